From an optimization exercise on the open Yosys and OpenROAD flow, aimed at a short achievable clock period and few clock cycles; shortcuts taken in it are not production practice.
In this exercise RTL edits were held to simulation tests only and were not proved equivalent to the original.
Order is by start time. A run may have started before the one above it ended, and the first run may already hold edits.
The series may have gaps, and a smaller design here may also do less where the tests do not look.
Power is estimated from default activity; no workload was simulated.

===== flow/run.sh =====
#!/bin/bash
# synth_recipe.tcl (not shown) runs the flow's synth.tcl, then flattens the netlist and writes it again
# the make line also repeats each setting of config.mk as NAME=value (left out here)
make -C /OpenROAD-flow-scripts/flow DESIGN_CONFIG=/design/flow/config.mk WORK_HOME=/design/flow/orfs CLKGATE_MAP_FILE= SYNTH_SCRIPT=/design/flow/synth_recipe.tcl finish

===== flow/config.mk =====
export PLATFORM = sky130hd
export DESIGN_NAME = esp_frame_rx
export DESIGN_NICKNAME = esp_frame_rx
export VERILOG_FILES = /design/flow/design.v
export SDC_FILE = /design/flow/constraint.sdc
export NUM_CORES = 4
export LEC_CHECK = 0
export CAP_MARGIN = 20
export CORE_MARGIN = 2
export CORE_UTILIZATION = 40
export PLACE_DENSITY = 0.6
export SETUP_SLACK_MARGIN = 5
export SLEW_MARGIN = 20
export TNS_END_PERCENT = 10

===== flow/constraint.sdc =====
create_clock -name core_clock -period 12.0 [get_ports {clk}]
set_input_delay 2.4000 -clock core_clock [delete_from_list [all_inputs] [get_ports {clk}]]
set_output_delay 2.4000 -clock core_clock [all_outputs]
set_load 0.01 [all_outputs]

===== flow/design.v =====
module esp_frame_rx (
    input  wire        clk,
    input  wire        rst,
    input  wire        cmd_valid,
    output wire        cmd_ready,
    input  wire [7:0]  cmd_op,
    input  wire [15:0] cmd_n,
    output reg         rsp_valid,
    output reg  [2:0]  rsp_tag,
    output reg  [3:0]  rsp_code,
    output reg  [8:0]  rsp_a,
    output reg  [7:0]  rsp_b,
    input  wire [6:0]  rd_idx,
    output wire [7:0]  rd_data,
    output wire        src_rd,
    input  wire [1:0]  src_stat,
    input  wire [7:0]  src_data
);
    localparam [7:0] DS = 8'hA5;
    localparam [7:0] DE = 8'h5A;
    localparam [7:0] OP_BUFFER = 8'h01;
    localparam [7:0] OP_PEEK   = 8'h02;
    localparam [7:0] OP_SLICE  = 8'h03;
    localparam [7:0] OP_DRAIN  = 8'h04;
    localparam [7:0] OP_RECV   = 8'h12;
    localparam [2:0] T_READY  = 3'd0;
    localparam [2:0] T_WBLOCK = 3'd1;
    localparam [2:0] T_ERR    = 3'd2;
    localparam [2:0] T_FAULT  = 3'd3;
    localparam [2:0] T_REFUSE = 3'd4;
    localparam [3:0] E_EARLY_END   = 4'd4;
    localparam [3:0] E_CRC         = 4'd5;
    localparam [3:0] E_MISSING_END = 4'd6;
    localparam [3:0] E_TRANSPORT   = 4'd7;
    function [7:0] crc8_byte;
        input [7:0] c_in;
        input [7:0] b;
        integer k;
        reg [7:0] c;
        begin
            c = c_in ^ b;
            for (k = 0; k < 8; k = k + 1)
                c = c[0] ? ((c >> 1) ^ 8'h8C) : (c >> 1);
            crc8_byte = c;
        end
    endfunction
    localparam [8191:0] APOW_TAB = 8192'h9a4d261393d369348040201008040201180c8643b9c46231fa7dbe5f55d0e8f40a85c261ba572b15dbed76bb06d86cb6bdde6f37a6eef77b9148a452388d46236ab55a2d7c54aad5512894cab48b45a27e3f9fcf19f2f9fcd6eb753acbb359acf1783c1efe8ec7e3e070b85cce0783c192c964320b974b25399c4ea7eacce6734d2613094969349a40201088840201800c8643a1dc6231187dbe5faf2ae8f4fa85c261b05d2b150aed76bbdd036cb6dbde6f371b53f77bbd48a452a91c462391b55a2d163eaad56a2894cae5da45a2513f9fcf678cf9fc7eeb753a1d6559acd6783c1e0f7fc7e3f170b85c2ee783c1e0c9643299054b25929c4ea7d3f5e673392613090424349a4d201088c4420180408643a1d06e31180cbe5faf5795f4fa7dc261b0d8ae150a8576bbddee81b6dbed6f371b8d297bbddea452a9540e2391485a2d168b1fd56ab594cae5f26da251289fcf67b3c6fc7e3f753a1d8eb2acd6eb3c1e0f07bfe3f178b85c2e97f3c1e070643299cc822592c94ea7d3697a73399c13090402129a4d261088c4622180402043a1d0e8b7180c865faf572b4afa7dbe61b0d86cd70a85c2bbddeef7c0dbed76371b8d4614bdde6f52a954aa879148a42d168b458f6ab55acae5f2f936512894cf67b359637e3f9f3a1d8ec7d9d6eb751e0f0783dff1783c5c2e974b79e070b83299cce64192c964a7d369343d399c4e09040201894d261388c4623190402010a1d0e8f45b0c8643af572b15a57dbe5fb0d86cb66b85c261ddeef77b60ed76bb1b8d46238ade6f37a954aad5c348a452168b45a247b55a2de5f2f9fc9b2894ca67b359acb13f9fcf1d8ec7e3eceb753a0f0783c1ef783c1e2e974b25bc70b85c99cce673a0c96432d369349a9e9c4ea70402018044261309c4623118c8201088d0e8f4faad8643a1572b150ad2be5fafd86cb6db35c261b0eef77bbd3076bbdd8d462391c56f371b54aad56ae1a452a98b45a251a35a2d16f2f9fc7ecd94cae5b359acd6589fcf678ec7e3f1f6753a1d0783c1e0773c1e0f974b25925eb85c2ecce673395064329969349a4d4f4ea7d302018040221309046231180ce41088c4e8f4fa7d5643a1d02b150a85e95faf576cb6dbed1a61b0d8f77bbdde98bbddee46239148e2371b8daad56ab5f052a95445a25128d12d168bf9fc7e3f66cae5f259acd6eb2ccf67b3c7e3f178fb3a1d8e83c1e0703b1e0f074b2592c92f5c2e97e673399ca83299cc349a4d2627a7d369018040201109040231180c867288c462f4fa7dbeaba1d0e8150a85c274af572bb6dbed760db0d86c7bbdde6f4cddeef7239148a4711b8d46d56ab55af8a954aaa251289468168b45fc7e3f9f33e5f2f9acd6eb759667b359e3f1783cfd1d8ec7c1e070b89d0f07832592c964172e974b73399c4ed499cce69a4d261393d36934;
    function [255:0] pre_or;
        input [255:0] v;
        integer s;
        reg [255:0] x;
        begin
            x = v;
            for (s = 1; s < 256; s = s * 2)
                x = x | (x << s);
            pre_or = x;
        end
    endfunction
    function [255:0] suf_or;
        input [255:0] v;
        integer s;
        reg [255:0] x;
        begin
            x = v;
            for (s = 1; s < 256; s = s * 2)
                x = x | (x >> s);
            suf_or = x;
        end
    endfunction
    function [7:0] enc256;
        input [255:0] oh;
        integer b, i;
        reg [7:0] r;
        begin
            r = 8'd0;
            for (b = 0; b < 8; b = b + 1)
                for (i = 0; i < 256; i = i + 1)
                    if ((i >> b) & 1)
                        r[b] = r[b] | oh[i];
            enc256 = r;
        end
    endfunction
    function [255:0] window;
        input [8:0] lo;
        input [8:0] hi;
        begin
            window = ({256{1'b1}} << lo) & ~({256{1'b1}} << hi);
        end
    endfunction
    function [7:0] pick_next;
        input [127:0]  oh;
        input [1023:0] rv;
        integer i;
        reg [7:0] r;
        begin
            r = 8'd0;
            for (i = 0; i < 128; i = i + 1)
                r = r | (rv[8*((i+1)%128) +: 8] & {8{oh[i]}});
            pick_next = r;
        end
    endfunction
    reg [1023:0] ring;    
    reg [1023:0] rsv;     
    reg [127:0]  rds;     
    reg [127:0]  rde;     
    reg [6:0]    head;
    reg [6:0]    tail;
    reg [7:0]    count;
    reg          fval;    
    reg [6:0]    fptr;    
    reg [7:0]    fcnt;    
    reg [7:0]    flen;    
    reg [7:0]    s_last;  
    reg [6:0]    base;    
    reg          faulted;
    reg [7:0]    n_reg;   
    localparam [1:0] S_IDLE = 2'd0;
    localparam [1:0] S_BUF  = 2'd1;
    localparam [1:0] S_DRN  = 2'd2;
    reg [1:0] state;
    wire idle = (state == S_IDLE);
    wire full = count[7];
    assign cmd_ready = idle;
    assign src_rd  = !rst && (state == S_BUF) && !full;
    wire [2047:0] ring2 = {ring, ring};
    wire [1023:0] r1    = ring2 >> {base[1:0], 3'b000};
    reg  [255:0]  grp;                                    
    integer g;
    always @(*)
        for (g = 0; g < 32; g = g + 1)
            grp[8*g +: 8] = r1[{g[4:0], rd_idx[1:0], 3'b000} +: 8];
    wire [4:0] gsel = base[6:2] + rd_idx[6:2];
    assign rd_data = grp[{gsel, 3'b000} +: 8];
    wire [6:0]  l7     = flen[6:0];
    wire        f_wb   = (fcnt < 8'd4) || ({1'b0, fcnt} < {1'b0, flen} + 9'd4);
    wire [6:0]  fe     = fptr + l7;                      
    wire [1023:0] ring_r2 = {ring[15:0], ring[1023:16]};  
    wire [1023:0] ring_r3 = {ring[23:0], ring[1023:24]};  
    wire [1023:0] rsv_r1  = {rsv[7:0],   rsv[1023:8]};    
    wire [127:0]  rde_r3  = {rde[2:0],   rde[127:3]};
    wire        end_ok = rde_r3[fe];                          
    wire [7:0]  crc_b  = ring_r2[{fe, 3'b000} +: 8];          
    wire [7:0]  end_b  = ring_r3[{fe, 3'b000} +: 8];          
    wire [7:0]  s_end  = rsv_r1[{fe, 3'b000} +: 8];           
    wire [7:0]  s_beg  = rsv[{fptr, 3'b000} +: 8];            
    wire [63:0] am     = APOW_TAB[{l7, 6'b000000} +: 64];
    reg  [7:0]  crc_c;
    integer r;
    always @(*)
        for (r = 0; r < 8; r = r + 1)
            crc_c[r] = s_end[r] ^ (^(am[8*r +: 8] & s_beg));
    wire crc_ok = (crc_c == crc_b);
    wire [255:0] ds2 = {rds, rds};
    wire [255:0] de2 = {rde, rde};
    wire [8:0]   f_lo = {2'b00, fptr};
    wire [8:0]   f_hi = f_lo + {1'b0, fcnt};              
    wire [255:0] de_in   = de2 & window(f_lo + 9'd1, f_lo + {1'b0, flen} + 9'd3);
    wire [255:0] de_suf  = suf_or(de_in);
    wire [255:0] de_last = de_in & ~(de_suf >> 1);
    wire         de_any  = de_suf[0];
    wire [7:0]   j_abs   = enc256(de_last);
    wire [6:0]   j_last  = j_abs[6:0] - fptr;
    wire [6:0]   e_off   = l7 + 7'd3;
    wire         frame_ok = end_ok && crc_ok;
    wire [255:0] n1_in  = ds2 & window(f_lo + 9'd1, f_hi);
    wire [255:0] n1_pre = pre_or(n1_in);
    wire [255:0] n1_1st = n1_in & ~(n1_pre << 1);
    wire         n1_any = n1_pre[255];
    wire [7:0]   n1_j   = enc256(n1_1st);
    wire [7:0]   n1_len = pick_next(n1_1st[127:0] | n1_1st[255:128], ring);
    wire [7:0]   n1_cnt = f_hi[7:0] - n1_j;
    wire [8:0]   d_lo   = {2'b00, head} + {1'b0, n_reg};
    wire [8:0]   d_hi   = {2'b00, head} + {1'b0, count};
    wire [8:0]   n2_lo  = idle ? (f_lo + {1'b0, flen} + 9'd4) : d_lo;
    wire [8:0]   n2_hi  = idle ? f_hi : d_hi;
    wire [255:0] n2_in  = ds2 & window(n2_lo, n2_hi);
    wire [255:0] n2_pre = pre_or(n2_in);
    wire [255:0] n2_1st = n2_in & ~(n2_pre << 1);
    wire         n2_any = n2_pre[255];
    wire [7:0]   n2_j   = enc256(n2_1st);
    wire [7:0]   n2_len = pick_next(n2_1st[127:0] | n2_1st[255:128], ring);
    wire [7:0]   n2_cnt = n2_hi[7:0] - n2_j;
    wire [7:0] peek_b = ring[{head, 3'b000} +: 8];
    wire [7:0] s_new  = crc8_byte(s_last, src_data);
    wire       b_ds   = (src_data == DS);
    wire       b_de   = (src_data == DE);
    reg       r_en;
    reg [2:0] r_tag;
    reg [3:0] r_code;
    reg [8:0] r_a;
    reg [7:0] r_b;
    integer i;
    always @(posedge clk) begin
        r_en   = 1'b0;
        r_tag  = T_READY;
        r_code = 4'd0;
        r_a    = 9'd0;
        r_b    = 8'd0;
        if (rst) begin
            state     <= S_IDLE;
            head      <= 7'd0;
            tail      <= 7'd0;
            count     <= 8'd0;
            fval      <= 1'b0;
            fcnt      <= 8'd0;
            s_last    <= 8'd0;
            faulted   <= 1'b0;
            rsp_valid <= 1'b0;
        end else begin
            case (state)
            S_IDLE: if (cmd_valid) begin
                if (cmd_op != OP_BUFFER && cmd_op != OP_PEEK && cmd_op != OP_SLICE &&
                    cmd_op != OP_DRAIN && cmd_op != OP_RECV) begin
                    r_en  = 1'b1;
                    r_tag = T_REFUSE;
                end else if (faulted) begin
                    r_en  = 1'b1;
                    r_tag = T_FAULT;
                end else begin
                    case (cmd_op)
                    OP_BUFFER: begin
                        if (full)
                            r_en = 1'b1;
                        else
                            state <= S_BUF;
                    end
                    OP_PEEK: begin
                        r_en = 1'b1;
                        if (count != 8'd0)
                            r_a = {1'b1, peek_b};
                    end
                    OP_SLICE: begin
                        r_en = 1'b1;
                        r_a  = {1'b0, count};
                        base <= head;
                    end
                    OP_DRAIN: begin
                        if (cmd_n > {8'd0, count}) begin
                            r_en    = 1'b1;
                            faulted <= 1'b1;
                            r_tag   = T_FAULT;
                        end else begin
                            n_reg <= cmd_n[7:0];
                            state <= S_DRN;
                        end
                    end
                    default: begin   
                        r_en = 1'b1;
                        if (!fval) begin
                            r_tag = T_WBLOCK;
                            head  <= tail;
                            count <= 8'd0;
                        end else if (f_wb) begin
                            r_tag = T_WBLOCK;
                            head  <= fptr;
                            count <= fcnt;
                        end else begin
                            if (!end_ok && de_any) begin
                                r_tag  = T_ERR;
                                r_code = E_EARLY_END;
                                r_a    = {2'b00, j_last};
                                r_b    = {1'b0, e_off};
                            end else if (!crc_ok) begin
                                r_tag  = T_ERR;
                                r_code = E_CRC;
                                r_a    = {1'b0, crc_c};
                                r_b    = crc_b;
                            end else if (!end_ok) begin
                                r_tag  = T_ERR;
                                r_code = E_MISSING_END;
                                r_a    = {2'b00, e_off};
                                r_b    = end_b;
                            end else begin
                                r_a    = {1'b0, flen};
                                r_b    = crc_b;
                            end
                            if (frame_ok) begin
                                base  <= fptr + 7'd2;
                                head  <= fptr + l7 + 7'd4;
                                count <= fcnt - flen - 8'd4;
                                fval  <= n2_any;
                                fptr  <= n2_j[6:0];
                                fcnt  <= n2_any ? n2_cnt : 8'd0;
                                flen  <= n2_len;
                            end else begin
                                base  <= fptr;
                                head  <= fptr + 7'd1;
                                count <= fcnt - 8'd1;
                                fval  <= n1_any;
                                fptr  <= n1_j[6:0];
                                fcnt  <= n1_any ? n1_cnt : 8'd0;
                                flen  <= n1_len;
                            end
                        end
                    end
                    endcase
                end
            end
            S_BUF: begin
                if (src_stat[1]) begin
                    r_en   = 1'b1;
                    r_tag  = T_ERR;
                    r_code = E_TRANSPORT;
                    r_a    = {1'b0, src_data};
                end else if (src_stat[0]) begin
                    for (i = 0; i < 128; i = i + 1)
                        if (tail == i) begin
                            ring[8*i +: 8] <= src_data;
                            rsv[8*i +: 8]  <= s_new;
                            rds[i]         <= b_ds;
                            rde[i]         <= b_de;
                        end
                    if (fval) begin
                        fcnt <= fcnt + 8'd1;
                        if (fcnt == 8'd1)
                            flen <= src_data;
                    end else if (b_ds) begin
                        fval <= 1'b1;
                        fptr <= tail;
                        fcnt <= 8'd1;
                    end
                    s_last <= s_new;
                    tail   <= tail + 7'd1;
                    count  <= count + 8'd1;
                    if (count == 8'd127)
                        r_en = 1'b1;
                end else begin
                    r_en = 1'b1;
                end
            end
            default: begin
                r_en  = 1'b1;
                head  <= head + n_reg[6:0];
                count <= count - n_reg;
                if (fval && (n_reg > count - fcnt)) begin
                    fval <= n2_any;
                    fptr <= n2_j[6:0];
                    fcnt <= n2_any ? n2_cnt : 8'd0;
                    flen <= n2_len;
                end
            end
            endcase
            rsp_valid <= r_en;
            if (r_en) begin
                rsp_tag  <= r_tag;
                rsp_code <= r_code;
                rsp_a    <= r_a;
                rsp_b    <= r_b;
                state    <= S_IDLE;
            end
        end
    end
endmodule

==> summary.txt, run 1 <==
The cell taking the most area after synthesis is sky130_fd_sc_hd__edfxtp_1. The die width came out at 712 um. The buffer levels on the longest clock path is 4. The share of synthesized area in the top cell type comes to 0.353. The tool reported: "[ERROR GRT-0116] Global routing finished with congestion. Check the congestion regions in the DRC Viewer". The clock root buffer is sky130_fd_sc_hd__clkbuf_16. The overall track demand over capacity in global routing came out at 0.767. The total of warnings raised by yosys came out at 1. The number of placed I/O pins came out at 79. The flow stopped in global routing (5_1_grt). The initial core utilization is 0.401. The most used flip-flop cell after synthesis is sky130_fd_sc_hd__edfxtp_1. The count of input and output buffers is 77. Counting flops with a built-in enable in the synthesized netlist gives 2,357.

The congestion estimate from routability-driven global placement came to 1.35. Ranked by total cell area, the synthesized netlist is headed by sky130_fd_sc_hd__edfxtp_1 35%, sky130_fd_sc_hd__mux4_2 22%, sky130_fd_sc_hd__mux2i_1 4.0%, sky130_fd_sc_hd__nand2_1 2.9%, sky130_fd_sc_hd__a21oi_1 2.0%. The overall overflow remaining after global route is 967. The number of global-route vias before repair came out at 237,000.

The post-synthesis net count is 18,200. The wire length of the first global-routing pass is 2,580,000 um. The maximum number of pins on one net before global-route repair came out at 130. The number of clock buffers inserted by TritonCTS is 286. The depth of the CTS H-tree came out at 5.

The post-place instance area is 0.227 sq mm. The number of unique standard cell types used by synthesis is 139. By count the netlist is led by 2,357 x sky130_fd_sc_hd__edfxtp_1, 1,937 x sky130_fd_sc_hd__mux4_2, 1,577 x sky130_fd_sc_hd__nand2_1, 1,048 x sky130_fd_sc_hd__nor2_1, 824 x sky130_fd_sc_hd__clkbuf_1.

Buffers inserted to repair hold after CTS numbered 0. Synthesis inferred 2,400 register bits. The flow did not finish. The die boundary height is 712 um. The final HPWL from detailed placement came out at 1,410,000 um. The average cell area after synthesis came out at 11.1 sq um. The share of async-settable or async-resettable flops after synthesis came out at 0.

The site row count is 260. The share of the Yosys chip area taken by registers is 0.357. The netlist area before placement came out at 0.201 sq mm. The number of sinks on the clock net is 2,400. Synthesis produced a netlist whose cell count is 18,100. The cell with the most instances after synthesis is sky130_fd_sc_hd__edfxtp_1.
## layer usage
| metal | overflow | track usage |
|---|---|---|
| met1 | 26 | 0.794 |
| met4 | 351 | 0.706 |
| met2 | 555 | 0.878 |
| met5 | 3 | 0.452 |
| met3 | 32 | 0.661 |
## power groups by stage
stage	Sequential [W]	Clock (W)	Combinational, W
4_1_cts	0.00953	0.00939	0.00565
3_3_place_gp	0.00971	0	0.00519
2_1_floorplan	0.00976	0	0.00249
3_5_place_dp	0.00971	0	0.00518
## stage by stage
step | power [W] | instances | util | setup WS [ps] | setup TNS (ps)
floorplan | 0.0123 | 18100 | - | -139 | -35670
global placement | 0.0149 | 25800 | 0.452 | 56.6 | 0
detailed placement | 0.0149 | 25800 | 0.453 | 576 | 0
CTS | 0.0246 | 26700 | 0.492 | 2840 | 0
## kinds of logic after synthesis
group	synth area share
AOI/OAI and AO/OA	0.175
xor gates and xnor gates	0.00939
adders and majority gates	0.00930
buffers and inverters	0.0326
DFF	0.357
muxes	0.263
other	0.0000187
and+or+nand+nor	0.155
## worst max path at each step
stage	endpoint	slack (ps)
2_1_floorplan	rsv[1002]	-140
3_5_place_dp	fcnt[6]	580
4_1_cts	rd_data[6]	2840
3_3_place_gp	fcnt[6]	60
## repair_timing
| item | 4_1_cts |
|---|---|
| setup endpoints to repair | 73 |
| resized for setup | 1230 |
| cloned | 32 |
| pin swaps | 202 |
| setup buffers | 359 |
Testbench counts, summed over its fixed seeds: cycles 44,890.
==> run 2, diff against run 1 <==
==> flow/design.v (replaced) <==
module esp_frame_rx (
    input  wire        clk,
    input  wire        rst,
    input  wire        cmd_valid,
    output wire        cmd_ready,
    input  wire [7:0]  cmd_op,
    input  wire [15:0] cmd_n,
    output reg         rsp_valid,
    output reg  [2:0]  rsp_tag,
    output reg  [3:0]  rsp_code,
    output reg  [8:0]  rsp_a,
    output reg  [7:0]  rsp_b,
    input  wire [6:0]  rd_idx,
    output wire [7:0]  rd_data,
    output wire        src_rd,
    input  wire [1:0]  src_stat,
    input  wire [7:0]  src_data
);
    localparam [7:0] DS = 8'hA5;
    localparam [7:0] DE = 8'h5A;
    localparam [7:0] OP_BUFFER = 8'h01;
    localparam [7:0] OP_PEEK   = 8'h02;
    localparam [7:0] OP_SLICE  = 8'h03;
    localparam [7:0] OP_DRAIN  = 8'h04;
    localparam [7:0] OP_RECV   = 8'h12;
    localparam [2:0] T_READY  = 3'd0;
    localparam [2:0] T_WBLOCK = 3'd1;
    localparam [2:0] T_ERR    = 3'd2;
    localparam [2:0] T_FAULT  = 3'd3;
    localparam [2:0] T_REFUSE = 3'd4;
    localparam [3:0] E_EARLY_END   = 4'd4;
    localparam [3:0] E_CRC         = 4'd5;
    localparam [3:0] E_MISSING_END = 4'd6;
    localparam [3:0] E_TRANSPORT   = 4'd7;
    function [7:0] crc8_byte;
        input [7:0] c_in;
        input [7:0] b;
        integer k;
        reg [7:0] c;
        begin
            c = c_in ^ b;
            for (k = 0; k < 8; k = k + 1)
                c = c[0] ? ((c >> 1) ^ 8'h8C) : (c >> 1);
            crc8_byte = c;
        end
    endfunction
    localparam [8191:0] APOW_TAB = 8192'h9a4d261393d369348040201008040201180c8643b9c46231fa7dbe5f55d0e8f40a85c261ba572b15dbed76bb06d86cb6bdde6f37a6eef77b9148a452388d46236ab55a2d7c54aad5512894cab48b45a27e3f9fcf19f2f9fcd6eb753acbb359acf1783c1efe8ec7e3e070b85cce0783c192c964320b974b25399c4ea7eacce6734d2613094969349a40201088840201800c8643a1dc6231187dbe5faf2ae8f4fa85c261b05d2b150aed76bbdd036cb6dbde6f371b53f77bbd48a452a91c462391b55a2d163eaad56a2894cae5da45a2513f9fcf678cf9fc7eeb753a1d6559acd6783c1e0f7fc7e3f170b85c2ee783c1e0c9643299054b25929c4ea7d3f5e673392613090424349a4d201088c4420180408643a1d06e31180cbe5faf5795f4fa7dc261b0d8ae150a8576bbddee81b6dbed6f371b8d297bbddea452a9540e2391485a2d168b1fd56ab594cae5f26da251289fcf67b3c6fc7e3f753a1d8eb2acd6eb3c1e0f07bfe3f178b85c2e97f3c1e070643299cc822592c94ea7d3697a73399c13090402129a4d261088c4622180402043a1d0e8b7180c865faf572b4afa7dbe61b0d86cd70a85c2bbddeef7c0dbed76371b8d4614bdde6f52a954aa879148a42d168b458f6ab55acae5f2f936512894cf67b359637e3f9f3a1d8ec7d9d6eb751e0f0783dff1783c5c2e974b79e070b83299cce64192c964a7d369343d399c4e09040201894d261388c4623190402010a1d0e8f45b0c8643af572b15a57dbe5fb0d86cb66b85c261ddeef77b60ed76bb1b8d46238ade6f37a954aad5c348a452168b45a247b55a2de5f2f9fc9b2894ca67b359acb13f9fcf1d8ec7e3eceb753a0f0783c1ef783c1e2e974b25bc70b85c99cce673a0c96432d369349a9e9c4ea70402018044261309c4623118c8201088d0e8f4faad8643a1572b150ad2be5fafd86cb6db35c261b0eef77bbd3076bbdd8d462391c56f371b54aad56ae1a452a98b45a251a35a2d16f2f9fc7ecd94cae5b359acd6589fcf678ec7e3f1f6753a1d0783c1e0773c1e0f974b25925eb85c2ecce673395064329969349a4d4f4ea7d302018040221309046231180ce41088c4e8f4fa7d5643a1d02b150a85e95faf576cb6dbed1a61b0d8f77bbdde98bbddee46239148e2371b8daad56ab5f052a95445a25128d12d168bf9fc7e3f66cae5f259acd6eb2ccf67b3c7e3f178fb3a1d8e83c1e0703b1e0f074b2592c92f5c2e97e673399ca83299cc349a4d2627a7d369018040201109040231180c867288c462f4fa7dbeaba1d0e8150a85c274af572bb6dbed760db0d86c7bbdde6f4cddeef7239148a4711b8d46d56ab55af8a954aaa251289468168b45fc7e3f9f33e5f2f9acd6eb759667b359e3f1783cfd1d8ec7c1e070b89d0f07832592c964172e974b73399c4ed499cce69a4d261393d36934;
    function [127:0] pre_or;
        input [127:0] v;
        integer s;
        reg [127:0] x;
        begin
            x = v;
            for (s = 1; s < 128; s = s * 2)
                x = x | (x << s);
            pre_or = x;
        end
    endfunction
    function [127:0] suf_or;
        input [127:0] v;
        integer s;
        reg [127:0] x;
        begin
            x = v;
            for (s = 1; s < 128; s = s * 2)
                x = x | (x >> s);
            suf_or = x;
        end
    endfunction
    function [6:0] enc128;
        input [127:0] oh;
        integer b, i;
        reg [6:0] r;
        begin
            r = 7'd0;
            for (b = 0; b < 7; b = b + 1)
                for (i = 0; i < 128; i = i + 1)
                    if ((i >> b) & 1)
                        r[b] = r[b] | oh[i];
            enc128 = r;
        end
    endfunction
    reg [1023:0] ring;    
    reg [1023:0] rsv;     
    reg [6:0]    head;
    reg [6:0]    tail;
    reg [7:0]    count;
    reg          fval;    
    reg [6:0]    fptr;    
    reg [7:0]    fcnt;    
    reg [7:0]    flen;    
    reg [6:0]    fe;      
    reg [127:0]  fds;     
    reg [127:0]  fde;     
    reg [7:0]    s_last;  
    reg [1023:0] rl;      
    reg          faulted;
    reg [7:0]    d_reg;   
    localparam [2:0] S_IDLE = 3'd0;
    localparam [2:0] S_BUF  = 3'd1;
    localparam [2:0] S_DRN  = 3'd2;
    localparam [2:0] S_ANA  = 3'd3;
    localparam [2:0] S_DRN2 = 3'd4;
    reg [2:0] state;
    wire idle = (state == S_IDLE);
    wire full = count[7];
    assign cmd_ready = idle;
    assign src_rd  = !rst && (state == S_BUF) && !full;
    assign rd_data = rl[{rd_idx, 3'b000} +: 8];
    wire [6:0]  l7     = flen[6:0];
    wire        f_wb   = (fcnt < 8'd4) || ({1'b0, fcnt} < {1'b0, flen} + 9'd4);
    wire [7:0]  f_off  = count - fcnt;                   
    wire [1023:0] ring_r1 = {ring[7:0],  ring[1023:8]};   
    wire [1023:0] ring_r2 = {ring[15:0], ring[1023:16]};  
    wire [1023:0] ring_r3 = {ring[23:0], ring[1023:24]};  
    wire [1023:0] rsv_r1  = {rsv[7:0],   rsv[1023:8]};    
    wire [127:0]  fde_3   = fde >> 3;
    wire        end_ok = fde_3[l7];                           
    wire [7:0]  crc_b  = ring_r2[{fe, 3'b000} +: 8];          
    wire [7:0]  end_b  = ring_r3[{fe, 3'b000} +: 8];          
    wire [7:0]  s_end  = rsv_r1[{fe, 3'b000} +: 8];           
    wire [7:0]  s_beg  = rsv[{fptr, 3'b000} +: 8];            
    wire [63:0] am     = APOW_TAB[{l7, 6'b000000} +: 64];
    reg  [7:0]  crc_c;
    integer r;
    always @(*)
        for (r = 0; r < 8; r = r + 1)
            crc_c[r] = s_end[r] ^ (^(am[8*r +: 8] & s_beg));
    wire [127:0] below_e = ~(({128{1'b1}} << l7) << 3);   
    wire [127:0] de_in   = fde & below_e & ~128'd1;
    wire [127:0] de_suf  = suf_or(de_in);
    wire [127:0] de_last = de_in & ~(de_suf >> 1);
    wire         de_any  = de_suf[0];
    wire [6:0]   j_last  = enc128(de_last);
    wire [127:0] n1_in  = fds & ~128'd1;
    wire [127:0] n1_pre = pre_or(n1_in);
    wire [127:0] n1_1st = n1_in & ~(n1_pre << 1);
    wire         n1_any = n1_pre[127];
    wire [6:0]   n1_k   = enc128(n1_1st);
    wire [127:0] n2_msk = (state == S_DRN) ? ({128{1'b1}} << d_reg)
                                           : (({128{1'b1}} << l7) << 4);
    wire [127:0] n2_in  = fds & n2_msk;
    wire [127:0] n2_pre = pre_or(n2_in);
    wire [127:0] n2_1st = n2_in & ~(n2_pre << 1);
    wire         n2_any = n2_pre[127];
    wire [6:0]   n2_k   = enc128(n2_1st);
    reg [7:0] k_crc_c, k_crc_b, k_end_b;
    reg       k_end_ok, k_de_any;
    reg [6:0] k_j_last;
    reg       k1_any, k2_any;
    reg [6:0] k1_k, k2_k;
    always @(posedge clk) begin
        k_crc_c  <= crc_c;
        k_crc_b  <= crc_b;
        k_end_b  <= end_b;
        k_end_ok <= end_ok;
        k_de_any <= de_any;
        k_j_last <= j_last;
        k1_any   <= n1_any;
        k1_k     <= n1_k;
        k2_any   <= n2_any;
        k2_k     <= n2_k;
    end
    wire k_crc_ok   = (k_crc_c == k_crc_b);
    wire k_frame_ok = k_end_ok && k_crc_ok;
    wire [6:0] e_off = l7 + 7'd3;
    wire          use_k1  = (state == S_ANA) ? !k_frame_ok : (state == S_DRN);
    wire          mv_any  = use_k1 ? k1_any : k2_any;
    wire [6:0]    mv_k    = use_k1 ? k1_k : k2_k;
    wire [6:0]    mv_ptr  = fptr + mv_k;
    wire [7:0]    mv_len  = ring_r1[{mv_ptr, 3'b000} +: 8];
    wire [127:0]  mv_ds   = fds >> mv_k;
    wire [127:0]  mv_de   = fde >> mv_k;
    wire [2047:0] ring2  = {ring, ring};
    wire [6:0]    turn   = (state == S_ANA) ? (fptr + {5'd0, k_frame_ok, 1'b0}) : head;
    wire [1023:0] ring_t = ring2 >> {turn, 3'b000};
    wire [7:0] s_new  = crc8_byte(s_last, src_data);
    wire       b_ds   = (src_data == DS);
    wire       b_de   = (src_data == DE);
    reg       r_en;
    reg [2:0] r_tag;
    reg [3:0] r_code;
    reg [8:0] r_a;
    reg [7:0] r_b;
    reg       mv;        
    integer i;
    always @(posedge clk) begin
        r_en   = 1'b0;
        r_tag  = T_READY;
        r_code = 4'd0;
        r_a    = 9'd0;
        r_b    = 8'd0;
        mv     = 1'b0;
        if (rst) begin
            state     <= S_IDLE;
            head      <= 7'd0;
            tail      <= 7'd0;
            count     <= 8'd0;
            fval      <= 1'b0;
            fcnt      <= 8'd0;
            fds       <= 128'd0;
            fde       <= 128'd0;
            s_last    <= 8'd0;
            faulted   <= 1'b0;
            rsp_valid <= 1'b0;
        end else begin
            case (state)
            S_IDLE: if (cmd_valid) begin
                if (cmd_op != OP_BUFFER && cmd_op != OP_PEEK && cmd_op != OP_SLICE &&
                    cmd_op != OP_DRAIN && cmd_op != OP_RECV) begin
                    r_en  = 1'b1;
                    r_tag = T_REFUSE;
                end else if (faulted) begin
                    r_en  = 1'b1;
                    r_tag = T_FAULT;
                end else begin
                    case (cmd_op)
                    OP_BUFFER: begin
                        if (full)
                            r_en = 1'b1;
                        else
                            state <= S_BUF;
                    end
                    OP_PEEK: begin
                        r_en = 1'b1;
                        if (count != 8'd0)
                            r_a = {1'b1, ring_t[7:0]};
                    end
                    OP_SLICE: begin
                        r_en = 1'b1;
                        r_a  = {1'b0, count};
                        rl   <= ring_t;
                    end
                    OP_DRAIN: begin
                        if (cmd_n > {8'd0, count}) begin
                            r_en    = 1'b1;
                            faulted <= 1'b1;
                            r_tag   = T_FAULT;
                        end else begin
                            head  <= head + cmd_n[6:0];
                            count <= count - cmd_n[7:0];
                            if (!fval || cmd_n[7:0] <= f_off) begin
                                r_en = 1'b1;
                            end else begin
                                d_reg <= cmd_n[7:0] - f_off;
                                state <= S_DRN;
                            end
                        end
                    end
                    default: begin   
                        if (!fval) begin
                            r_en  = 1'b1;
                            r_tag = T_WBLOCK;
                            head  <= tail;
                            count <= 8'd0;
                        end else if (f_wb) begin
                            r_en  = 1'b1;
                            r_tag = T_WBLOCK;
                            head  <= fptr;
                            count <= fcnt;
                        end else begin
                            state <= S_ANA;
                        end
                    end
                    endcase
                end
            end
            S_ANA: begin
                r_en = 1'b1;
                mv   = 1'b1;
                if (!k_end_ok && k_de_any) begin
                    r_tag  = T_ERR;
                    r_code = E_EARLY_END;
                    r_a    = {2'b00, k_j_last};
                    r_b    = {1'b0, e_off};
                end else if (!k_crc_ok) begin
                    r_tag  = T_ERR;
                    r_code = E_CRC;
                    r_a    = {1'b0, k_crc_c};
                    r_b    = k_crc_b;
                end else if (!k_end_ok) begin
                    r_tag  = T_ERR;
                    r_code = E_MISSING_END;
                    r_a    = {2'b00, e_off};
                    r_b    = k_end_b;
                end else begin
                    r_a    = {1'b0, flen};
                    r_b    = k_crc_b;
                end
                rl <= ring_t;
                if (k_frame_ok) begin
                    head  <= fe + 7'd4;
                    count <= fcnt - flen - 8'd4;
                end else begin
                    head  <= fptr + 7'd1;
                    count <= fcnt - 8'd1;
                end
            end
            S_BUF: begin
                if (src_stat[1]) begin
                    r_en   = 1'b1;
                    r_tag  = T_ERR;
                    r_code = E_TRANSPORT;
                    r_a    = {1'b0, src_data};
                end else if (src_stat[0]) begin
                    for (i = 0; i < 128; i = i + 1)
                        if (tail == i) begin
                            ring[8*i +: 8] <= src_data;
                            rsv[8*i +: 8]  <= s_new;
                        end
                    if (fval) begin
                        for (i = 0; i < 128; i = i + 1)
                            if (fcnt[6:0] == i) begin
                                fds[i] <= b_ds;
                                fde[i] <= b_de;
                            end
                        fcnt <= fcnt + 8'd1;
                        if (fcnt == 8'd1) begin
                            flen <= src_data;
                            fe   <= fptr + src_data[6:0];
                        end
                    end else if (b_ds) begin
                        fval   <= 1'b1;
                        fptr   <= tail;
                        fcnt   <= 8'd1;
                        fds[0] <= 1'b1;
                    end
                    s_last <= s_new;
                    tail   <= tail + 7'd1;
                    count  <= count + 8'd1;
                    if (count == 8'd127)
                        r_en = 1'b1;
                end else begin
                    r_en = 1'b1;
                end
            end
            S_DRN: begin
                if (d_reg == 8'd1) begin
                    r_en = 1'b1;
                    mv   = 1'b1;
                end else begin
                    state <= S_DRN2;
                end
            end
            default: begin
                r_en = 1'b1;
                mv   = 1'b1;
            end
            endcase
            if (mv) begin
                fval <= mv_any;
                fptr <= mv_ptr;
                fcnt <= mv_any ? (fcnt - {1'b0, mv_k}) : 8'd0;
                flen <= mv_len;
                fe   <= mv_ptr + mv_len[6:0];
                fds  <= mv_any ? mv_ds : 128'd0;
                fde  <= mv_any ? mv_de : 128'd0;
            end
            rsp_valid <= r_en;
            if (r_en) begin
                rsp_tag  <= r_tag;
                rsp_code <= r_code;
                rsp_a    <= r_a;
                rsp_b    <= r_b;
                state    <= S_IDLE;
            end
        end
    end
endmodule
--- a/flow/config.mk
+++ b/flow/config.mk
@@ -8,6 +8,6 @@
 export CAP_MARGIN = 20
 export CORE_MARGIN = 2
-export CORE_UTILIZATION = 40
-export PLACE_DENSITY = 0.6
+export CORE_UTILIZATION = 30
+export PLACE_DENSITY = 0.45
 export SETUP_SLACK_MARGIN = 5
 export SLEW_MARGIN = 20
==> run 2 against run 1 <==
- now clean on timing, DRC and antenna
- synthesized area up 35%
- synthesized cell count increased by 20%
==> summary.txt, run 2 <==
The share of synthesized area occupied by flip-flops and latches was 0.371 (+0.0144). The placeable core region came out at 0.903 sq mm. The share of synthesized area spent on multiplexers came to 0.467 (+0.205). The flow ran to the end and the layout has no timing, DRC or antenna violations. The total of warnings raised by yosys came out at 1 (unchanged).

The largest individual stage delay along the critical path comes from the cell sky130_fd_sc_hd__mux4_2. The portion of synthesized cell area occupied by the leading cell type came out at 0.346 (-0.00693). The final core area utilization came out at 0.337.

Entering global routing, the biggest net connects 153 pins. Of the available clock period, the critical path in the final layout requires 0.658. Summed over all layers, the routed wires come to 1,410,000 um.

Clock tree synthesis selected as its root buffer the cell sky130_fd_sc_hd__clkbuf_16. The standby leakage power came out at 132 nW. The capturing element type of the critical path is an output pin. Dividing total power by cell area gives a power density of 91.5 mW/mm^2. The die covers 0.913 sq mm. The largest registers in the layout are ring (1024), rl (1024), rsv (1024). The clock transition at the registers of the reported paths is 60 ps. The total count of max-transition violations in the final report came out at 0.

On the final layout, the worst clock skew is 146 ps. The depth of the CTS H-tree came out at 5 (unchanged). The top fanout value on the critical path came out at 41. The final HPWL from detailed placement is 1,030,000 um (-26%).

The simple-gate portion of the synthesized area is 0.0528 (-0.102). From synthesis to final layout, the design area changed by 12.1%. The number of instances in the synthesized netlist came out at 21,700 (+20%). The total of endpoints with negative setup slack in the final report came out at 0. The die width is 955 um (+34%). Among the stages of the critical path, the cell type that occurs most often is sky130_fd_sc_hd__mux4_2. The hold violation count in the final report is 0. The count of maximum capacitance violations is 0. The buffer levels on the longest clock path came out at 4 (unchanged). The number of nets in the layout came out at 21,300. The die boundary height came to 955 um (+34%).

Among cell families on the critical path, the largest total delay comes from multiplexers. The routed wirelength normalized by instance count is 42.0 um. For the pin with the worst max-slew slack, the measured transition is 1330 ps. The biggest area contributor in the post-synthesis netlist is sky130_fd_sc_hd__edfxtp_1. The sum of buffers and inverters on the critical path is 3. The clock period minus worst slack is 7890 ps.

TritonCTS built the clock tree. Yosys attributes the largest share of cell area to sky130_fd_sc_hd__edfxtp_1 35%, sky130_fd_sc_hd__mux2i_1 25%, sky130_fd_sc_hd__mux4_2 17%, sky130_fd_sc_hd__mux2_2 4.8%, sky130_fd_sc_hd__dfxtp_1 2.6%. For this run, the total global-route usage over all layers was measured as 0.295. For the worst setup path, the data arrival time is 5490 ps. Overall power consumption after layout is estimated at 0.0278 W. The average cell area after synthesis is 12.5 sq um (+12%). Measured against its own limit, the worst slew margin works out to 0.113. The overall overflow remaining after global route is 0.

The pre-antenna-repair detailed-routing pass consisted of 10 iterations. The share of async-settable or async-resettable flops after synthesis is 0 (unchanged). The setup TNS came out at 0 ps. In this run the remaining antenna-violating nets after routing total 0. The most frequent standard cell in the layout excluding fill and tap cells is sky130_fd_sc_hd__mux2i_1. The synthesized-area fraction occupied by ao, oa, aoi and oai cells is 0.0656 (-0.109).

The number of flip-flops and latches in the synthesized netlist was 3,473 (+45%). In the final layout, the share of cells above drive strength 1 is 0.239. After the first detailed-routing iteration, the DRC count stood at 31,700.

The vias after detailed routing is 214,000. The site row count came out at 349 (+34%). The top cell types in the final layout, fill and taps aside, are 6,769 x sky130_fd_sc_hd__mux2i_1, 3,125 x sky130_fd_sc_hd__edfxtp_1, 2,040 x sky130_fd_sc_hd__mux4_2. After synthesis, the largest family of logic cells by area is multiplexers.

The number of global-route vias before repair came to 205,000. In the synthesized netlist, the cells that appear most often are 6,779 x sky130_fd_sc_hd__mux2i_1, 3,125 x sky130_fd_sc_hd__edfxtp_1, 2,040 x sky130_fd_sc_hd__mux4_2, 1,161 x sky130_fd_sc_hd__mux2_2. The highest attainable clock frequency is 0.127 GHz. The worst min-delay path category is reg2reg. The number of sinks on the clock net came out at 3,473 (+45%). Yosys instantiated no cell more often than sky130_fd_sc_hd__mux2i_1. The last weighted congestion value of the routability-driven placer came out at 1.01 (-25%).

The later-pin clock latency in the skew report is 1170 ps. The initial core utilization is 0.301 (-0.100). The initial antenna violation count is 139. The number of placed I/O pins is 79 (unchanged). Setup repair after global routing could not meet its margin everywhere. The post-synthesis net count is 21,900 (+20%). The number of synthesized flops with an enable pin was 3,125 (+33%).

The count of input and output buffers came out at 77 (unchanged). The maximum single-stage delay on the critical path is 530 ps. The final routed DRC violation total is 0. After detailed routing, the number of vias per cell comes to 6.39. The kind of critical path is in2out. The top flip-flop cell by instance count after synthesis is sky130_fd_sc_hd__edfxtp_1. The number of unique standard cell types used by synthesis came to 108 (-22%). Setup slack closes at 4110 ps. IR analysis of the VDD net gives a maximum drop of 146 uV. The netlist area before placement came out at 0.272 sq mm (+35%). The number of clock buffers inserted by TritonCTS came to 413 (+44%). The xor-xnor portion of the synthesized cell area is 0.00593 (-0.00346).

The data required time of the worst path came out at 9600 ps. The startpoint kind of the worst setup timing path is a primary input. The post-placement worst setup slack is 3000 ps (+2420 ps). The post-synthesis adder-cell area fraction came out at 0.00576 (-0.00354). The wire length of the first global-routing pass is 1,860,000 um. Walking the worst path, the cells encountered are buf_16 -> buf_16 -> mux4_2 -> mux4_2 -> mux4_2 -> mux2_8 -> clkdlybuf4s15_1.
==> run 2: cell types whose count changed after synthesis, sizes merged, moves of 225 or more <==
cell    previous run  this run
a22oi            436       182
buf              581       900
clkbuf           824      1067
dfxtp             43       348
edfxtp          2357      3125
mux2              91      1161
mux2i            806      6779
nand2           1579      1066
nand3            661       215
nand4            425        67
nor2            1052       827
nor3             483       228
nor4             349        96
==> run 2: worst min-delay path, delay by kind of cell, from the launching register on <==
kind,cells,cell delay (ps)
AOI/OAI and AO/OA,1,50
and+or+nand+nor,1,60
DFF,1,330
==> run 2: logic make-up (layout without fill, tap and decap cells) <==
| kind of cell | count (synthesis) | after routing |
|---|---|---|
| compound gates | 2759 | 2759 |
| mux | 9980 | 9980 |
| other cells | 1 | 90 |
| xor+xnor | 184 | 184 |
| flops | 3473 | 3473 |
| fa+ha+maj | 119 | 119 |
| buf+inv | 2154 | 1941 |
| simple gates | 3066 | 3066 |
==> run 2: repair_timing <==
item / in CTS / in global routing
setup endpoints to repair: 145 / 31
resized for setup: 101 / 4
setup buffers: 29 / 1
pin swaps: 5 / 0
cloned: 19 / 3
hold buffers: 0 / 0
==> run 2: path summary, 6_finish.rpt <==
check             startpoint    endpoint  slack, ps  depth (start not counted)
setup reg to reg    k_end_ok       fe[6]       4730                         22
hold / removal       head[1]     head[1]        480                          2
hold reg to reg      head[1]     head[1]        480                          2
setup / recovery   rd_idx[1]  rd_data[1]       4110                          7
==> run 2: stage by stage <==
| step | hold WS, ps | cell area [sq um] | std cells |
|---|---|---|---|
| floorplan | 437 | 272000 | 21700 |
| global placement | 474 | 288000 | 32600 |
| detailed placement | 475 | 288000 | 32600 |
| CTS | 483 | 304000 | 33400 |
| global route | 513 | 304000 | 33500 |
| finish | 479 | 304000 | 33500 |
==> run 2: routing by layer <==
| layer | global-route usage | part of all wire | wire, um |
|---|---|---|---|
| met3 | 0.0780 | 0.10 | 144000 |
| met1 | 0.402 | 0.42 | 585000 |
| met5 | 0 | 0.00026 | 360 |
| met4 | 0.141 | 0.058 | 81500 |
| met2 | 0.434 | 0.42 | 597000 |
==> run 2: area by class of cell <==
cell class | instances | area, sq um
antenna | 89 | 223
clock buffer | 481 | 10800
clock inverter | 284 | 3620
fill | 88500 | 598000
inverter | 187 | 767
multi-input combinational | 16100 | 164000
sequential | 3473 | 101000
tap | 11900 | 14900
timing repair buffer | 988 | 9240
timing repair inverter | 1 | 8.76
==> run 2: report_power, final <==
part | internal [W] | leakage (nW) | switching [W]
clock | 0.00774 | 6.95 | 0.00596
combinational | 0.000231 | 93.9 | 0.000573
sequential | 0.0133 | 30.9 | 0.00000397
total | 0.0213 | 132 | 0.00654
Testbench counts for the RTL of run 2, summed over its fixed seeds: cycles 46,331.
==> run 3, diff against run 2 <==
--- a/flow/design.v
+++ b/flow/design.v
@@ -46,4 +46,34 @@
     endfunction
     localparam [8191:0] APOW_TAB = 8192'h9a4d261393d369348040201008040201180c8643b9c46231fa7dbe5f55d0e8f40a85c261ba572b15dbed76bb06d86cb6bdde6f37a6eef77b9148a452388d46236ab55a2d7c54aad5512894cab48b45a27e3f9fcf19f2f9fcd6eb753acbb359acf1783c1efe8ec7e3e070b85cce0783c192c964320b974b25399c4ea7eacce6734d2613094969349a40201088840201800c8643a1dc6231187dbe5faf2ae8f4fa85c261b05d2b150aed76bbdd036cb6dbde6f371b53f77bbd48a452a91c462391b55a2d163eaad56a2894cae5da45a2513f9fcf678cf9fc7eeb753a1d6559acd6783c1e0f7fc7e3f170b85c2ee783c1e0c9643299054b25929c4ea7d3f5e673392613090424349a4d201088c4420180408643a1d06e31180cbe5faf5795f4fa7dc261b0d8ae150a8576bbddee81b6dbed6f371b8d297bbddea452a9540e2391485a2d168b1fd56ab594cae5f26da251289fcf67b3c6fc7e3f753a1d8eb2acd6eb3c1e0f07bfe3f178b85c2e97f3c1e070643299cc822592c94ea7d3697a73399c13090402129a4d261088c4622180402043a1d0e8b7180c865faf572b4afa7dbe61b0d86cd70a85c2bbddeef7c0dbed76371b8d4614bdde6f52a954aa879148a42d168b458f6ab55acae5f2f936512894cf67b359637e3f9f3a1d8ec7d9d6eb751e0f0783dff1783c5c2e974b79e070b83299cce64192c964a7d369343d399c4e09040201894d261388c4623190402010a1d0e8f45b0c8643af572b15a57dbe5fb0d86cb66b85c261ddeef77b60ed76bb1b8d46238ade6f37a954aad5c348a452168b45a247b55a2de5f2f9fc9b2894ca67b359acb13f9fcf1d8ec7e3eceb753a0f0783c1ef783c1e2e974b25bc70b85c99cce673a0c96432d369349a9e9c4ea70402018044261309c4623118c8201088d0e8f4faad8643a1572b150ad2be5fafd86cb6db35c261b0eef77bbd3076bbdd8d462391c56f371b54aad56ae1a452a98b45a251a35a2d16f2f9fc7ecd94cae5b359acd6589fcf678ec7e3f1f6753a1d0783c1e0773c1e0f974b25925eb85c2ecce673395064329969349a4d4f4ea7d302018040221309046231180ce41088c4e8f4fa7d5643a1d02b150a85e95faf576cb6dbed1a61b0d8f77bbdde98bbddee46239148e2371b8daad56ab5f052a95445a25128d12d168bf9fc7e3f66cae5f259acd6eb2ccf67b3c7e3f178fb3a1d8e83c1e0703b1e0f074b2592c92f5c2e97e673399ca83299cc349a4d2627a7d369018040201109040231180c867288c462f4fa7dbeaba1d0e8150a85c274af572bb6dbed760db0d86c7bbdde6f4cddeef7239148a4711b8d46d56ab55af8a954aaa251289468168b45fc7e3f9f33e5f2f9acd6eb759667b359e3f1783cfd1d8ec7c1e070b89d0f07832592c964172e974b73399c4ed499cce69a4d261393d36934;
+    function [7:0] sel128;
+        input [1023:0] d;
+        input [6:0]    idx;
+        reg [3:0]   s0, s1, s2;
+        reg [255:0] y1;
+        reg [63:0]  y2;
+        reg [15:0]  y3;
+        integer g, k;
+        begin
+            s0 = 4'b0001 << idx[1:0];
+            s1 = 4'b0001 << idx[3:2];
+            s2 = 4'b0001 << idx[5:4];
+            for (g = 0; g < 32; g = g + 1) begin
+                y1[8*g +: 8] = 8'd0;
+                for (k = 0; k < 4; k = k + 1)
+                    y1[8*g +: 8] = y1[8*g +: 8] | (d[8*(4*g+k) +: 8] & {8{s0[k]}});
+            end
+            for (g = 0; g < 8; g = g + 1) begin
+                y2[8*g +: 8] = 8'd0;
+                for (k = 0; k < 4; k = k + 1)
+                    y2[8*g +: 8] = y2[8*g +: 8] | (y1[8*(4*g+k) +: 8] & {8{s1[k]}});
+            end
+            for (g = 0; g < 2; g = g + 1) begin
+                y3[8*g +: 8] = 8'd0;
+                for (k = 0; k < 4; k = k + 1)
+                    y3[8*g +: 8] = y3[8*g +: 8] | (y2[8*(4*g+k) +: 8] & {8{s2[k]}});
+            end
+            sel128 = idx[6] ? y3[15:8] : y3[7:0];
+        end
+    endfunction
     function [127:0] pre_or;
         input [127:0] v;
@@ -102,4 +132,5 @@
     localparam [2:0] S_ANA  = 3'd3;
     localparam [2:0] S_DRN2 = 3'd4;
+    localparam [2:0] S_SLC  = 3'd5;
     reg [2:0] state;
     wire idle = (state == S_IDLE);
@@ -107,5 +138,5 @@
     assign cmd_ready = idle;
     assign src_rd  = !rst && (state == S_BUF) && !full;
-    assign rd_data = rl[{rd_idx, 3'b000} +: 8];
+    assign rd_data = sel128(rl, rd_idx);
     wire [6:0]  l7     = flen[6:0];
     wire        f_wb   = (fcnt < 8'd4) || ({1'b0, fcnt} < {1'b0, flen} + 9'd4);
@@ -162,16 +193,17 @@
         k2_k     <= n2_k;
     end
+    reg  k_ok;
     wire k_crc_ok   = (k_crc_c == k_crc_b);
     wire k_frame_ok = k_end_ok && k_crc_ok;
     wire [6:0] e_off = l7 + 7'd3;
-    wire          use_k1  = (state == S_ANA) ? !k_frame_ok : (state == S_DRN);
+    wire          use_k1  = (state == S_ANA || idle) ? !k_frame_ok : (state == S_DRN);
     wire          mv_any  = use_k1 ? k1_any : k2_any;
     wire [6:0]    mv_k    = use_k1 ? k1_k : k2_k;
     wire [6:0]    mv_ptr  = fptr + mv_k;
-    wire [7:0]    mv_len  = ring_r1[{mv_ptr, 3'b000} +: 8];
+    wire [7:0]    mv_len  = sel128(ring_r1, mv_ptr);
     wire [127:0]  mv_ds   = fds >> mv_k;
     wire [127:0]  mv_de   = fde >> mv_k;
     wire [2047:0] ring2  = {ring, ring};
-    wire [6:0]    turn   = (state == S_ANA) ? (fptr + {5'd0, k_frame_ok, 1'b0}) : head;
+    wire [6:0]    turn   = (state == S_SLC) ? head : (fptr + {5'd0, k_frame_ok, 1'b0});
     wire [1023:0] ring_t = ring2 >> {turn, 3'b000};
     wire [7:0] s_new  = crc8_byte(s_last, src_data);
@@ -184,4 +216,6 @@
     reg [7:0] r_b;
     reg       mv;        
+    reg       app;       
+    reg       chk;       
     integer i;
     always @(posedge clk) begin
@@ -192,4 +226,6 @@
         r_b    = 8'd0;
         mv     = 1'b0;
+        app    = 1'b0;
+        chk    = 1'b0;
         if (rst) begin
             state     <= S_IDLE;
@@ -204,4 +240,5 @@
             faulted   <= 1'b0;
             rsp_valid <= 1'b0;
+            k_ok      <= 1'b0;
         end else begin
             case (state)
@@ -225,11 +262,7 @@
                         r_en = 1'b1;
                         if (count != 8'd0)
-                            r_a = {1'b1, ring_t[7:0]};
-                    end
-                    OP_SLICE: begin
-                        r_en = 1'b1;
-                        r_a  = {1'b0, count};
-                        rl   <= ring_t;
+                            r_a = {1'b1, ring[{head, 3'b000} +: 8]};
                     end
+                    OP_SLICE: state <= S_SLC;
                     OP_DRAIN: begin
                         if (cmd_n > {8'd0, count}) begin
@@ -242,4 +275,7 @@
                             if (!fval || cmd_n[7:0] <= f_off) begin
                                 r_en = 1'b1;
+                            end else if (cmd_n[7:0] == f_off + 8'd1 && k_ok && !k_frame_ok) begin
+                                r_en = 1'b1;
+                                mv   = 1'b1;
                             end else begin
                                 d_reg <= cmd_n[7:0] - f_off;
@@ -259,4 +295,6 @@
                             head  <= fptr;
                             count <= fcnt;
+                        end else if (k_ok) begin
+                            chk = 1'b1;
                         end else begin
                             state <= S_ANA;
@@ -266,34 +304,9 @@
                 end
             end
-            S_ANA: begin
+            S_ANA: chk = 1'b1;
+            S_SLC: begin
                 r_en = 1'b1;
-                mv   = 1'b1;
-                if (!k_end_ok && k_de_any) begin
-                    r_tag  = T_ERR;
-                    r_code = E_EARLY_END;
-                    r_a    = {2'b00, k_j_last};
-                    r_b    = {1'b0, e_off};
-                end else if (!k_crc_ok) begin
-                    r_tag  = T_ERR;
-                    r_code = E_CRC;
-                    r_a    = {1'b0, k_crc_c};
-                    r_b    = k_crc_b;
-                end else if (!k_end_ok) begin
-                    r_tag  = T_ERR;
-                    r_code = E_MISSING_END;
-                    r_a    = {2'b00, e_off};
-                    r_b    = k_end_b;
-                end else begin
-                    r_a    = {1'b0, flen};
-                    r_b    = k_crc_b;
-                end
-                rl <= ring_t;
-                if (k_frame_ok) begin
-                    head  <= fe + 7'd4;
-                    count <= fcnt - flen - 8'd4;
-                end else begin
-                    head  <= fptr + 7'd1;
-                    count <= fcnt - 8'd1;
-                end
+                r_a  = {1'b0, count};
+                rl   <= ring_t;
             end
             S_BUF: begin
@@ -304,4 +317,5 @@
                     r_a    = {1'b0, src_data};
                 end else if (src_stat[0]) begin
+                    app = 1'b1;
                     for (i = 0; i < 128; i = i + 1)
                         if (tail == i) begin
@@ -348,4 +362,36 @@
             end
             endcase
+            if (chk) begin
+                r_en = 1'b1;
+                mv   = 1'b1;
+                if (!k_end_ok && k_de_any) begin
+                    r_tag  = T_ERR;
+                    r_code = E_EARLY_END;
+                    r_a    = {2'b00, k_j_last};
+                    r_b    = {1'b0, e_off};
+                end else if (!k_crc_ok) begin
+                    r_tag  = T_ERR;
+                    r_code = E_CRC;
+                    r_a    = {1'b0, k_crc_c};
+                    r_b    = k_crc_b;
+                end else if (!k_end_ok) begin
+                    r_tag  = T_ERR;
+                    r_code = E_MISSING_END;
+                    r_a    = {2'b00, e_off};
+                    r_b    = k_end_b;
+                end else begin
+                    r_tag  = T_READY;
+                    r_a    = {1'b0, flen};
+                    r_b    = k_crc_b;
+                end
+                rl <= ring_t;
+                if (k_frame_ok) begin
+                    head  <= fe + 7'd4;
+                    count <= fcnt - flen - 8'd4;
+                end else begin
+                    head  <= fptr + 7'd1;
+                    count <= fcnt - 8'd1;
+                end
+            end
             if (mv) begin
                 fval <= mv_any;
@@ -357,4 +403,5 @@
                 fde  <= mv_any ? mv_de : 128'd0;
             end
+            k_ok      <= !(mv || app || state == S_DRN);
             rsp_valid <= r_en;
             if (r_en) begin
--- a/flow/config.mk
+++ b/flow/config.mk
@@ -8,6 +8,6 @@
 export CAP_MARGIN = 20
 export CORE_MARGIN = 2
-export CORE_UTILIZATION = 30
-export PLACE_DENSITY = 0.45
+export CORE_UTILIZATION = 40
+export PLACE_DENSITY = 0.6
 export SETUP_SLACK_MARGIN = 5
 export SLEW_MARGIN = 20
==> run 3 against run 2 <==
- hold slack improved by 32 ps
- count of clock-buffer cells in the layout decreased by 15
- global-route usage increased by 6.3 points
- maximum frequency increased by 2.6%
- critical path depth increased by 2
- power decreased by 1.3%
- synthesized cell count decreased by 0.30%
- cell area increased by 0.68%
- register-to-register slack got worse by 90 ps
- critical endpoint unchanged
- highest routed layer unchanged
==> summary.txt, run 3 <==
The flow ran to the end and the layout has no timing, DRC or antenna violations. Counting instances in the post-synthesis netlist gives the leading cell types as 7,051 x sky130_fd_sc_hd__mux2i_1, 3,125 x sky130_fd_sc_hd__edfxtp_1, 2,388 x sky130_fd_sc_hd__mux4_2, 1,147 x sky130_fd_sc_hd__mux2_2, 988 x sky130_fd_sc_hd__clkbuf_1. The wire length reported by the detailed router is 1,310,000 um (-6.9%). In the layout the commonest cells are 7,035 x sky130_fd_sc_hd__mux2i_1, 3,125 x sky130_fd_sc_hd__edfxtp_1, 2,388 x sky130_fd_sc_hd__mux4_2. The depth of the CTS H-tree came out at 5 (unchanged).

The number of flip-flops and latches in the synthesized netlist was 3,474 (+0.029%). Among all flip-flop cells after synthesis, the most frequent one is sky130_fd_sc_hd__edfxtp_1. The maximum number of pins on one net before global-route repair came to 178 (+16%). The final HPWL from detailed placement came out at 927,000 um (-10%). The total count of max-transition violations in the final report came out at 0 (unchanged). The placeable core region was 0.694 sq mm (-23%).

The area of combinational cells with multiple inputs came out at 0.171 sq mm (+4.3%). The number of vias per cell after detailed routing came out at 7.25 (+14%). The initial antenna violation count is 108 (-22%). The worst hold path begins at s_last[5]. The data required time of the worst path is 9600 ps (about the same). Compared with the post-synthesis result, the final layout area differs by 10.0%. The post-place instance area is 0.291 sq mm (+0.88%). The slew at the pin closest to its max-slew limit came out at 1360 ps (+28.3 ps).

The post-route clock period utilization came out at 0.641 (-0.0168). The share of synthesized area occupied by flip-flops and latches came out at 0.362 (-0.00910). The number of global-route vias before repair is 207,000 (+1.2%). The final instance area is 0.306 sq mm (+0.68%). Leaving out fill and tap cells, the most frequent cell in the layout is sky130_fd_sc_hd__mux2i_1. The worst-case headroom to the max-slew limit was 0.0940 (-0.0189). The overall overflow remaining after global route came out at 0 (unchanged). By instance count, the leading cell after synthesis is sky130_fd_sc_hd__mux2i_1.

The number of synthesized flops with an enable pin came out at 3,125 (unchanged). The number of nets in the layout is 21,200 (-0.78%). The biggest area contributor in the post-synthesis netlist is sky130_fd_sc_hd__edfxtp_1. The netlist area before placement came out at 0.278 sq mm (+2.5%). The final routed DRC violation total came out at 0 (unchanged).

The fill cell instance count of the final layout is 62,600 (-29%). The average cell area after synthesis came out at 12.8 sq um (+2.8%). The site row count came out at 306 (-12%). The portion of synthesized cell area occupied by the leading cell type is 0.337 (-0.00853). The number of placed I/O pins came out at 79 (unchanged). In the post-synthesis netlist, the biggest area contributors are sky130_fd_sc_hd__edfxtp_1 34%, sky130_fd_sc_hd__mux2i_1 25%, sky130_fd_sc_hd__mux4_2 19%, sky130_fd_sc_hd__mux2_2 4.6%, sky130_fd_sc_hd__dfxtp_1 2.5%. The last weighted congestion value of the routability-driven placer was 1.10 (+9.1%). The clock period minus worst slack came out at 7690 ps (-201 ps). In this run the worst hold path is classified as reg2reg. The clock transition at the registers of the reported paths is 60 ps (about the same).

Setup repair after global routing could not meet its margin everywhere. The total of endpoints with negative setup slack in the final report came out at 0 (unchanged). The top fanout value on the critical path came out at 5 (-88%). The later-pin clock latency in the skew report came to 1140 ps (-30 ps).

The power per standard cell area is 89.7 mW/mm^2 (-1.9%). The vias after detailed routing came to 223,000 (+3.9%). The count of input and output buffers came out at 77 (unchanged). The number of clock buffers inserted by TritonCTS came out at 390 (-5.6%). The critical path launch point is rd_idx[0]. The number of non-filler instances in the completed layout is 30,700 (-8.5%). The number of unique standard cell types used by synthesis is 107 (-0.93%). The area enclosed by the die boundary is 0.703 sq mm (-23%). The count of maximum capacitance violations is 0 (unchanged).

The footprint of the flip-flops and latches is 0.101 sq mm (about the same). The die boundary height is 838 um (-12%). The number of sinks on the clock net is 3,474 (+0.029%). The wire length of the first global-routing pass is 1,760,000 um (-5.6%).

The total of warnings raised by yosys came out at 1 (unchanged). TritonCTS built the clock tree. The fraction of final layout cells with drive strength greater than 1 is 0.249 (+0.0104). The number of detailed-route iterations in the first pass came out at 8 (-2). In the final layout, the registers with the most flip-flops are ring (1024), rl (1024), rsv (1024). The number of instances in the synthesized netlist is 21,700 (-0.30%).

The worst clock skew on the final layout came to 126 ps (-20.0 ps). The highest attainable clock frequency is 0.130 GHz (+2.6%). The number of DRC violations after detailed-routing iteration 0 came out at 40,100 (+26%). The number of cells in the design after placement is 29,800 (-8.8%). The share of async-settable or async-resettable flops after synthesis is 0 (unchanged). The hold violation count in the final report is 0 (unchanged). The arrival time at the worst endpoint came out at 5290 ps (-200 ps). The final core area utilization is 0.441 (+0.104).

The capturing element type of the critical path is an output pin. The critical path is of the in2out type. The die width came out at 838 um (-12%). The final worst hold slack was 511 ps (+31.8 ps). The number of routed nets with antenna violations was 0 (unchanged). The startpoint identified for the worst register-to-register timing path is k_crc_c[7]. The post-synthesis net count is 21,800 (-0.30%).

The standby leakage power came out at 126 nW (-4.3%). The overall track demand over capacity in global routing was 0.357 (+0.0625). The setup TNS came out at 0 ps (unchanged). The worst vdd rail ir drop came to 152 uV (+3.8%). The worst setup path is launched from a primary input. The routed wirelength normalized by instance count came to 42.7 um (+1.8%). The initial core utilization is 0.401 (+0.100).

The clock root buffer is sky130_fd_sc_hd__clkbuf_16. The buffer levels on the longest clock path is 4 (unchanged).
==> run 3: cell types whose count changed in the layout (fill, tap and decap cells not counted), moves of 108 or more <==
cell | previous run | this run
sky130_fd_sc_hd__o21ai_0 | 590 | 471
sky130_fd_sc_hd__a21oi_1 | 719 | 578
sky130_fd_sc_hd__mux2i_1 | 6769 | 7035
sky130_fd_sc_hd__nand2_1 | 1055 | 728
sky130_fd_sc_hd__mux4_2 | 2040 | 2388
sky130_fd_sc_hd__a211oi_1 | 165 | 273
==> run 3: worst max-delay path, stage by stage <==
cell and delay, ps:
sky130_fd_sc_hd__buf_16 130, sky130_fd_sc_hd__buf_16 190, sky130_fd_sc_hd__buf_4 150, sky130_fd_sc_hd__buf_16 180, sky130_fd_sc_hd__mux4_2 520, sky130_fd_sc_hd__mux4_2 530
sky130_fd_sc_hd__mux4_2 490, sky130_fd_sc_hd__mux2_4 400, sky130_fd_sc_hd__buf_6 190
==> run 3: worst paths after layout <==
check	endpoint	depth (start not counted)	slack, ps
min	s_last[5]	2	510
max	rd_data[1]	9	4310
max reg2reg	fe[6]	26	4640
min reg2reg	s_last[5]	2	510
==> run 3: cells by family after synthesis <==
group / after synthesis / share of synthesized area
xor gates and xnor gates: 182 / 0.00582
buffers and inverters: 2156 / 0.0307
AOI/OAI and AO/OA: 2302 / 0.0540
and+or+nand+nor: 2849 / 0.0486
other: 1 / 0.0000135
muxes: 10600 / 0.493
adders and majority gates: 120 / 0.00566
DFF: 3474 / 0.362
==> run 3: layout make-up <==
cell class	count	area share
clock inverters	250	0.00923
flip-flops and latches	3474	0.329
multi-input cells	16000	0.558
repair buffers	913	0.0293
clock buffers	466	0.0331
diodes	135	0.00110
well taps	9240	0.0377
inverters	180	0.00231
==> run 3: metal layers <==
metal  global-route usage  up-vias  part of all wire
met5              0.00454        -           0.00079
met4                0.221       88             0.078
met3                0.137     4145              0.14
met2                0.502    19300              0.41
met1                0.463   113000              0.37
li1                     -    86500                 -
==> run 3: power breakdown <==
| part | switching (W) | internal (W) |
|---|---|---|
| sequential | 0.00000916 | 0.0133 |
| clock | 0.00567 | 0.00690 |
| combinational | 0.00106 | 0.000552 |
| total | 0.00674 | 0.0208 |
==> run 3: per-stage QoR <==
stage          total power [W]  setup WS, ps
6_report                0.0275          4310
5_1_grt                 0.0280          4300
4_1_cts                 0.0274          4270
3_5_place_dp            0.0150          2940
3_3_place_gp            0.0150          2920
2_1_floorplan           0.0145         -8810
==> run 3: repair_timing <==
action / 4_1_cts / 5_1_grt
hold buffers: 0 / 0
cloned: 34 / 4
setup buffers: 26 / 17
endpoints found under the setup margin: 160 / 264
gates resized for setup: 138 / 28
pin swaps: 5 / 5
Testbench counts for the RTL of run 3, summed over its fixed seeds: cycles 45,666.
==> run 4, diff against run 3 <==
--- a/flow/config.mk
+++ b/flow/config.mk
@@ -7,7 +7,9 @@
 export LEC_CHECK = 0
 export CAP_MARGIN = 20
+export CELL_PAD_IN_SITES_DETAIL_PLACEMENT = 1
+export CELL_PAD_IN_SITES_GLOBAL_PLACEMENT = 1
 export CORE_MARGIN = 2
-export CORE_UTILIZATION = 40
-export PLACE_DENSITY = 0.6
+export CORE_UTILIZATION = 36
+export PLACE_DENSITY = 0.55
 export SETUP_SLACK_MARGIN = 5
 export SLEW_MARGIN = 20
==> run 4 against run 3 <==
- still clean on timing, DRC and antenna
- maximum frequency down 0.78%
- worst setup slack worse by 61 ps
- sequential share of layout area down 0.35 points
- sequential power about the same
- non-clock buffer count up 41
- critical endpoint is now rd_data[2]
==> summary.txt, run 4 <==
For this run, the leading register cell type out of synthesis is sky130_fd_sc_hd__edfxtp_1. The number of placed I/O pins is 79 (unchanged). The maximum number of pins on one net before global-route repair came out at 177 (-0.56%).

The wire length reported by the detailed router is 1,460,000 um (+12%). The initial antenna violation count came to 171 (+58%). The number of sinks on the clock net came out at 3,474 (unchanged). The data required time of the worst path is 9600 ps (about the same). In this run the critical register-to-register path is launched from k_crc_c[0]. The final routed DRC violation total came to 0 (unchanged). The number of instances in the synthesized netlist came out at 21,700 (unchanged). The wire length of the first global-routing pass is 1,950,000 um (+11%). The final core area utilization was 0.401 (-0.0404). The last weighted congestion value of the routability-driven placer is 1.03 (-6.1%). The area growth from synthesis to final layout is 11.2%.

The clock period minus worst slack was 7750 ps (+60.7 ps). The sum of buffers and inverters on the critical path came out at 5 (unchanged). The setup slack on the worst flop-to-flop path is 4600 ps (-40 ps). The number of detailed-route iterations in the first pass is 6 (-2). The number of flip-flops and latches in the synthesized netlist came to 3,474 (unchanged).

The simple-gate portion of the synthesized area came out at 0.0486 (unchanged). The total of warnings raised by yosys is 1 (unchanged). The run finished with no timing, DRC or antenna violations.

The post-synthesis adder-cell area fraction is 0.00566 (unchanged). The standby leakage power is 127 nW (+0.90%). Sorting the synthesized cells by area gives the leading types as sky130_fd_sc_hd__edfxtp_1 34%, sky130_fd_sc_hd__mux2i_1 25%, sky130_fd_sc_hd__mux4_2 19%, sky130_fd_sc_hd__mux2_2 4.6%, sky130_fd_sc_hd__dfxtp_1 2.5%. The post-cts hold buffer count is 0 (unchanged). The post-synthesis net count came out at 21,800 (unchanged).

The most critical setup path has its endpoint at rd_data[2]. The commonest cells after synthesis are 7,051 x sky130_fd_sc_hd__mux2i_1, 3,125 x sky130_fd_sc_hd__edfxtp_1, 2,388 x sky130_fd_sc_hd__mux4_2, 1,147 x sky130_fd_sc_hd__mux2_2, 988 x sky130_fd_sc_hd__clkbuf_1. The placeable core region came out at 0.772 sq mm (+11%). The number of non-filler instances in the completed layout was 31,800 (+3.6%). The clock transition at the registers of the reported paths came out at 60 ps (about the same). The largest registers in the layout are ring (1024), rl (1024), rsv (1024). The number of vias per cell after detailed routing came out at 6.96 (-4.0%). The share of synthesized area spent on multiplexers is 0.493 (unchanged). The hold violation count in the final report is 0 (unchanged). The number of nets in the layout came out at 21,200 (+0.33%). The highest attainable clock frequency is 0.129 GHz (-0.78%). The critical path in this run is classified as in2out. The maximum single-stage delay on the critical path was 530 ps (about the same). The count of maximum capacitance violations came out at 0 (unchanged). The startpoint kind of the worst setup timing path is a primary input. The area enclosed by the die boundary is 0.780 sq mm (+11%). The critical path goes through buf_16 -> buf_16 -> buf_12 -> buf_16 -> mux4_2 -> mux4_2 -> mux4_2 -> mux2_8 -> buf_6. The number of cells on the worst reg-to-reg path is 22 (-15%). In the post-synthesis netlist, the cell with the most instances is sky130_fd_sc_hd__mux2i_1. The worst-case headroom to the max-slew limit is 0.113 (+0.0189). For this design, the slowest cell found on the critical path is sky130_fd_sc_hd__mux4_2.

The xor-xnor portion of the synthesized cell area came to 0.00582 (unchanged). The later-pin clock latency in the skew report came out at 1180 ps (+40 ps). The capturing element type of the critical path is an output pin. The count of input and output buffers is 77 (unchanged). The number of routed nets with antenna violations is 0 (unchanged). The routed wirelength normalized by instance count is 46.0 um (+7.7%). The final HPWL from detailed placement is 1,040,000 um (+13%).

Among cell families on the critical path, the largest total delay comes from multiplexers. The synthesized-area fraction occupied by ao, oa, aoi and oai cells was 0.0540 (unchanged). The fraction of final layout cells with drive strength greater than 1 is 0.253 (+0.00431). The number of synthesized flops with an enable pin came to 3,125 (unchanged). The total of endpoints with negative setup slack in the final report is 0 (unchanged). The overall track demand over capacity in global routing came out at 0.359 (+0.00188). The die width came out at 883 um (+5.4%). The die boundary height was 883 um (+5.4%). Setup repair after global routing could not meet its margin everywhere.

The slew at the pin closest to its max-slew limit came to 1330 ps (-29.8 ps). The post-place instance area is 0.293 sq mm (+0.61%). The buffer levels on the longest clock path came out at 4 (unchanged). The critical path depth came out at 9 (unchanged). In this run the worst setup path begins at rd_idx[0].

The initial core utilization came to 0.361 (-0.0406). The portion of synthesized cell area occupied by the leading cell type is 0.337 (unchanged). The total count of max-transition violations in the final report came to 0 (unchanged). The worst register-to-register path ends at fe[6].

Clock tree synthesis selected as its root buffer the cell sky130_fd_sc_hd__clkbuf_16. The number of unique standard cell types used by synthesis came out at 107 (unchanged). The post-route clock period utilization came out at 0.646 (+0.00506).

The average cell area after synthesis came out at 12.8 sq um (unchanged). The vias after detailed routing came out at 221,000 (-0.54%). The depth of the CTS H-tree is 5 (unchanged). The hold path depth came out at 2 (unchanged). Summed over all instances, the cell type with the most area after synthesis is sky130_fd_sc_hd__edfxtp_1. The fill cell instance count of the final layout came to 79,100 (+26%). TritonCTS built the clock tree. The number of global-route vias before repair came to 216,000 (+4.1%). By area, the combinational part of the netlist is dominated by multiplexers. The top cell types in the final layout, fill and taps aside, are 7,038 x sky130_fd_sc_hd__mux2i_1, 3,125 x sky130_fd_sc_hd__edfxtp_1, 2,388 x sky130_fd_sc_hd__mux4_2.

The top fanout value on the critical path came out at 7 (+2). The share of async-settable or async-resettable flops after synthesis was 0 (unchanged). The power per standard cell area came out at 92.7 mW/mm^2 (+3.3%).

The overall overflow remaining after global route is 0 (unchanged). The site row count is 323 (+5.6%). The final instance area came out at 0.310 sq mm (+1.1%). The worst clock skew on the final layout is 162 ps (+36.2 ps). Leaving out fill and tap cells, the most frequent cell in the layout is sky130_fd_sc_hd__mux2i_1. The number of DRC violations after detailed-routing iteration 0 is 32,200 (-20%). The number of cells in the design after placement was 30,800 (+3.5%). The arrival time at the worst endpoint came out at 5350 ps (+60 ps). The share of synthesized area occupied by flip-flops and latches came out at 0.362 (unchanged). The worst vdd rail ir drop was 154 uV (+1.4%).

The path class of the tightest hold or removal check is reg2reg. The netlist area before placement came out at 0.278 sq mm (unchanged). The number of clock buffers inserted by TritonCTS came to 419 (+7.4%).
run 4: cell types whose count changed in the layout (fill, tap and decap cells not counted), moves of 7 or more:
cell	before	now
sky130_fd_sc_hd__clkinv_2	55	87
sky130_fd_sc_hd__clkbuf_16	394	425
sky130_fd_sc_hd__buf_4	709	728
sky130_fd_sc_hd__buf_12	67	82
sky130_fd_sc_hd__bufinv_16	37	52
sky130_fd_sc_hd__clkbuf_8	7	20
sky130_fd_sc_hd__diode_2	135	123
sky130_fd_sc_hd__clkinv_1	70	63
sky130_fd_sc_hd__clkinvlp_4	36	29
run 4: area by class of cell:
cell class | count | area (sq um) | area share
clock inverter | 281 | 3410 | 0.0110
sequential | 3474 | 101000 | 0.326
tap | 10200 | 12800 | 0.0414
antenna | 123 | 308 | 0.000994
inverter | 180 | 703 | 0.00227
timing repair buffer | 954 | 9660 | 0.0312
clock buffer | 506 | 11000 | 0.0355
multi-input combinational | 16000 | 171000 | 0.552
run 4: worst min path at each step:
stage / from / to / slack, ps
after CTS: fds[41] / fds[41] / 510
after global placement: s_last[2] / s_last[2] / 490
after detailed placement: fds[41] / fds[41] / 500
after global routing: s_last[7] / s_last[7] / 530
after floorplan: fde[1] / k_de_any / 460
final: s_last[7] / s_last[7] / 510
run 4: power by group:
group          switching (W)  leakage, nW  internal (W)
clock network        0.00597         6.97       0.00772
logic                0.00113         89.3      0.000570
registers         0.00000937         30.9        0.0133
total                0.00711          127        0.0216
run 4: routing by layer:
layer,vias up,share of wire,global-route usage
met5,-,0.00059,0.000787
met4,98,0.068,0.207
met3,3461,0.11,0.107
met2,15100,0.43,0.535
met1,116000,0.39,0.465
li1,86500,-,-
run 4: logic make-up after synthesis:
| kind of cell | count (synthesis) |
|---|---|
| other | 1 |
| flip-flops | 3474 |
| AO/OA/AOI/OAI | 2302 |
| adder cells (fa/ha/maj) | 120 |
| AND/OR/NAND/NOR | 2849 |
| buffers and inverters | 2156 |
| multiplexers | 10600 |
| XOR/XNOR | 182 |
run 4: repair_timing:
item                       CTS  global route
gates cloned                33             6
setup buffers               40            14
pin swaps                   11             3
resized for setup          141            36
setup endpoints to repair  249           253
run 4: worst register-to-register path, delay by kind of cell, from the launching register on:
family                     cells  cell delay [ps]
buffers and inverters          6             1910
adders and majority gates      3             1410
xor gates and xnor gates       2              360
DFF                            1              330
and+or+nand+nor                4              820
muxes                          2              540
AOI/OAI and AO/OA              5             1770
run 4: stage by stage:
step / worst slack, ps / total power, W / setup TNS, ps / hold WS, ps
after floorplan: -8810 / 0.0145 / -9969490 / 456
after global routing: 4290 / 0.0292 / 0 / 533
after detailed placement: 2740 / 0.0151 / 0 / 502
after CTS: 4270 / 0.0287 / 0 / 510
final: 4250 / 0.0287 / 0 / 514
after global placement: 2850 / 0.0151 / 0 / 495

## port drivers added, routing unchanged
Ports are ideal in the flow. The routed layouts listed here were re-timed in OpenROAD.
Step 1 (the two cells are an assumption about what drives the block):
set clk [get_ports {clk}]
set_driving_cell -lib_cell sky130_fd_sc_hd__clkbuf_16 $clk
set_driving_cell -lib_cell sky130_fd_sc_hd__buf_2 [delete_from_list [all_inputs] $clk]
Step 2 also shifts input and output timing later by t, the mid clock arrival at the registers, as if the neighbouring blocks saw the same clock.
Three values: ideal, step 1, step 2; two values: the first two.
| run | t (ns) | slack for setup (ns) | worst register clock-pin slew, ns | worst slew at a driven data input, ns |
|---|---|---|---|---|
| run 2 | 1.248 | 4.108 / 3.794 / 3.794 | 0.08 / 0.08 | 0.39 |
| run 3 | 1.225 | 4.309 / 3.742 / 3.742 | 0.09 / 0.09 | 0.89 |
| run 4 | 1.251 | 4.248 / 3.661 / 3.661 | 0.08 / 0.08 | 0.73 |
After both steps setup and hold are still met in every run listed. For run 4, which loses most, drivers alone change the setup slack by -0.587 ns; drivers and shift together by -0.587 ns.
